Background: an optimization exercise with open tools, aiming at a short achievable clock period and few clock cycles per item. Do not read the settings as production practice.
Where RTL was checked, it was by simulation tests only, not by an equivalence proof against the original.
The runs stand in the order in which they began. Some may have run side by side, so a run need not build on the results above it, and the first need not be the original design.
Some runs may be left out. An edit can pass the tests and still lose a function that they never use.
No functional check of the RTL was part of run 2.
Power is estimated from default activity; no workload was simulated.

==> design.v <==
module mppc_tokdec (
    input  wire        clk,
    input  wire        rst,
    input  wire        in_valid,
    output wire        in_ready,
    input  wire [31:0] in_data,
    input  wire        in_last,
    input  wire [1:0]  in_bytes,
    output reg         out_valid,
    input  wire        out_ready,
    output reg  [1:0]  out_type,
    output reg  [7:0]  out_lit,
    output reg  [12:0] out_off,
    output reg  [12:0] out_len
);
    localparam [1:0] T_LIT = 2'd0, T_MATCH = 2'd1, T_END_OK = 2'd2, T_END_ERR = 2'd3;
    localparam [1:0] S_TOK = 2'd0, S_LEN = 2'd1, S_DRAIN = 2'd2;
    reg [63:0] bits;       
    reg [6:0]  cnt;        
    reg        ended;      
    reg [1:0]  state;
    reg [13:0] off_r;      
    wire can_emit = !out_valid || out_ready;
    assign in_ready = (state == S_DRAIN) ? 1'b1 : (!ended && cnt <= 7'd32);
    wire in_fire = in_valid && in_ready;
    wire [2:0]  in_nbytes = in_last ? ({1'b0, in_bytes} + 3'd1) : 3'd4;
    reg  [31:0] in_masked;
    always @(*) begin
        case (in_nbytes)
            3'd1:    in_masked = {in_data[31:24], 24'd0};
            3'd2:    in_masked = {in_data[31:16], 16'd0};
            3'd3:    in_masked = {in_data[31:8], 8'd0};
            default: in_masked = in_data;
        endcase
    end
    reg        tok_go;         
    reg [5:0]  use_tok;
    reg        tok_lit;        
    reg [7:0]  tok_lit_val;
    reg        tok_off;        
    reg [13:0] tok_off_val;
    reg        tok_end_ok;
    reg        tok_err;
    always @(*) begin
        tok_go = 1'b0; use_tok = 6'd0; tok_lit = 1'b0; tok_lit_val = 8'd0;
        tok_off = 1'b0; tok_off_val = 14'd0; tok_end_ok = 1'b0; tok_err = 1'b0;
        if (cnt < 7'd8) begin
            tok_end_ok = ended;
        end else if (!bits[63]) begin
            tok_go = 1'b1; use_tok = 6'd8; tok_lit = 1'b1; tok_lit_val = bits[63:56];
        end else if (!bits[62]) begin
            if (cnt >= 7'd9) begin
                tok_go = 1'b1; use_tok = 6'd9; tok_lit = 1'b1;
                tok_lit_val = {1'b1, bits[61:55]};
            end else begin
                tok_err = ended;
            end
        end else if (bits[63:60] == 4'hF) begin
            if (cnt >= 7'd10) begin
                tok_go = 1'b1; use_tok = 6'd10; tok_off = 1'b1;
                tok_off_val = {8'd0, bits[59:54]};
            end else begin
                tok_err = ended;
            end
        end else if (bits[63:60] == 4'hE) begin
            if (cnt >= 7'd12) begin
                tok_go = 1'b1; use_tok = 6'd12; tok_off = 1'b1;
                tok_off_val = 14'd64 + {6'd0, bits[59:52]};
            end else begin
                tok_err = ended;
            end
        end else begin
            if (cnt >= 7'd16) begin
                tok_go = 1'b1; use_tok = 6'd16; tok_off = 1'b1;
                tok_off_val = 14'd320 + {1'b0, bits[60:48]};
            end else begin
                tok_err = ended;
            end
        end
    end
    reg [3:0]  ones;           
    always @(*) begin
        casez (bits[63:52])
            12'b0???????????: ones = 4'd0;
            12'b10??????????: ones = 4'd1;
            12'b110?????????: ones = 4'd2;
            12'b1110????????: ones = 4'd3;
            12'b11110???????: ones = 4'd4;
            12'b111110??????: ones = 4'd5;
            12'b1111110?????: ones = 4'd6;
            12'b11111110????: ones = 4'd7;
            12'b111111110???: ones = 4'd8;
            12'b1111111110??: ones = 4'd9;
            12'b11111111110?: ones = 4'd10;
            12'b111111111110: ones = 4'd11;
            default:          ones = 4'd12;
        endcase
    end
    wire [3:0]  len_k     = ones + 4'd1;
    wire [5:0]  len_width = (ones == 4'd0) ? 6'd1 : {1'b0, len_k, 1'b0};
    wire [11:0] len_window = bits[(63 - len_k) -: 12];
    wire [11:0] len_field  = len_window >> (4'd12 - len_k);
    wire [13:0] len_val    = (ones == 4'd0) ? 14'd3
                           : ((14'd1 << len_k) + {2'd0, len_field});
    wire        len_twelve = (ones == 4'd12);
    wire        len_have   = !len_twelve && ({1'b0, len_width} <= cnt);
    wire        off_bad    = (off_r == 14'd0) || (off_r > 14'd8191);
    reg [5:0] use_bits;
    always @(*) begin
        use_bits = 6'd0;
        if (state == S_TOK && can_emit && tok_go)
            use_bits = use_tok;
        else if (state == S_LEN && can_emit && len_have)
            use_bits = len_width;
    end
    wire [63:0] bits_used = bits << use_bits;
    wire [6:0]  cnt_used  = cnt - {1'b0, use_bits};
    always @(posedge clk) begin
        if (rst) begin
            bits      <= 64'd0;
            cnt       <= 7'd0;
            ended     <= 1'b0;
            state     <= S_TOK;
            off_r     <= 14'd0;
            out_valid <= 1'b0;
            out_type  <= T_LIT;
            out_lit   <= 8'd0;
            out_off   <= 13'd0;
            out_len   <= 13'd0;
        end else begin
            if (out_valid && out_ready)
                out_valid <= 1'b0;
            if (state != S_DRAIN) begin
                if (in_fire) begin
                    bits  <= bits_used | ({in_masked, 32'd0} >> cnt_used);
                    cnt   <= cnt_used + {1'b0, in_nbytes, 3'd0};
                    ended <= in_last;
                end else begin
                    bits <= bits_used;
                    cnt  <= cnt_used;
                end
            end
            case (state)
                S_TOK: if (can_emit) begin
                    if (tok_lit) begin
                        out_valid <= 1'b1;
                        out_type  <= T_LIT;
                        out_lit   <= tok_lit_val;
                    end else if (tok_off) begin
                        off_r <= tok_off_val;
                        state <= S_LEN;
                    end else if (tok_end_ok || tok_err) begin
                        out_valid <= 1'b1;
                        out_type  <= tok_end_ok ? T_END_OK : T_END_ERR;
                        bits  <= 64'd0;
                        cnt   <= 7'd0;
                        ended <= 1'b0;
                    end
                end
                S_LEN: if (can_emit) begin
                    if (len_have && !off_bad) begin
                        out_valid <= 1'b1;
                        out_type  <= T_MATCH;
                        out_off   <= off_r[12:0];
                        out_len   <= len_val[12:0];
                        state     <= S_TOK;
                    end else if (len_have || len_twelve || ended) begin
                        out_valid <= 1'b1;
                        out_type  <= T_END_ERR;
                        bits  <= 64'd0;
                        cnt   <= 7'd0;
                        state <= (ended || (in_fire && in_last)) ? S_TOK : S_DRAIN;
                        ended <= 1'b0;
                    end
                end
                S_DRAIN: begin
                    if (in_fire && in_last)
                        state <= S_TOK;
                end
                default: state <= S_TOK;
            endcase
        end
    end
endmodule
==> run.sh <==
#!/bin/bash
# synth_recipe.tcl (not shown) runs the flow's synth.tcl, then flattens the netlist and writes it again
# the make line also repeats each setting of config.mk as NAME=value (left out here)
make -C /OpenROAD-flow-scripts/flow DESIGN_CONFIG=/design/flow/config.mk WORK_HOME=/design/flow/orfs CLKGATE_MAP_FILE= SYNTH_SCRIPT=/design/flow/synth_recipe.tcl finish
==> config.mk <==
export PLATFORM = sky130hd
export DESIGN_NAME = mppc_tokdec
export DESIGN_NICKNAME = mppc_tokdec
export VERILOG_FILES = /design/flow/design.v
export SDC_FILE = /design/flow/constraint.sdc
export NUM_CORES = 4
export LEC_CHECK = 0
export CAP_MARGIN = 20
export CORE_MARGIN = 2
export CORE_UTILIZATION = 40
export SLEW_MARGIN = 20
==> constraint.sdc <==
create_clock -name core_clock -period 10.0 [get_ports {clk}]
set_input_delay 2.0000 -clock core_clock [delete_from_list [all_inputs] [get_ports {clk}]]
set_output_delay 2.0000 -clock core_clock [all_outputs]
set_load 0.01 [all_outputs]
==> results.json, run 1 <==
{
  "max_freq_mhz": 108,
  "netlist_instances": 2133,
  "die_w_um": 204,
  "cts-root-buf": "clkbuf_16",
  "synth.top_cell.area_share": 0.221,
  "final_layout_size_suffix_gt1_frac": 0.0932,
  "min_period_ps": 9280,
  "core_um2": 39600,
  "syn-cell-area_um2": 16000,
  "clockBufferDepth": 2,
  "hold_viol": 0,
  "drt-pass1-iter-count": 8,
  "slowest_delay_ps": 880,
  "cts_tree": "built",
  "die_y_um": 204,
  "io_pins": 77,
  "crit_top_cell": "ha_1",
  "first_global_vias": 16389,
  "ys_top_cells_by_area": "mux2i_1, dfxtp_1, nand2_1",
  "relSlewSlack": 0.333,
  "holdBufCountCts": 0,
  "area_growth_pct": 9.89,
  "irDropWorstVdd_mv": 0.280,
  "avgSynthCellArea_um2": 7.52,
  "fin_crit_sh": 0.928,
  "via_count": 17339,
  "cts_sinks": 125,
  "fp-row-count": 73,
  "ys_async_sr_fraction": 0,
  "start_util": 0.405,
  "worstPathArrival_ps": 9610,
  "synth-edff-count": 0,
  "track_usage": 0.308,
  "synth_top_area_cell": "mux2i_1",
  "grt_pass1_wl_um": 99800,
  "clk_latency_ps": 460,
  "dpl.hpwl_um": 49100,
  "nets": 2147,
  "nFillCells": 4091,
  "leakage_uw": 0.00673,
  "r2r_setup_slack_ps": 720,
  "yosysUniqueCellTypes": 103,
  "routedWlPerCell_um": 25.2,
  "worst_slew_pin_slew_ps": 998,
  "synth_ff_type": "dfxtp_1",
  "grt-ovfl-total": 0,
  "ys_seq_elements": 125,
  "cp-end-kind": "flip-flop",
  "ctsHtreeMaxLevel": 4,
  "antenna_found_initial": 0,
  "cp_max_fo": 30,
  "drc": 0,
  "gp_congestion": 0.984,
  "setup-violations-final": 0,
  "drv_slew": 0,
  "cp_slowest_cell": "dfxtp_1",
  "via_per_inst": 6.65,
  "power_density_nw_per_um2": 347,
  "portBuffers": 76,
  "synth-seq-area-share": 0.156,
  "final_core_util": 0.445,
  "drtIter0Drc": 2060,
  "path_clk_slew_ps": 70,
  "antenna_cells": 0,
  "status": "complete, no violations",
  "route.antenna.remaining_nets": 0,
  "wl_um": 65600,
  "cap_violations": 0,
  "finalSetupTns_ps": 0,
  "syn-num-nets": 2211,
  "cts_made_buffers": 17,
  "worstSetupPathType": "reg -> reg",
  "rsz0062_at_grt": "false",
  "min_path_type": "reg -> reg",
  "finClkSkew_ps": 15.0,
  "yosysWarnings": 1,
  "die_area_um2": 41700,
  "grt_max_degree": 84,
  "cp_data_required_time_ps": 10330,
  "worstSetupStartpointType": "flip-flop"
}
-- where the power goes --
part | internal (uW) | leakage (uW) | switching [uW]
sequential | 631 | 0.00102 | 311
clock | 330 | 0.000273 | 298
combinational | 1620 | 0.00544 | 2930
total | 2580 | 0.00673 | 3540
-- metrics by stage --
step / hold slack [ps] / setup slack (ps) / cell area (um2) / std cells / power [uW]
after detailed placement: 443 / 783 / 17100 / 2575 / 5330
final: 448 / 718 / 17600 / 2607 / 6120
after global placement: 441 / 808 / 17100 / 2575 / 5350
after CTS: 452 / 697 / 17600 / 2607 / 5970
after global routing: 469 / 84.3 / 17600 / 2607 / 6460
after floorplan: 438 / 670 / 16000 / 2133 / 3970
-- logic make-up (layout without fill, tap and decap cells) --
logic type,Yosys count,count (layout),synth area share
AOI/OAI and AO/OA,661,661,0.275
xor gates and xnor gates,19,19,0.0104
adders and majority gates,39,39,0.0318
buffers and inverters,249,198,0.0658
DFF,125,125,0.156
muxes,408,408,0.273
and+or+nand+nor,632,632,0.188
-- metal layers --
| metal | vias to the layer above | track usage | part of all wire |
|---|---|---|---|
| li1 | 7971 | - | - |
| met1 | 8373 | 0.400 | 0.42 |
| met2 | 839 | 0.503 | 0.46 |
| met3 | 156 | 0.0480 | 0.072 |
| met4 | 0 | 0.134 | 0.040 |
| met5 | - | 0 | 0 |
-- critical path: cells and delay by family (launching register included) --
family          cells  cell delay (ps)
fa+ha+maj           5             1470
simple gates        8             2020
mux                 1              100
buf+inv             6             1550
flops               1              880
compound gates     11             3050
-- cells in the mapped netlist (21+ instances only) --
master    number
mux2i_1      354
nand2_1      221
a21oi_1      161
nor2_1       139
clkbuf_1     128
dfxtp_1      125
o21ai_0       85
o21ai_1       61
a211oi_1      60
nand3_1       59
nor3_1        56
buf_2         46
a31oi_1       42
ha_1          36
inv_1         32
and3_1        29
mux2_2        28
o22ai_1       24
o211ai_1      22
mux4_2        21
-- flip-flops by register name (all words and copies together) (netlist names) --
signal,count
state,2
out_lit,8
ended,1
bits,64
out_off,13
out_type,2
cnt,7
off_r,14
out_len,13
out_valid,1
-- cell type report --
cell class              count  area [um2]  area share
repair buffers            123        1120      0.0636
inverters                  43         161     0.00915
clock inverters            15         148     0.00837
well taps                 525         657      0.0372
multi-input cells        1759       12600       0.716
clock buffers              17         425      0.0241
flip-flops and latches    125        2500       0.142
-- repair_timing --
| action | CTS | global route |
|---|---|---|
| setup buffers | 0 | 0 |
| setup endpoints to repair | 0 | 1 |
| gates resized for setup | 0 | 1 |
-- layout by cell type, fill, tap and decap left out, types with 16 or more instances in the layout --
cell	synthesis	final
clkdlybuf4s50_1	0	75
nor3_1	56	54
a31oi_1	42	42
a311oi_1	17	17
dfxtp_1	125	125
nand3_1	59	59
ha_1	36	35
nand2_1	221	221
o22ai_1	24	24
o21ai_0	85	85
clkbuf_16	0	17
mux2i_1	354	354
and2_1	16	16
inv_1	32	32
o21ai_1	61	61
a211oi_1	60	60
a21oi_1	161	160
nor2_1	139	136
mux2_2	28	28
o211ai_1	22	22
and3_1	29	29
mux4_2	21	21
buf_4	14	46
-- final timing paths --
check                            end                    start  depth (start not counted)
min reg2reg  out_len[2]$_SDFFE_PP0P_  out_len[2]$_SDFFE_PP0P_                          2
min          out_len[2]$_SDFFE_PP0P_  out_len[2]$_SDFFE_PP0P_                          2
max reg2reg      bits[22]$_SDFF_PP0_      bits[59]$_SDFF_PP0_                         31
max              bits[22]$_SDFF_PP0_      bits[59]$_SDFF_PP0_                         31
Testbench counts, summed over its fixed seeds: cycles 28,377, tokens 19,554.
==> run 2, diff against run 1 <==
==> design.v (replaced) <==
module mppc_tokdec (
    input  wire        clk,
    input  wire        rst,
    input  wire        in_valid,
    output reg         in_ready,
    input  wire [31:0] in_data,
    input  wire        in_last,
    input  wire [1:0]  in_bytes,
    output reg         out_valid,
    input  wire        out_ready,
    output reg  [1:0]  out_type,
    output reg  [7:0]  out_lit,
    output reg  [12:0] out_off,
    output reg  [12:0] out_len
);
    localparam integer W   = 4;         
    localparam integer N   = 32 * W;    
    localparam integer CAP = 12;        
    localparam integer FD  = 16;        
    localparam [1:0] T_LIT = 2'd0, T_MATCH = 2'd1, T_END_OK = 2'd2, T_END_ERR = 2'd3;
    localparam [40:0] LMASK = (41'd1 << 8) | (41'd1 << 9) | (41'd1 << 11) | (41'd1 << 13)
                            | (41'd1 << 14) | (41'd1 << 16) | (41'd1 << 17) | (41'd1 << 18)
                            | (41'd1 << 20) | (41'd1 << 22) | (41'd1 << 24) | (41'd1 << 26)
                            | (41'd1 << 28) | (41'd1 << 30) | (41'd1 << 32) | (41'd1 << 34)
                            | (41'd1 << 36) | (41'd1 << 38) | (41'd1 << 40);
    reg [31:0] qd0, qd1;
    reg        ql0, ql1;
    reg [2:0]  qn0, qn1;      
    reg [1:0]  qv;
    reg        qwp, qrp;
    wire       in_fire = in_valid && in_ready;
    wire [2:0] in_nb   = in_last ? {1'b0, in_bytes} + 3'd1 : 3'd4;
    reg [N-1:0]   rb;         
    reg [W-1:0]   sv;         
    reg [W-1:0]   snv;        
    reg [W-1:0]   slast;      
    reg [3*W-1:0] snb;        
    reg [W-1:0]   hd;         
    reg [W-1:0]   tl;         
    wire [W-1:0] hdm1  = {hd[0], hd[W-1:1]};    
    wire [31:0]  q_d   = qrp ? qd1 : qd0;
    wire         q_l   = qrp ? ql1 : ql0;
    wire [2:0]   q_n   = qrp ? qn1 : qn0;
    wire         wr_go = qv[qrp] && ((sv & hd) == {W{1'b0}});
    wire [13*W-1:0] th;       
    wire [W-1:0]    sek;      
    genvar s;
    generate
        for (s = 0; s < W; s = s + 1) begin : g_meta
            localparam integer S1 = (s + 1) % W;
            localparam integer S2 = (s + 2) % W;
            wire [3:0] bav = !sv[s]     ? 4'd0
                           : slast[s]   ? {1'b0, snb[3*s +: 3]}
                           : !snv[s]    ? 4'd4
                           : slast[S1]  ? 4'd4 + {1'b0, snb[3*S1 +: 3]}
                           : !snv[S1]   ? 4'd8
                           : slast[S2]  ? 4'd8 + {1'b0, snb[3*S2 +: 3]}
                           :              4'd12;
            assign sek[s] = sv[s] && (slast[s] || (snv[s] && (slast[S1] ||
                            (snv[S1] && slast[S2]))));
            genvar xx;
            for (xx = 0; xx < 13; xx = xx + 1) begin : g_th
                assign th[13*s + xx] = (bav >= xx);
            end
        end
    endgenerate
    reg [41*N-1:0] A;         
    reg [3*N-1:0]  Z;         
    reg [N-1:0]    ER;        
    reg [N-1:0]    KP;        
    reg [N-1:0]    ZA;        
    reg [N-1:0]    DC;        
    genvar j, d, c, m;
    generate
        for (j = 0; j < N; j = j + 1) begin : g_pos
            wire [28:0] x;
            for (d = 0; d < 29; d = d + 1) begin : g_x
                assign x[d] = rb[(j + d) % N];
            end
            wire [40:0] a_n;
            wire [2:0]  z_n;
            wire        err_n, kp_n, za_n, dc_n;
            mppc_tokdec_pos #(.B(j % 32)) u_pos (
                .x(x), .t(th[13*(j/32) +: 13]), .ek(sek[j/32]),
                .a(a_n), .z(z_n), .err(err_n), .kp(kp_n), .za(za_n), .dc(dc_n)
            );
            always @(posedge clk) begin
                A[41*j +: 41] <= a_n;
                Z[3*j +: 3]   <= z_n;
                ER[j] <= err_n;
                KP[j] <= kp_n;
                ZA[j] <= za_n;
                DC[j] <= dc_n;
            end
        end
    endgenerate
    reg [N-1:0] p;            
    reg         E;            
    reg         S;            
    reg         en;           
    wire [W-1:0] cs;          
    wire [31:0]  ob;          
    genvar k;
    generate
        for (k = 0; k < W; k = k + 1) begin : g_cs
            assign cs[k] = |p[32*k +: 32];
        end
        for (k = 0; k < 32; k = k + 1) begin : g_ob
            wire [W-1:0] v;
            for (m = 0; m < W; m = m + 1) begin : g_v
                assign v[m] = p[32*m + k];
            end
            assign ob[k] = |v;
        end
    endgenerate
    wire [N-1:0] p_norm, p_skip;
    generate
        for (k = 0; k < N; k = k + 1) begin : g_p
            wire [40:0] t;
            for (d = 0; d < 41; d = d + 1) begin : g_t
                if (LMASK[d]) begin : gl
                    assign t[d] = p[(k - d + N) % N] && A[41*((k - d + N) % N) + d];
                end else begin : gz
                    assign t[d] = 1'b0;
                end
            end
            wire zt;
            if (k % 32 == 0) begin : gs
                wire [95:0] u;
                for (d = 1; d < 4; d = d + 1) begin : g_r
                    for (m = 0; m < 32; m = m + 1) begin : g_b
                        assign u[32*(d-1) + m] = p[(k - 32*d + m + N) % N]
                                               && Z[3*((k - 32*d + m + N) % N) + d - 1];
                    end
                end
                assign zt = |u;
                assign p_skip[k] = (cs[(k / 32 + W - 1) % W] && sv[(k / 32 + W - 1) % W])
                                 || (p[k] && !sv[k / 32]);
            end else begin : gn
                assign zt = 1'b0;
                assign p_skip[k] = p[k] && !sv[k / 32];
            end
            assign p_norm[k] = (p[k] && KP[k]) || (|t) || zt;
        end
    endgenerate
    wire hit_dc   = |(p & DC);
    wire hit_er   = |(p & ER);
    wire hit_z    = |(p & ZA);
    wire cs_valid = |(cs & sv);
    wire cs_last  = |(cs & sv & slast);
    wire emit = en && (E || (!S && hit_dc));
    wire [1:0] ev_kind = E ? T_END_OK : hit_er ? T_END_ERR : T_LIT;
    reg         x1_v;  reg [1:0] x1_k;  reg [31:0] x1_ob;  reg [70:0] x1_seg;
    reg         x2_v;  reg [1:0] x2_k;  reg [39:0] x2_w;
    reg         x3_v;  reg [1:0] x3_t;  reg [7:0] x3_lit; reg [12:0] x3_off, x3_len;
    wire [70:0] seg_n;
    wire [39:0] w_n;
    generate
        for (k = 0; k < 71; k = k + 1) begin : g_seg
            wire [W-1:0] v;
            for (m = 0; m < W; m = m + 1) begin : g_v
                assign v[m] = cs[m] && rb[(32*m + k) % N];
            end
            assign seg_n[k] = |v;
        end
        for (k = 0; k < 40; k = k + 1) begin : g_w
            wire [31:0] v;
            for (m = 0; m < 32; m = m + 1) begin : g_v
                assign v[m] = x1_ob[m] && x1_seg[m + k];
            end
            assign w_n[k] = |v;
        end
    endgenerate
    wire [39:0] w = x2_w;
    wire [7:0] dlit = w[0] ? {1'b1, w[2], w[3], w[4], w[5], w[6], w[7], w[8]}
                           : {w[0], w[1], w[2], w[3], w[4], w[5], w[6], w[7]};
    wire [12:0] off6  = {7'd0, w[4], w[5], w[6], w[7], w[8], w[9]};
    wire [12:0] off8  = 13'd64 + {5'd0, w[4], w[5], w[6], w[7], w[8], w[9], w[10], w[11]};
    wire [12:0] off13 = 13'd320 + {w[3], w[4], w[5], w[6], w[7], w[8], w[9], w[10],
                                   w[11], w[12], w[13], w[14], w[15]};
    wire [12:0] doff  = !w[2] ? off13 : w[3] ? off6 : off8;
    wire [2:0]  dc_o  = {!w[2], w[2] && !w[3], w[2] && w[3]};
    wire [13*36-1:0] lpart;
    generate
        for (c = 0; c < 3; c = c + 1) begin : g_lc3
            localparam integer OL = (c == 0) ? 10 : (c == 1) ? 12 : 16;
            for (m = 0; m < 12; m = m + 1) begin : g_lm
                wire hit;
                if (m == 0) begin : g0
                    assign hit = dc_o[c] && !w[OL];
                    assign lpart[13*(12*c + m) +: 13] = hit ? 13'd3 : 13'd0;
                end else begin : gm
                    assign hit = dc_o[c] && (&w[OL + m - 1 : OL]) && !w[OL + m];
                    wire [12:0] v;
                    genvar ii;
                    for (ii = 0; ii < 13; ii = ii + 1) begin : g_v
                        if (ii == m + 1) begin : g1
                            assign v[ii] = 1'b1;
                        end else if (ii <= m) begin : gf
                            assign v[ii] = w[OL + 2 * m + 1 - ii];
                        end else begin : g0
                            assign v[ii] = 1'b0;
                        end
                    end
                    assign lpart[13*(12*c + m) +: 13] = hit ? v : 13'd0;
                end
            end
        end
    endgenerate
    reg [12:0] dlen;
    integer li;
    always @(*) begin
        dlen = 13'd0;
        for (li = 0; li < 36; li = li + 1)
            dlen = dlen | lpart[13*li +: 13];
    end
    wire [1:0] dt = (x2_k != T_LIT) ? x2_k : (!w[0] || !w[1]) ? T_LIT : T_MATCH;
    reg [35:0] fq [0:FD-1];
    reg [3:0]  fwp, frp;
    reg [4:0]  fcnt;
    reg [3:0]  ecnt;           
    reg        taken_r;
    wire        load   = !out_valid || out_ready;
    wire        f_ne   = (fcnt != 5'd0);
    wire [35:0] f_head = fq[frp];
    wire [3:0] ecnt_n  = ecnt + {3'd0, emit} - {3'd0, taken_r};
    wire       do_free = |(tl & sv & ~cs);
    reg [1:0]   qv_n;
    reg [W-1:0] sv_n, snv_n;
    always @(*) begin
        qv_n = qv;
        if (wr_go) qv_n[qrp] = 1'b0;
        if (in_fire) qv_n[qwp] = 1'b1;
        sv_n = sv;
        snv_n = snv;
        if (wr_go) begin
            sv_n  = sv_n | hd;
            snv_n = (snv_n & ~hd) | hdm1;
        end
        if (do_free) begin
            sv_n  = sv_n & ~tl;
            snv_n = snv_n & ~tl;
        end
    end
    integer si, bi;
    always @(posedge clk) begin
        if (in_ready && !qwp) begin
            qd0 <= in_data; ql0 <= in_last; qn0 <= in_nb;
        end
        if (in_ready && qwp) begin
            qd1 <= in_data; ql1 <= in_last; qn1 <= in_nb;
        end
        for (si = 0; si < W; si = si + 1)
            if (wr_go && hd[si]) begin
                for (bi = 0; bi < 32; bi = bi + 1)
                    rb[32*si + bi] <= q_d[31 - bi];
                snb[3*si +: 3] <= q_n;
            end
        x1_seg <= seg_n;
        x1_ob  <= ob;
        x1_k   <= ev_kind;
        x2_w   <= w_n;
        x2_k   <= x1_k;
        x3_t   <= dt;
        x3_lit <= dlit;
        x3_off <= doff;
        x3_len <= dlen;
        if (x3_v)
            fq[fwp] <= {x3_t, x3_lit, x3_off, x3_len};
        if (load && f_ne) begin
            out_type <= f_head[35:34];
            out_lit  <= f_head[33:26];
            out_off  <= f_head[25:13];
            out_len  <= f_head[12:0];
        end
        if (rst) begin
            qv        <= 2'b00;
            qwp       <= 1'b0;
            qrp       <= 1'b0;
            in_ready  <= 1'b1;
            sv        <= {W{1'b0}};
            snv       <= {W{1'b0}};
            slast     <= {W{1'b0}};
            hd        <= {{(W-1){1'b0}}, 1'b1};
            tl        <= {{(W-1){1'b0}}, 1'b1};
            p         <= {{(N-1){1'b0}}, 1'b1};
            E         <= 1'b0;
            S         <= 1'b0;
            en        <= 1'b0;
            x1_v      <= 1'b0;
            x2_v      <= 1'b0;
            x3_v      <= 1'b0;
            fwp       <= 4'd0;
            frp       <= 4'd0;
            fcnt      <= 5'd0;
            ecnt      <= 4'd0;
            taken_r   <= 1'b0;
            out_valid <= 1'b0;
        end else begin
            qv <= qv_n;
            if (in_fire) qwp <= !qwp;
            if (wr_go) qrp <= !qrp;
            in_ready <= !qv_n[qwp ^ in_fire];
            sv  <= sv_n;
            snv <= snv_n;
            if (wr_go) begin
                slast <= (slast & ~hd) | (q_l ? hd : {W{1'b0}});
                hd    <= {hd[W-2:0], hd[W-1]};
            end
            if (do_free)
                tl <= {tl[W-2:0], tl[W-1]};
            if (en) begin
                if (E) begin
                    E <= 1'b0;
                end else if (S) begin
                    p <= p_skip;
                    if (cs_valid && cs_last) S <= 1'b0;
                end else begin
                    p <= p_norm;
                    E <= hit_z;
                    S <= hit_er;
                end
            end
            ecnt <= ecnt_n;
            en   <= (ecnt_n < CAP);
            x1_v <= emit;
            x2_v <= x1_v;
            x3_v <= x2_v;
            if (x3_v) fwp <= fwp + 4'd1;
            if (load && f_ne) frp <= frp + 4'd1;
            fcnt <= fcnt + {4'd0, x3_v} - {4'd0, load && f_ne};
            if (load) out_valid <= f_ne;
            taken_r <= out_valid && out_ready;
        end
    end
endmodule
module mppc_tokdec_pos #(
    parameter integer B = 0
) (
    input  wire [28:0] x,
    input  wire [12:0] t,
    input  wire        ek,
    output wire [40:0] a,      
    output wire [2:0]  z,      
    output wire        err,    
    output wire        kp,     
    output wire        za,     
    output wire        dc      
);
    wire c_l7 = !x[0];
    wire c_l8 = x[0] && !x[1];
    wire [2:0] c_o;
    assign c_o[0] = x[0] && x[1] && x[2] && x[3];
    assign c_o[1] = x[0] && x[1] && x[2] && !x[3];
    assign c_o[2] = x[0] && x[1] && !x[2];
    wire [12:0] f13 = {x[3], x[4], x[5], x[6], x[7], x[8], x[9], x[10],
                       x[11], x[12], x[13], x[14], x[15]};
    wire bad0 = c_o[0] && !(x[4] | x[5] | x[6] | x[7] | x[8] | x[9]);
    wire bad2 = c_o[2] && (f13 >= 13'd7872);
    wire [35:0] lo;
    wire [2:0]  tw;
    genvar c, m, d;
    generate
        for (c = 0; c < 3; c = c + 1) begin : g_o
            localparam integer OL = (c == 0) ? 10 : (c == 1) ? 12 : 16;
            assign lo[12*c] = !x[OL];
            for (m = 1; m < 12; m = m + 1) begin : g_m
                assign lo[12*c + m] = (&x[OL + m - 1 : OL]) && !x[OL + m];
            end
            assign tw[c] = &x[OL + 11 : OL];
        end
    endgenerate
    wire [37:0] adv, zz, cut;
    wire [37:0] zr0, zr1, zr2;
    generate
        for (d = 0; d < 38; d = d + 1) begin : g_cd
            localparam integer OC = (d < 2) ? 0 : (d - 2) / 12;
            localparam integer MM = (d < 2) ? 0 : (d - 2) % 12;
            localparam integer OL = (OC == 0) ? 10 : (OC == 1) ? 12 : 16;
            localparam integer L  = (d == 0) ? 8 : (d == 1) ? 9
                                  : OL + ((MM == 0) ? 1 : 2 * MM + 2);
            localparam integer N0 = (B + L + 7) / 8;        
            localparam integer N1 = (B + L + 15) / 8;       
            localparam integer R  = (B + L - 1) / 32;       
            wire cand, ok;
            if (d == 0) begin : gl7
                assign cand = c_l7;
                assign ok = 1'b1;
            end else if (d == 1) begin : gl8
                assign cand = c_l8;
                assign ok = 1'b1;
            end else begin : gmt
                assign cand = c_o[OC] && lo[12*OC + MM];
                assign ok = (OC == 0) ? !bad0 : (OC == 2) ? !bad2 : 1'b1;
            end
            assign adv[d] = cand && ok && t[N1];
            assign zz[d]  = cand && ok && ek && t[N0] && !t[N1];
            assign cut[d] = cand && ek && !t[N0];
            assign zr0[d] = (R == 0) && zz[d];
            assign zr1[d] = (R == 1) && zz[d];
            assign zr2[d] = (R == 2) && zz[d];
        end
        for (d = 0; d < 41; d = d + 1) begin : g_a
            localparam integer E0 = (d - 10 == 1) ? 0 : (d - 10 >= 4 && d - 10 <= 24 && (d - 10) % 2 == 0) ? (d - 10) / 2 - 1 : -1;
            localparam integer E1 = (d - 12 == 1) ? 0 : (d - 12 >= 4 && d - 12 <= 24 && (d - 12) % 2 == 0) ? (d - 12) / 2 - 1 : -1;
            localparam integer E2 = (d - 16 == 1) ? 0 : (d - 16 >= 4 && d - 16 <= 24 && (d - 16) % 2 == 0) ? (d - 16) / 2 - 1 : -1;
            wire a0, a1, a2;
            if (E0 >= 0) begin : g0
                assign a0 = adv[2 + E0];
            end else begin : n0
                assign a0 = 1'b0;
            end
            if (E1 >= 0) begin : g1
                assign a1 = adv[14 + E1];
            end else begin : n1
                assign a1 = 1'b0;
            end
            if (E2 >= 0) begin : g2
                assign a2 = adv[26 + E2];
            end else begin : n2
                assign a2 = 1'b0;
            end
            assign a[d] = (d == 8) ? adv[0] : (d == 9) ? adv[1] : (a0 || a1 || a2);
        end
    endgenerate
    localparam integer N12_0 = (B + 10 + 12 + 7) / 8;
    localparam integer N12_1 = (B + 12 + 12 + 7) / 8;
    localparam integer N12_2 = (B + 16 + 12 + 7) / 8;
    localparam integer NO_0  = (B + 10 + 7) / 8;
    localparam integer NO_2  = (B + 16 + 7) / 8;
    wire e12 = (c_o[0] && tw[0] && (ek || t[N12_0]))
            || (c_o[1] && tw[1] && (ek || t[N12_1]))
            || (c_o[2] && tw[2] && (ek || t[N12_2]))
            || (bad0 && (ek || t[NO_0]))
            || (bad2 && (ek || t[NO_2]));
    assign err = (|cut) || e12;
    assign z   = {|zr2, |zr1, |zr0};
    assign za  = |zz;
    assign kp  = !((|adv) || za);
    assign dc  = (|adv) || za || err;
endmodule
==> run 2 against run 1 <==
  * The flow now stops in global routing (5_1_grt)
  * Synthesized cell count increased to 13 times the previous value
  * Area after synthesis increased to 14 times the previous value
==> results.json, run 2 <==
{
  "die_w_um": 760,
  "portBuffers": 76,
  "start_util": 0.402,
  "syn-num-nets": 26988,
  "place_area_um2": 246000,
  "synth_commonest_cells": "dfxtp_1, nor2_1, clkbuf_1",
  "track_usage": 0.849,
  "io_pins": 77,
  "lastStage": "global routing (5_1_grt)",
  "avgSynthCellArea_um2": 8.50,
  "synth_top_area_cell": "dfxtp_1",
  "ys_seq_elements": 4385,
  "cts_made_buffers": 483,
  "netlist_instances": 26929,
  "yosysUniqueCellTypes": 122,
  "status": "stopped before the end",
  "grt_pass1_wl_um": 3370000,
  "synth_simple_gate_area_frac": 0.218,
  "synth_most_common_cell": "dfxtp_1",
  "synth.top_cell.area_share": 0.312,
  "ys_top_cells_by_area": "dfxtp_1, edfxtp_1, a22oi_1",
  "synth.mux.area_fraction": 0.0219,
  "grt-ovfl-total": 276,
  "synth_ff_type": "dfxtp_1",
  "synth_compound_area_frac": 0.284,
  "gp_congestion": 1.37,
  "ys_async_sr_fraction": 0,
  "synth-xor-area-share": 0.000689,
  "error_line": "[ERROR GRT-0116] Global routing finished with congestion. Check the congestion regions in the DRC Viewer.",
  "synth-edff-count": 824,
  "synth_adder_area_share": 0.00116,
  "postCtsSetupBuffers": 0,
  "cts_sinks": 4385,
  "synth-seq-area-share": 0.420,
  "pre_cts_slack_ps": 3550,
  "cts-root-buf": "clkbuf_16",
  "fp-row-count": 277,
  "cts_resized": 0,
  "ctsHtreeMaxLevel": 5,
  "holdBufCountCts": 0,
  "first_global_vias": 319317,
  "clockBufferDepth": 4,
  "syn-cell-area_um2": 229000,
  "synth_comb_area_leader": "compound AO/OA/AOI/OAI gates",
  "dpl.hpwl_um": 1740000,
  "grt_max_degree": 127,
  "die_y_um": 760,
  "yosysWarnings": 1
}
-- run 2: logic make-up after synthesis --
| logic type | after synthesis |
|---|---|
| AOI/OAI and AO/OA | 9159 |
| xor gates and xnor gates | 18 |
| adders and majority gates | 20 |
| buffers and inverters | 3180 |
| DFF | 4385 |
| muxes | 269 |
| and+or+nand+nor | 9898 |
-- run 2: how the worst max path moves through the flow --
stage	depth (start not counted)	slack, ps	from	end
2_1_floorplan	13	5080	out_ready	fcnt[4]$_SDFF_PP0_
3_3_place_gp	9	2330	flip-flop	DC[46]$_DFF_P_
3_5_place_dp	9	3550	flip-flop	DC[105]$_DFF_P_
4_1_cts	9	3550	flip-flop	DC[105]$_DFF_P_
-- run 2: metrics by stage --
| step | util | instances |
|---|---|---|
| 3_3_place_gp | 0.430 | 33609 |
| 2_1_floorplan | - | 26929 |
| 3_5_place_dp | 0.431 | 33636 |
| 4_1_cts | 0.462 | 34541 |
-- run 2: power groups by stage --
| stage | logic [uW] | registers [uW] | clock network [uW] |
|---|---|---|---|
| floorplan | 3470 | 19600 | 0 |
| CTS | 7000 | 20000 | 19700 |
| global placement | 6850 | 20300 | 0 |
| detailed placement | 6900 | 20400 | 0 |
-- run 2: per-layer routing --
metal  GRT overflow  global-route usage
met5              6               0.625
met2             95               0.920
met3             48               0.781
met1             23               0.882
met4            104               0.768
==> run 3, diff against run 2 <==
--- a/design.v
+++ b/design.v
@@ -43,6 +43,10 @@
     wire [2:0]   q_n   = qrp ? qn1 : qn0;
     wire         wr_go = qv[qrp] && ((sv & hd) == {W{1'b0}});
-    wire [13*W-1:0] th;       
-    wire [W-1:0]    sek;      
+    reg [W-1:0]   sv_n, snv_n, slast_n;
+    reg [3*W-1:0] snb_n;
+    reg  [13*W-1:0] th;       
+    reg  [W-1:0]    sek;      
+    wire [13*W-1:0] th_n;
+    wire [W-1:0]    sek_n;
     genvar s;
     generate
@@ -50,16 +54,16 @@
             localparam integer S1 = (s + 1) % W;
             localparam integer S2 = (s + 2) % W;
-            wire [3:0] bav = !sv[s]     ? 4'd0
-                           : slast[s]   ? {1'b0, snb[3*s +: 3]}
-                           : !snv[s]    ? 4'd4
-                           : slast[S1]  ? 4'd4 + {1'b0, snb[3*S1 +: 3]}
-                           : !snv[S1]   ? 4'd8
-                           : slast[S2]  ? 4'd8 + {1'b0, snb[3*S2 +: 3]}
-                           :              4'd12;
-            assign sek[s] = sv[s] && (slast[s] || (snv[s] && (slast[S1] ||
-                            (snv[S1] && slast[S2]))));
+            wire [3:0] bav = !sv_n[s]     ? 4'd0
+                           : slast_n[s]   ? {1'b0, snb_n[3*s +: 3]}
+                           : !snv_n[s]    ? 4'd4
+                           : slast_n[S1]  ? 4'd4 + {1'b0, snb_n[3*S1 +: 3]}
+                           : !snv_n[S1]   ? 4'd8
+                           : slast_n[S2]  ? 4'd8 + {1'b0, snb_n[3*S2 +: 3]}
+                           :                4'd12;
+            assign sek_n[s] = sv_n[s] && (slast_n[s] || (snv_n[s] && (slast_n[S1] ||
+                              (snv_n[S1] && slast_n[S2]))));
             genvar xx;
             for (xx = 0; xx < 13; xx = xx + 1) begin : g_th
-                assign th[13*s + xx] = (bav >= xx);
+                assign th_n[13*s + xx] = (bav >= xx);
             end
         end
@@ -227,14 +231,19 @@
     wire       do_free = |(tl & sv & ~cs);
     reg [1:0]   qv_n;
-    reg [W-1:0] sv_n, snv_n;
+    integer ns;
     always @(*) begin
         qv_n = qv;
         if (wr_go) qv_n[qrp] = 1'b0;
         if (in_fire) qv_n[qwp] = 1'b1;
-        sv_n = sv;
-        snv_n = snv;
+        sv_n    = sv;
+        snv_n   = snv;
+        slast_n = slast;
+        snb_n   = snb;
         if (wr_go) begin
-            sv_n  = sv_n | hd;
-            snv_n = (snv_n & ~hd) | hdm1;
+            sv_n    = sv_n | hd;
+            snv_n   = (snv_n & ~hd) | hdm1;
+            slast_n = (slast & ~hd) | (q_l ? hd : {W{1'b0}});
+            for (ns = 0; ns < W; ns = ns + 1)
+                if (hd[ns]) snb_n[3*ns +: 3] = q_n;
         end
         if (do_free) begin
@@ -242,4 +251,9 @@
             snv_n = snv_n & ~tl;
         end
+        if (rst) begin
+            sv_n    = {W{1'b0}};
+            snv_n   = {W{1'b0}};
+            slast_n = {W{1'b0}};
+        end
     end
     integer si, bi;
@@ -255,6 +269,8 @@
                 for (bi = 0; bi < 32; bi = bi + 1)
                     rb[32*si + bi] <= q_d[31 - bi];
-                snb[3*si +: 3] <= q_n;
             end
+        snb <= snb_n;
+        th  <= th_n;
+        sek <= sek_n;
         x1_seg <= seg_n;
         x1_ob  <= ob;
@@ -302,10 +318,9 @@
             if (wr_go) qrp <= !qrp;
             in_ready <= !qv_n[qwp ^ in_fire];
-            sv  <= sv_n;
-            snv <= snv_n;
-            if (wr_go) begin
-                slast <= (slast & ~hd) | (q_l ? hd : {W{1'b0}});
-                hd    <= {hd[W-2:0], hd[W-1]};
-            end
+            sv    <= sv_n;
+            snv   <= snv_n;
+            slast <= slast_n;
+            if (wr_go)
+                hd <= {hd[W-2:0], hd[W-1]};
             if (do_free)
                 tl <= {tl[W-2:0], tl[W-1]};
==> flow/run.sh (new file) <==
#!/bin/bash
export SETUP_SLACK_MARGIN=6.5
bash standard.sh > standard.log 2>&1
status=$?
exit $status
==> standard.sh (new file) <==
#!/bin/bash
# synth_recipe.tcl (not shown) runs the flow's synth.tcl, then flattens the netlist and writes it again
# the make line also repeats each setting of config.mk as NAME=value (left out here)
make -C /OpenROAD-flow-scripts/flow DESIGN_CONFIG=/design/flow/config.mk WORK_HOME=/design/flow/orfs CLKGATE_MAP_FILE= SYNTH_SCRIPT=/design/flow/synth_recipe.tcl "${@:-finish}"
--- a/config.mk
+++ b/config.mk
@@ -8,4 +8,6 @@
 export CAP_MARGIN = 20
 export CORE_MARGIN = 2
-export CORE_UTILIZATION = 40
+export CORE_UTILIZATION = 30
+export GPL_ROUTABILITY_DRIVEN = 1
+export PLACE_DENSITY = 0.36
 export SLEW_MARGIN = 20
removed: run.sh
==> run 3 against run 2 <==
  * The run again fails in global routing (5_1_grt)
  * Area after synthesis rose by 2.9%
  * Synthesized cell count rose by 3.0%
==> results.json, run 3 <==
{
  "status": "stopped before the end",
  "lastStage": "global routing (5_1_grt)",
  "error_line": "[ERROR GRT-0232] Routing congestion too high. Check the congestion heatmap in the GUI.",
  "yosysUniqueCellTypes": 109,
  "gp_congestion": 1.22,
  "ys_seq_elements": 4429,
  "clockBufferDepth": 4,
  "synth_commonest_cells": "dfxtp_1, nor2_1, clkbuf_1",
  "grt_max_degree": 65,
  "synth-seq-area-share": 0.411,
  "portBuffers": 76,
  "track_usage": 0.730,
  "cts-root-buf": "clkbuf_16",
  "die_y_um": 890,
  "grt-ovfl-total": 6,
  "fp-row-count": 325,
  "ctsHtreeMaxLevel": 6,
  "dpl.hpwl_um": 2120000,
  "synth_most_common_cell": "dfxtp_1",
  "ys_top_cells_by_area": "dfxtp_1, edfxtp_1, a22oi_1",
  "start_util": 0.301,
  "yosysWarnings": 1,
  "avgSynthCellArea_um2": 8.48,
  "cts_made_buffers": 551,
  "syn-num-nets": 27800,
  "netlist_instances": 27741,
  "cts_sinks": 4429,
  "synth_top_area_cell": "dfxtp_1",
  "die_w_um": 890,
  "io_pins": 77,
  "ys_async_sr_fraction": 0,
  "synth-edff-count": 812,
  "syn-cell-area_um2": 235000,
  "synth_ff_type": "dfxtp_1",
  "synth.top_cell.area_share": 0.308,
  "dp.cells": 37328,
  "place_area_um2": 257000
}
-- run 3: cell count changes after synthesis, moves of 230 or more --
cell      change
nor3_1      -245
a21oi_1     -385
nand4_1     +340
clkbuf_1    +230
and2_1      +235
o21ai_0     -232
a222oi_1    -258
a22oi_1     -250
o22ai_1     +381
o21a_1      +331
-- run 3: worst min path at each step --
stage          depth (start not counted)         endpoint               start
2_1_floorplan                          0  x2_k[0]$_DFF_P_  x1_k[0]$_SDFF_PP0_
3_3_place_gp                           0  x2_k[0]$_DFF_P_  x1_k[0]$_SDFF_PP0_
3_5_place_dp                           0  x2_k[0]$_DFF_P_  x1_k[0]$_SDFF_PP0_
4_1_cts                                0  x2_k[0]$_DFF_P_  x1_k[0]$_SDFF_PP0_
-- run 3: what timing repair did --
| action | 4_1_cts |
|---|---|
| setup buffers | 1345 |
| pin swaps | 624 |
| resized for setup | 3647 |
| hold buffers | 0 |
| gates cloned | 153 |
| setup endpoints to repair | 1393 |
-- run 3: metal layers --
| metal | GRT usage | overflow |
|---|---|---|
| met1 | 0.739 | 0 |
| met2 | 0.852 | 2 |
| met3 | 0.601 | 4 |
| met4 | 0.714 | 0 |
| met5 | 0.453 | 0 |
-- run 3: through the flow --
stage / util / setup slack [ps]
detailed placement: 0.328 / 3870
global placement: 0.327 / 2470
floorplan: - / 6100
CTS: 0.393 / 6040
-- run 3: logic make-up after synthesis --
group	count (synthesis)	synth area share
AO/OA/AOI/OAI	9248	0.282
XOR/XNOR	18	0.000670
adder cells (fa/ha/maj)	20	0.00113
buffers and inverters	3589	0.0590
flip-flops	4429	0.411
multiplexers	272	0.0214
AND/OR/NAND/NOR	10165	0.224
-- run 3: power groups by stage --
stage / registers, uW / logic (uW) / clock network, uW
4_1_cts: 19800 / 7540 / 21700
3_5_place_dp: 20200 / 6830 / 0
3_3_place_gp: 20200 / 6850 / 0
2_1_floorplan: 19600 / 2900 / 0
Testbench counts for the RTL of run 3, summed over its fixed seeds: cycles 19,620, tokens 19,554.
==> run 4, diff against run 3 <==
==> design.v: back to that of run 1 <==
==> run.sh (new file) <==
#!/bin/bash
# synth_recipe.tcl (not shown) runs the flow's synth.tcl, then flattens the netlist and writes it again
# the make line also repeats each setting of config.mk as NAME=value (left out here)
make -C /OpenROAD-flow-scripts/flow DESIGN_CONFIG=/design/flow/config.mk WORK_HOME=/design/flow/orfs CLKGATE_MAP_FILE= SYNTH_SCRIPT=/design/flow/synth_recipe.tcl finish
--- a/config.mk
+++ b/config.mk
@@ -8,6 +8,5 @@
 export CAP_MARGIN = 20
 export CORE_MARGIN = 2
-export CORE_UTILIZATION = 30
-export GPL_ROUTABILITY_DRIVEN = 1
-export PLACE_DENSITY = 0.36
+export CORE_UTILIZATION = 40
+export SETUP_SLACK_MARGIN = 5
 export SLEW_MARGIN = 20
removed: flow/run.sh
removed: standard.sh
==> run 4 against run 3 <==
  * Synthesized cell count is 92% lower
  * Area after synthesis is 93% lower
  * The run now finishes clean
==> results.json, run 4 <==
{
  "fin_crit_sh": 0.669,
  "cts-root-buf": "clkbuf_16",
  "netlist_instances": 2133,
  "die_area_um2": 41700,
  "yosysUniqueCellTypes": 103,
  "final_core_util": 0.546,
  "avgSynthCellArea_um2": 7.52,
  "gp_congestion": 1.02,
  "irDropWorstVdd_mv": 0.424,
  "nFillCells": 3651,
  "fin_area_um2": 21600,
  "cp_max_fo": 16,
  "ctsHtreeMaxLevel": 4,
  "dp.cells": 2566,
  "syn-cell-area_um2": 16000,
  "worstSetupStartpointType": "flip-flop",
  "largestRegisters": "bits (64), off_r (14)",
  "rsz0062_at_grt": "true",
  "io_pins": 77,
  "drc": 0,
  "grt_pass1_wl_um": 105000,
  "fp-row-count": 73,
  "clockBufferDepth": 2,
  "grt_max_degree": 64,
  "min_period_ps": 6690,
  "portBuffers": 76,
  "worstSetupPathType": "reg -> reg",
  "finClkSkew_ps": 9.05,
  "worstPathArrival_ps": 7030,
  "yosysWarnings": 1,
  "drtIter0Drc": 2416,
  "crit_top_cell": "buf_4",
  "fin_cells": 2807,
  "synth_most_common_cell": "mux2i_1",
  "start_util": 0.405,
  "cp-end-kind": "flip-flop",
  "cts_tree": "built",
  "final_layout_size_suffix_gt1_frac": 0.306,
  "cp_slowest_cell": "fa_4",
  "wl_um": 71500,
  "routedWlPerCell_um": 25.5,
  "cp_data_required_time_ps": 10340,
  "synth-edff-count": 0,
  "cts_sinks": 125,
  "track_usage": 0.322,
  "slowest_delay_ps": 940,
  "die_w_um": 204,
  "antenna_found_initial": 1,
  "finalSetupTns_ps": 0,
  "cap_violations": 0,
  "path_clk_slew_ps": 70,
  "grt-ovfl-total": 0,
  "power_density_nw_per_um2": 377,
  "ys_seq_elements": 125,
  "setup-violations-final": 0,
  "max_freq_mhz": 149,
  "layout_common_cells": "mux2i_1, nand2_1, buf_4",
  "via_count": 18865,
  "first_global_vias": 17389,
  "synth.top_cell.area_share": 0.221,
  "layout_commonest_cell": "mux2i_1",
  "ys_async_sr_fraction": 0,
  "syn-num-nets": 2211,
  "drt-pass1-iter-count": 8,
  "min_path_type": "reg -> reg",
  "r2r_setup_slack_ps": 3310,
  "antenna_cells": 0,
  "clk_latency_ps": 440,
  "area_growth_pct": 34.8,
  "place_area_um2": 17300,
  "via_per_inst": 6.72,
  "hold_viol": 0,
  "synth_commonest_cells": "mux2i_1, nand2_1, a21oi_1",
  "holdBufCountCts": 0,
  "worst_slew_pin_slew_ps": 965,
  "synth_top_area_cell": "mux2i_1",
  "relSlewSlack": 0.352,
  "nets": 2347,
  "drv_slew": 0,
  "largest_reg_flops": 64,
  "synth_ff_type": "dfxtp_1",
  "status": "complete, no violations",
  "leakage_uw": 0.00822,
  "ys_top_cells_by_area": "mux2i_1, dfxtp_1, nand2_1",
  "regMostFlops": "bits",
  "dpl.hpwl_um": 46900,
  "cts_made_buffers": 17,
  "die_y_um": 204,
  "core_um2": 39600,
  "synth-seq-area-share": 0.156,
  "route.antenna.remaining_nets": 0
}
-- run 4: worst max-delay path, delay by kind of cell, from the launching register on --
family / cells / cell delay (ps)
AND/OR/NAND/NOR: 7 / 1740
AO/OA/AOI/OAI: 10 / 1580
adder cells (fa/ha/maj): 3 / 1390
multiplexers: 2 / 780
buffers and inverters: 5 / 610
flip-flops: 1 / 440
-- run 4: worst paths after layout --
| kind | from | endpoint | depth (start not counted) |
|---|---|---|---|
| worst max-delay path | bits[58]$_SDFF_PP0_ | bits[6]$_SDFF_PP0_ | 27 |
| worst min-delay path | out_len[2]$_SDFFE_PP0P_ | out_len[2]$_SDFFE_PP0P_ | 2 |
| worst max register to register | bits[58]$_SDFF_PP0_ | bits[6]$_SDFF_PP0_ | 27 |
| worst min register to register | out_len[2]$_SDFFE_PP0P_ | out_len[2]$_SDFFE_PP0P_ | 2 |
-- run 4: timing repair --
item,CTS,global route
endpoints found under the setup margin,103,99
gates resized for setup,256,163
gates cloned,14,6
setup buffers,123,66
pin swaps,79,81
-- run 4: kinds of logic after synthesis --
family,synth area share
compound gates,0.275
simple gates,0.188
mux,0.273
buf+inv,0.0658
flops,0.156
fa+ha+maj,0.0318
xor+xnor,0.0104
-- run 4: layout make-up --
class,instances,area (um2),share of cell area
multi-input combinational,1766,14500,0.672
timing repair buffer,312,3020,0.140
sequential,125,2530,0.117
tap,525,657,0.0304
clock buffer,17,425,0.0197
inverter,43,263,0.0121
clock inverter,15,168,0.00775
timing repair inverter,4,31.3,0.00145
-- run 4: metal layers --
| layer | track usage | up-vias | routed length [um] |
|---|---|---|---|
| li1 | - | 8375 | - |
| met5 | 0 | - | 0 |
| met3 | 0.0593 | 299 | 6380 |
| met1 | 0.422 | 9038 | 29100 |
| met2 | 0.515 | 1153 | 31900 |
| met4 | 0.141 | 0 | 4100 |
-- run 4: report_power, final --
part | internal, uW | switching, uW | total [uW] | leakage, uW
clock network | 356 | 285 | 641 | 0.000287
logic | 2810 | 3780 | 6590 | 0.00691
registers | 638 | 294 | 933 | 0.00102
-- run 4: per-stage QoR --
stage | hold WS (ps) | power, uW | setup WS, ps
2_1_floorplan | 438 | 4320 | 2990
3_3_place_gp | 439 | 5370 | 1500
3_5_place_dp | 444 | 5390 | 1350
4_1_cts | 453 | 7070 | 3530
5_1_grt | 467 | 8480 | 3140
6_report | 449 | 8160 | 3310
Testbench counts for the RTL of run 4, summed over its fixed seeds: cycles 28,377, tokens 19,554.
==> run 5, diff against run 4 <==
--- a/design.v
+++ b/design.v
@@ -106,8 +106,39 @@
     wire        len_have   = !len_twelve && ({1'b0, len_width} <= cnt);
     wire        off_bad    = (off_r == 14'd0) || (off_r > 14'd8191);
+    wire [63:0] fb = (bits[63:60] == 4'hF) ? (bits << 10)
+                   : (bits[63:60] == 4'hE) ? (bits << 12) : (bits << 16);
+    wire [5:0] f_olen = (bits[63:60] == 4'hF) ? 6'd10 : (bits[63:60] == 4'hE) ? 6'd12 : 6'd16;
+    reg [3:0] fones;
+    always @(*) begin
+        casez (fb[63:52])
+            12'b0???????????: fones = 4'd0;
+            12'b10??????????: fones = 4'd1;
+            12'b110?????????: fones = 4'd2;
+            12'b1110????????: fones = 4'd3;
+            12'b11110???????: fones = 4'd4;
+            12'b111110??????: fones = 4'd5;
+            12'b1111110?????: fones = 4'd6;
+            12'b11111110????: fones = 4'd7;
+            12'b111111110???: fones = 4'd8;
+            12'b1111111110??: fones = 4'd9;
+            12'b11111111110?: fones = 4'd10;
+            12'b111111111110: fones = 4'd11;
+            default:          fones = 4'd12;
+        endcase
+    end
+    wire [3:0]  f_k      = fones + 4'd1;
+    wire [5:0]  f_width  = (fones == 4'd0) ? 6'd1 : {1'b0, f_k, 1'b0};
+    wire [11:0] f_window = fb[(63 - f_k) -: 12];
+    wire [11:0] f_field  = f_window >> (4'd12 - f_k);
+    wire [13:0] f_len    = (fones == 4'd0) ? 14'd3 : ((14'd1 << f_k) + {2'd0, f_field});
+    wire [6:0]  f_need   = {1'b0, f_olen} + {1'b0, f_width};
+    wire        f_bad    = (tok_off_val == 14'd0) || (tok_off_val > 14'd8191);
+    wire        f_go     = tok_off && (fones != 4'd12) && (f_need <= cnt) && !f_bad;
     reg [5:0] use_bits;
     always @(*) begin
         use_bits = 6'd0;
-        if (state == S_TOK && can_emit && tok_go)
+        if (state == S_TOK && can_emit && f_go)
+            use_bits = f_need[5:0];
+        else if (state == S_TOK && can_emit && tok_go)
             use_bits = use_tok;
         else if (state == S_LEN && can_emit && len_have)
@@ -147,4 +178,9 @@
                         out_type  <= T_LIT;
                         out_lit   <= tok_lit_val;
+                    end else if (f_go) begin
+                        out_valid <= 1'b1;
+                        out_type  <= T_MATCH;
+                        out_off   <= tok_off_val[12:0];
+                        out_len   <= f_len[12:0];
                     end else if (tok_off) begin
                         off_r <= tok_off_val;
==> run 5 against run 4 <==
  * Via count increased by 42%
  * Sequential cell count did not move
  * Area after synthesis is 29% higher
  * First-iteration DRC count is 53% higher
  * Register-to-register slack worse by 1800 ps
  * Synthesized cell count grew 40%
  * Hold slack gained 30 ps
  * Final cell count increased by 37%
  * Clock power rose by 6.9%
  * Power up 17%
  * Clock-buffer cell count is the same
  * Critical path depth is 14 higher
  * Still clean on timing, DRC and antenna
==> results.json, run 5 <==
{
  "gp_congestion": 1.07,
  "synth.top_cell.area_share": 0.155,
  "antenna_found_initial": 5,
  "power_density_nw_per_um2": 353,
  "grt_max_degree": 57,
  "cts-root-buf": "clkbuf_16",
  "portBuffers": 76,
  "synth-seq-area-share": 0.121,
  "ctsHtreeMaxLevel": 4,
  "holdBufCountCts": 0,
  "clockBufferDepth": 2,
  "avgSynthCellArea_um2": 6.95,
  "ys_seq_elements": 125,
  "met1_length_um": 45500,
  "rsz0062_at_grt": "true",
  "final_layout_size_suffix_gt1_frac": 0.264,
  "regMostFlops": "bits",
  "cp_slowest_cell": "dfxtp_1",
  "track_usage": 0.424,
  "worstSetupPathType": "reg -> reg",
  "io_pins": 77,
  "cts_made_buffers": 17,
  "via_per_inst": 7.00,
  "wl_met3_um": 11900,
  "die_w_um": 232,
  "fin_area_um2": 27000,
  "cp_max_fo": 6,
  "finalSetupTns_ps": 0,
  "clk_latency_ps": 490,
  "die_area_um2": 53600,
  "place_area_um2": 22600,
  "whs_ps": 479,
  "area_growth_pct": 30.3,
  "max_freq_mhz": 118,
  "wl_um": 118000,
  "largest_reg_flops": 64,
  "cts_sinks": 125,
  "fin_crit_sh": 0.847,
  "slowest_delay_ps": 650,
  "r2r_setup_slack_ps": 1530,
  "r2r-end": "bits[41]$_SDFF_PP0_",
  "setup_slack_ps": 1530,
  "synth_commonest_cells": "nand2_1, mux2i_1, nor2_1",
  "nets": 3253,
  "drt-pass1-iter-count": 8,
  "worstSetupStartpointType": "flip-flop",
  "cap_violations": 0,
  "dr_wl_met2_um": 51000,
  "grt_pass1_wl_um": 170000,
  "layout_commonest_cell": "nand2_1",
  "crit_top_cell": "ha_4",
  "path_clk_slew_ps": 70,
  "final_core_util": 0.526,
  "leakage_uw": 0.0108,
  "layout_common_cells": "nand2_1, nor2_1, mux2i_1",
  "drc": 0,
  "cp_data_required_time_ps": 10380,
  "dpl.hpwl_um": 83400,
  "die_y_um": 232,
  "grt-ovfl-total": 0,
  "hold_path_depth": 2,
  "cts_tree": "built",
  "synth_ff_type": "dfxtp_1",
  "r2r_start": "bits[40]$_SDFF_PP0_",
  "syn-num-nets": 3091,
  "worstHoldStart": "out_len[0]$_SDFFE_PP0P_",
  "min_period_ps": 8470,
  "via_count": 26844,
  "setup-violations-final": 0,
  "largestRegisters": "bits (64), off_r (14)",
  "cp-end-kind": "flip-flop",
  "synth_most_common_cell": "nand2_1",
  "fp-row-count": 83,
  "reg2reg_depth": 41,
  "routedWlPerCell_um": 30.6,
  "worstPathArrival_ps": 8840,
  "drv_slew": 0,
  "yosysWarnings": 1,
  "cp_num_buf_inv": 8,
  "synth_top_area_cell": "mux2i_1",
  "syn-cell-area_um2": 20700,
  "first_global_vias": 25289,
  "pre_cts_slack_ps": 495,
  "ys_async_sr_fraction": 0,
  "min_path_type": "reg -> reg",
  "finClkSkew_ps": 23.0,
  "worst_slew_pin_slew_ps": 1120,
  "hold_viol": 0,
  "yosysUniqueCellTypes": 113,
  "status": "complete, no violations",
  "start_util": 0.404,
  "nFillCells": 5025,
  "hold-path-endpoint": "out_len[0]$_SDFFE_PP0P_",
  "top_layer": "met5",
  "relSlewSlack": 0.248,
  "netlist_instances": 2980,
  "core_um2": 51300,
  "synth-edff-count": 0,
  "cp_top_family": "adder cells",
  "ys_top_cells_by_area": "mux2i_1, dfxtp_1, nand2_1",
  "route.antenna.remaining_nets": 0,
  "irDropWorstVdd_mv": 0.295,
  "drtIter0Drc": 3685
}
[run 5: cell types whose count changed after synthesis, sizes merged, moves of 24 or more]
| cell | change |
|---|---|
| a21oi | +68 |
| a221oi | +24 |
| a22oi | +50 |
| clkbuf | +54 |
| ha | +31 |
| inv | +29 |
| mux2i | -32 |
| nand2 | +122 |
| nand3 | +32 |
| nor2 | +182 |
| nor3 | +44 |
| o21ai | +44 |
| o22ai | +38 |
[run 5: area by class of cell]
class | instances | area, um2 | area share
Sequential cell | 125 | 2520 | 0.0934
Clock buffer | 17 | 425 | 0.0158
Timing Repair Buffer | 395 | 3660 | 0.136
Timing Repair inverter | 4 | 37.5 | 0.00139
Antenna cell | 1 | 2.50 | 0.0000927
Inverter | 71 | 350 | 0.0130
Multi-Input combinational cell | 2528 | 19000 | 0.703
Clock inverter | 15 | 178 | 0.00658
Tap cell | 680 | 851 | 0.0315
[run 5: worst register-to-register path, delay by kind of cell, from the launching register on]
kind	cells	cell delay [ps]
muxes	3	880
DFF	1	650
buffers and inverters	8	770
xor gates and xnor gates	1	200
adders and majority gates	7	2030
and+or+nand+nor	12	1990
AOI/OAI and AO/OA	10	1820
[run 5: cell families (layout without fill, tap and decap cells)]
kind of cell	count (synthesis)	after routing	share of synthesized area
AO/OA/AOI/OAI	969	971	0.317
XOR/XNOR	38	38	0.0161
adder cells (fa/ha/maj)	72	72	0.0453
buffers and inverters	335	502	0.0701
flip-flops	125	125	0.121
multiplexers	381	381	0.198
other	0	1	0
AND/OR/NAND/NOR	1060	1066	0.233
[run 5: per-layer routing]
metal | track usage | up-vias
met1 | 0.523 | 13043
met4 | 0.279 | 4
met3 | 0.106 | 488
met2 | 0.652 | 1707
li1 | - | 11602
met5 | 0 | -
[run 5: where the power goes]
| group | leakage [uW] | switching (uW) | internal (uW) | total [uW] |
|---|---|---|---|---|
| logic | 0.00950 | 4770 | 3100 | 7860 |
| registers | 0.00102 | 352 | 628 | 980 |
| clock network | 0.000288 | 309 | 377 | 685 |
| total | 0.0108 | 5430 | 4100 | 9530 |
[run 5: repair_timing]
| action | CTS | global route |
|---|---|---|
| cloned | 12 | 4 |
| gates resized for setup | 363 | 156 |
| setup endpoints to repair | 117 | 117 |
| hold endpoints to repair | 0 | 0 |
| pin swaps | 146 | 86 |
| setup buffers | 118 | 54 |
[run 5: per-stage QoR]
stage          cells  power [uW]
6_report        3836        9530
5_1_grt         3836        9850
4_1_cts         3777        8420
3_5_place_dp    3615        6560
3_3_place_gp    3615        6570
2_1_floorplan   2980        4580
[run 5: worst max path at each step]
stage / startpoint / end / slack [ps] / depth (start not counted)
final: bits[40]$_SDFF_PP0_ / bits[41]$_SDFF_PP0_ / 1530 / 41
after global routing: bits[60]$_SDFF_PP0_ / bits[45]$_SDFF_PP0_ / 1250 / 43
after CTS: bits[60]$_SDFF_PP0_ / bits[45]$_SDFF_PP0_ / 1660 / 43
after detailed placement: bits[60]$_SDFF_PP0_ / bits[7]$_SDFF_PP0_ / 490 / 40
after global placement: bits[58]$_SDFF_PP0_ / bits[7]$_SDFF_PP0_ / 640 / 33
after floorplan: bits[60]$_SDFF_PP0_ / cnt[6]$_SDFF_PP0_ / 650 / 57
Testbench counts for the RTL of run 5, summed over its fixed seeds: cycles 20,251, tokens 19,554.
==> run 6, diff against run 5 <==
--- a/design.v
+++ b/design.v
@@ -164,5 +164,5 @@
             if (state != S_DRAIN) begin
                 if (in_fire) begin
-                    bits  <= bits_used | ({in_masked, 32'd0} >> cnt_used);
+                    bits  <= (bits | ({in_masked, 32'd0} >> cnt)) << use_bits;
                     cnt   <= cnt_used + {1'b0, in_nbytes, 3'd0};
                     ended <= in_last;
==> run 6 against run 5 <==
  * Hold slack improved by 2.2 ps
  * Power increased by 11%
  * Routed wire length is 12% higher
  * The layout now fails its checks (max-capacitance violations, max-slew violations)
  * Largest cell class unchanged
  * Global-route usage increased by 2.0 points
  * Sequential cell count unchanged
  * Critical path depth is 9 lower
  * Critical endpoint is now out_len[11]$_SDFFE_PP0P_
  * Sequential share of layout area shrank 1.2 points
  * Final cell count increased by 3.9%
  * Highest routed layer unchanged
  * Combinational power rose by 14%
==> results.json, run 6 <==
{
  "status": "finished with violations",
  "so_faults": "max-capacitance violations, max-slew violations",
  "fin_area_um2": 31200,
  "track_usage": 0.444,
  "syn-num-nets": 3118,
  "switching_power_uw": 5950,
  "min_path_type": "reg -> reg",
  "cp_max_fo": 17,
  "synth.top_cell.area_share": 0.117,
  "irDropWorstVdd_mv": 0.302,
  "synth_commonest_cells": "nand2_1, nor2_1, mux2i_1",
  "clk_latency_ps": 460,
  "start_util": 0.406,
  "die_w_um": 236,
  "area_growth_pct": 45.6,
  "crit_top_cell": "a21oi_2",
  "worstSetupStartpointType": "flip-flop",
  "largest_reg_flops": 64,
  "cp_data_required_time_ps": 10340,
  "die_y_um": 236,
  "setup-violations-final": 0,
  "drtIter0Drc": 4931,
  "cp_slowest_cell": "mux2i_1",
  "portBuffers": 76,
  "clock_power_share": 0.065,
  "fin_crit_sh": 0.738,
  "hold_path_depth": 2,
  "layout_common_cells": "nand2_1, buf_4, nor2_1",
  "via_per_inst": 7.31,
  "regMostFlops": "bits",
  "worst_slew_pin_slew_ps": 1510,
  "ctsHtreeMaxLevel": 4,
  "avgSynthCellArea_um2": 7.13,
  "clockBufferDepth": 2,
  "leakage_uw": 0.0114,
  "grt-ovfl-total": 0,
  "internal_power_uw": 4670,
  "final_core_util": 0.592,
  "synth-seq-area-share": 0.117,
  "hold_viol": 0,
  "multi_input_area_um2": 21400,
  "yosysUniqueCellTypes": 103,
  "antenna_found_initial": 5,
  "slowest_delay_ps": 550,
  "io_pins": 77,
  "synth-edff-count": 0,
  "route.antenna.remaining_nets": 0,
  "synth_top_area_cell": "dfxtp_1",
  "drc": 0,
  "cts_tree": "built",
  "max_freq_mhz": 136,
  "seq_area_um2": 2550,
  "r2r_setup_slack_ps": 2620,
  "first_global_vias": 26814,
  "ys_async_sr_fraction": 0,
  "cts_made_buffers": 17,
  "largestRegisters": "bits (64), off_r (14)",
  "pwr-share-seq": 0.089,
  "wl_um": 132000,
  "grt_max_degree": 60,
  "synth_ff_type": "dfxtp_1",
  "swShare": 0.560,
  "reg2reg_depth": 32,
  "core_um2": 52800,
  "combPwrFrac": 0.846,
  "final_layout_size_suffix_gt1_frac": 0.357,
  "cts_sinks": 125,
  "netlist_instances": 3007,
  "ys_seq_elements": 125,
  "worstPathArrival_ps": 7720,
  "via_count": 29142,
  "drv_slew": 5,
  "power_density_nw_per_um2": 340,
  "gp_congestion": 1.05,
  "grt_pass1_wl_um": 185000,
  "cts-root-buf": "clkbuf_16",
  "place_area_um2": 23200,
  "synth_most_common_cell": "nand2_1",
  "path_clk_slew_ps": 70,
  "finClkSkew_ps": 15.6,
  "cap_violations": 1,
  "ys_top_cells_by_area": "dfxtp_1, mux2i_1, nand2_1",
  "yosysWarnings": 1,
  "relSlewSlack": -0.0113,
  "layout_commonest_cell": "nand2_1",
  "fp-row-count": 84,
  "die_area_um2": 55500,
  "drt-pass1-iter-count": 7,
  "rsz0062_at_grt": "true",
  "nets": 3391,
  "routedWlPerCell_um": 33.1,
  "dpl.hpwl_um": 87600,
  "worstSetupPathType": "reg -> reg",
  "finalSetupTns_ps": 0,
  "whs_ps": 482,
  "syn-cell-area_um2": 21400,
  "cp-end-kind": "flip-flop",
  "min_period_ps": 7380,
  "nFillCells": 4713
}
[run 6: cell types whose count changed in the layout (fill, tap and decap cells not counted), sizes merged, moves of 24 or more]
| cell | delta |
|---|---|
| o211ai | +24 |
| o22ai | -31 |
| buf | +111 |
| mux2 | +44 |
| nor3 | -24 |
| mux2i | -80 |
| a22oi | -30 |
| mux4 | +30 |
[run 6: path summary, 6_finish.rpt]
kind | start | to
min reg2reg | out_type[1]$_SDFFE_PP0P_ | out_type[1]$_SDFFE_PP0P_
max reg2reg | bits[45]$_SDFF_PP0_ | out_len[11]$_SDFFE_PP0P_
min | out_type[1]$_SDFFE_PP0P_ | out_type[1]$_SDFFE_PP0P_
max | bits[45]$_SDFF_PP0_ | out_len[11]$_SDFFE_PP0P_
[run 6: cell type report]
cell class	instances	share of cell area
diodes	4	0.000321
clock buffers	19	0.0142
clock inverters	13	0.00533
inverters	76	0.0108
multi-input cells	2546	0.686
flip-flops and latches	125	0.0818
well taps	688	0.0276
repair buffers	514	0.174
[run 6: per-stage QoR]
| stage | std cells | total power [uW] | setup WS (ps) |
|---|---|---|---|
| after global routing | 3981 | 10800 | 2400 |
| after floorplan | 3007 | 4880 | 2230 |
| after global placement | 3584 | 6970 | 458 |
| after CTS | 3867 | 9280 | 2830 |
| after detailed placement | 3584 | 6940 | 551 |
| final | 3985 | 10600 | 2620 |
[run 6: power by group through the flow]
stage	Clock, uW	Sequential (uW)	Combinational [uW]
after global placement	0	930	6040
after global routing	702	931	9200
final	686	948	8990
after floorplan	0	700	4180
after detailed placement	0	936	6010
after CTS	682	899	7700
[run 6: logic make-up after synthesis]
group	Yosys count	share of synthesized area
and+or+nand+nor	1043	0.221
AOI/OAI and AO/OA	997	0.324
muxes	375	0.209
buffers and inverters	353	0.0681
DFF	125	0.117
adders and majority gates	72	0.0438
xor gates and xnor gates	42	0.0172
[run 6: worst max-delay path, delay by kind of cell (launching register included)]
family | cells | cell delay [ps]
buf+inv | 5 | 850
compound gates | 18 | 3940
xor+xnor | 1 | 250
simple gates | 4 | 620
flops | 1 | 390
fa+ha+maj | 2 | 520
mux | 2 | 650
[run 6: per-layer routing]
layer,vias to the layer above,part of all wire,GRT usage
li1,12044,-,-
met5,-,0.00014,0
met4,2,0.098,0.326
met1,13950,0.36,0.542
met3,755,0.13,0.125
met2,2391,0.42,0.667
[run 6: timing repair]
action / CTS / global route
hold endpoints to repair: 0 / 0
setup endpoints to repair: 118 / 117
pin swaps: 111 / 141
setup buffers: 216 / 111
cloned: 35 / 2
gates resized for setup: 574 / 259
hold buffers: 0 / 0
Testbench counts for the RTL of run 6, summed over its fixed seeds: cycles 20,251, tokens 19,554.
==> run 7, diff against run 6 <==
--- a/design.v
+++ b/design.v
@@ -106,33 +106,46 @@
     wire        len_have   = !len_twelve && ({1'b0, len_width} <= cnt);
     wire        off_bad    = (off_r == 14'd0) || (off_r > 14'd8191);
-    wire [63:0] fb = (bits[63:60] == 4'hF) ? (bits << 10)
-                   : (bits[63:60] == 4'hE) ? (bits << 12) : (bits << 16);
-    wire [5:0] f_olen = (bits[63:60] == 4'hF) ? 6'd10 : (bits[63:60] == 4'hE) ? 6'd12 : 6'd16;
-    reg [3:0] fones;
-    always @(*) begin
-        casez (fb[63:52])
-            12'b0???????????: fones = 4'd0;
-            12'b10??????????: fones = 4'd1;
-            12'b110?????????: fones = 4'd2;
-            12'b1110????????: fones = 4'd3;
-            12'b11110???????: fones = 4'd4;
-            12'b111110??????: fones = 4'd5;
-            12'b1111110?????: fones = 4'd6;
-            12'b11111110????: fones = 4'd7;
-            12'b111111110???: fones = 4'd8;
-            12'b1111111110??: fones = 4'd9;
-            12'b11111111110?: fones = 4'd10;
-            12'b111111111110: fones = 4'd11;
-            default:          fones = 4'd12;
+    function [3:0] ones12(input [11:0] v);
+        casez (v)
+            12'b0???????????: ones12 = 4'd0;
+            12'b10??????????: ones12 = 4'd1;
+            12'b110?????????: ones12 = 4'd2;
+            12'b1110????????: ones12 = 4'd3;
+            12'b11110???????: ones12 = 4'd4;
+            12'b111110??????: ones12 = 4'd5;
+            12'b1111110?????: ones12 = 4'd6;
+            12'b11111110????: ones12 = 4'd7;
+            12'b111111110???: ones12 = 4'd8;
+            12'b1111111110??: ones12 = 4'd9;
+            12'b11111111110?: ones12 = 4'd10;
+            12'b111111111110: ones12 = 4'd11;
+            default:          ones12 = 4'd12;
         endcase
-    end
-    wire [3:0]  f_k      = fones + 4'd1;
-    wire [5:0]  f_width  = (fones == 4'd0) ? 6'd1 : {1'b0, f_k, 1'b0};
-    wire [11:0] f_window = fb[(63 - f_k) -: 12];
-    wire [11:0] f_field  = f_window >> (4'd12 - f_k);
-    wire [13:0] f_len    = (fones == 4'd0) ? 14'd3 : ((14'd1 << f_k) + {2'd0, f_field});
-    wire [6:0]  f_need   = {1'b0, f_olen} + {1'b0, f_width};
-    wire        f_bad    = (tok_off_val == 14'd0) || (tok_off_val > 14'd8191);
-    wire        f_go     = tok_off && (fones != 4'd12) && (f_need <= cnt) && !f_bad;
+    endfunction
+    function [13:0] lenval(input [23:0] v, input [3:0] o);
+        reg [3:0]  k;
+        reg [11:0] win, fld;
+        begin
+            k   = o + 4'd1;
+            win = v[(23 - k) -: 12];
+            fld = win >> (4'd12 - k);
+            lenval = (o == 4'd0) ? 14'd3 : ((14'd1 << k) + {2'd0, fld});
+        end
+    endfunction
+    function [6:0] need(input [5:0] olen, input [3:0] o);
+        need = {1'b0, olen} + ((o == 4'd0) ? 7'd1 : {2'd0, o + 4'd1, 1'b0});
+    endfunction
+    wire [3:0]  o6 = ones12(bits[53:42]);
+    wire [3:0]  o8 = ones12(bits[51:40]);
+    wire [3:0]  o13 = ones12(bits[47:36]);
+    wire        is6  = (bits[63:60] == 4'hF);
+    wire        is8  = (bits[63:60] == 4'hE);
+    wire        ok6  = (o6 != 4'd12)  && (need(6'd10, o6)  <= cnt) && (bits[59:54] != 6'd0);
+    wire        ok8  = (o8 != 4'd12)  && (need(6'd12, o8)  <= cnt);
+    wire        ok13 = (o13 != 4'd12) && (need(6'd16, o13) <= cnt) && (bits[60:48] < 13'd7872);
+    wire [6:0]  f_need = is6 ? need(6'd10, o6) : is8 ? need(6'd12, o8) : need(6'd16, o13);
+    wire [13:0] f_len  = is6 ? lenval(bits[53:30], o6) : is8 ? lenval(bits[51:28], o8)
+                             : lenval(bits[47:24], o13);
+    wire        f_go   = tok_off && (is6 ? ok6 : is8 ? ok8 : ok13);
     reg [5:0] use_bits;
     always @(*) begin
==> run 7 against run 6 <==
  * Now clean on timing, DRC and antenna
  * Die area increased by 13%
  * Sequential share of layout area shrank 0.70 points
  * Routed wire length is 5.5% lower
  * Fmax grew 8.5%
  * Register-to-register slack improved by 570 ps
  * Clock skew increased by 17 ps
==> results.json, run 7 <==
{
  "holdBufCountCts": 0,
  "path_clk_slew_ps": 80,
  "dpl.hpwl_um": 78100,
  "route.antenna.remaining_nets": 0,
  "die_w_um": 250,
  "via_count": 31048,
  "place_area_um2": 26000,
  "ctsHtreeMaxLevel": 4,
  "largestRegisters": "bits (64), off_r (14)",
  "ys_seq_elements": 125,
  "synth-seq-area-share": 0.103,
  "cp_data_required_time_ps": 10310,
  "ys_async_sr_fraction": 0,
  "fin_crit_sh": 0.680,
  "largest_reg_flops": 64,
  "leakage_uw": 0.0133,
  "synth_top_area_cell": "mux2i_1",
  "drv_slew": 0,
  "status": "complete, no violations",
  "wl_um": 125000,
  "grt-ovfl-total": 0,
  "cts_tree": "built",
  "avgSynthCellArea_um2": 7.26,
  "drc": 0,
  "max_freq_mhz": 147,
  "cts_made_buffers": 17,
  "synth_commonest_cells": "mux2i_1, nand2_1, nor2_1",
  "routedWlPerCell_um": 28.1,
  "antenna_found_initial": 7,
  "die_area_um2": 62700,
  "cp_max_fo": 32,
  "gp_congestion": 1.03,
  "setup-violations-final": 0,
  "clockBufferDepth": 2,
  "min_period_ps": 6800,
  "synth-edff-count": 0,
  "synth_most_common_cell": "mux2i_1",
  "track_usage": 0.362,
  "worstSetupPathType": "reg -> reg",
  "layout_common_cells": "buf_4, nand2_1, nor2_1",
  "irDropWorstVdd_mv": 0.266,
  "worstPathArrival_ps": 7120,
  "grt_max_degree": 67,
  "core_um2": 60100,
  "portBuffers": 76,
  "via_per_inst": 6.99,
  "io_pins": 77,
  "drt-pass1-iter-count": 17,
  "netlist_instances": 3342,
  "worst_slew_pin_slew_ps": 1160,
  "final_core_util": 0.572,
  "finalSetupTns_ps": 0,
  "power_density_nw_per_um2": 337,
  "cp-end-kind": "flip-flop",
  "yosysWarnings": 1,
  "regMostFlops": "bits",
  "fin_area_um2": 34400,
  "clk_latency_ps": 490,
  "grt_pass1_wl_um": 177000,
  "rsz0062_at_grt": "true",
  "hold_viol": 0,
  "finClkSkew_ps": 32.8,
  "worstSetupStartpointType": "flip-flop",
  "yosysUniqueCellTypes": 115,
  "fin_cells": 4442,
  "cts_sinks": 125,
  "syn-num-nets": 3504,
  "area_growth_pct": 41.7,
  "dp.cells": 3990,
  "nets": 3805,
  "first_global_vias": 28357,
  "synth_ff_type": "dfxtp_1",
  "die_y_um": 250,
  "min_path_type": "reg -> reg",
  "fp-row-count": 90,
  "syn-cell-area_um2": 24300,
  "drtIter0Drc": 5284,
  "layout_commonest_cell": "buf_4",
  "whs_ps": 496,
  "final_layout_size_suffix_gt1_frac": 0.343,
  "relSlewSlack": 0.226,
  "synth.top_cell.area_share": 0.156,
  "start_util": 0.404,
  "cts-root-buf": "clkbuf_16",
  "ys_top_cells_by_area": "mux2i_1, dfxtp_1, ha_1",
  "cap_violations": 0
}
[run 7: cell count changes after synthesis, sizes merged, moves of 16 or more]
| cell | delta |
|---|---|
| mux2 | +16 |
| buf | +28 |
| nand3 | +25 |
| a221oi | -16 |
| and3 | +19 |
| clkbuf | -27 |
| ha | +50 |
| mux2i | +137 |
| o221ai | -24 |
| mux4 | -20 |
| a211oi | +19 |
| o21ai | +16 |
[run 7: final timing paths]
check	from	end	slack (ps)	depth (start not counted)
max	bits[54]$_SDFF_PP0_	bits[44]$_SDFF_PP0_	3200	27
min	out_off[8]$_SDFFE_PP0P_	out_off[8]$_SDFFE_PP0P_	500	2
max reg2reg	bits[54]$_SDFF_PP0_	bits[44]$_SDFF_PP0_	3200	27
min reg2reg	out_off[8]$_SDFFE_PP0P_	out_off[8]$_SDFFE_PP0P_	500	2
[run 7: kinds of logic after synthesis]
group / share of synthesized area
AO/OA/AOI/OAI: 0.297
buffers and inverters: 0.0665
AND/OR/NAND/NOR: 0.215
XOR/XNOR: 0.0238
flip-flops: 0.103
adder cells (fa/ha/maj): 0.0652
multiplexers: 0.230
[run 7: worst max-delay path, cell delays in order, from the launching register on]
cell	delay [ps]
dfxtp_4	380
buf_8	150
inv_6	60
ha_4	120
inv_4	40
a2111oi_4	430
nor2_2	110
ha_4	210
buf_4	140
buf_4	130
and2_4	140
or3_4	430
o22ai_2	190
buf_6	130
clkinvlp_4	150
ha_4	250
and3_4	140
a311o_1	340
a21o_1	210
buf_6	140
buf_4	120
nor2_1	110
o21ai_2	120
nand3_1	150
a21oi_4	90
a21oi_4	920
o21ai_0	620
nor4_2	610
[run 7: what timing repair did]
action,in CTS,in global routing
cloned,30,9
gates resized for setup,579,315
setup buffers,255,122
setup endpoints to repair,118,116
pin swaps,169,180
[run 7: layout make-up]
type | instances | area (um2)
inverter | 83 | 402
tap | 782 | 978
multi-input combinational | 2869 | 24300
fill | 5197 | 25700
timing repair buffer | 543 | 5510
clock buffer | 17 | 425
sequential | 125 | 2570
antenna | 4 | 10.0
timing repair inverter | 4 | 35.0
clock inverter | 15 | 130
[run 7: power by group]
group / internal [uW] / switching (uW)
combinational: 4160 / 5900
sequential: 634 / 277
clock: 325 / 304
[run 7: metal layers]
layer / wire [um] / vias up / global-route usage
met5: 236 / - / 0
met4: 11300 / 10 / 0.271
met3: 16600 / 804 / 0.103
met2: 51500 / 2391 / 0.535
met1: 44900 / 14568 / 0.447
li1: - / 13275 / -
[run 7: through the flow]
step / total power, uW / worst slack [ps]
2_1_floorplan: 5780 / 3170
3_3_place_gp: 7530 / 1700
3_5_place_dp: 7510 / 1530
4_1_cts: 9950 / 3460
5_1_grt: 11900 / 3050
6_report: 11600 / 3200
Testbench counts for the RTL of run 7, summed over its fixed seeds: cycles 20,251, tokens 19,554.
==> run 8, diff against run 7 <==
==> design.v: back to that of run 6 <==
--- a/config.mk
+++ b/config.mk
@@ -6,7 +6,7 @@
 export NUM_CORES = 4
 export LEC_CHECK = 0
-export CAP_MARGIN = 20
+export CAP_MARGIN = 45
 export CORE_MARGIN = 2
 export CORE_UTILIZATION = 40
 export SETUP_SLACK_MARGIN = 5
-export SLEW_MARGIN = 20
+export SLEW_MARGIN = 45
==> run 8 against run 7 <==
  * Power decreased by 10%
  * Routed wire length increased by 3.2%
  * Final cell count decreased by 11%
  * Largest power group unchanged
==> results.json, run 8 <==
{
  "synth_adder_area_share": 0.0438,
  "layout_commonest_cell": "nand2_1",
  "synth_most_common_cell": "nand2_1",
  "cts_made_buffers": 17,
  "io_pins": 77,
  "yosysWarnings": 1,
  "path_clk_slew_ps": 70,
  "drt-pass1-iter-count": 8,
  "worstPathArrival_ps": 7760,
  "worstSetupPathType": "reg -> reg",
  "seq_area_um2": 2560,
  "cp_top_family": "compound AO/OA/AOI/OAI gates",
  "via_per_inst": 7.27,
  "nFillCells": 4745,
  "grt_busiest_layer": "met2",
  "largest_reg_flops": 64,
  "die_w_um": 236,
  "core_um2": 52800,
  "synth-xor-area-share": 0.0172,
  "gp_congestion": 1.05,
  "worst_slew_pin_slew_ps": 1390,
  "holdBufCountCts": 0,
  "synth_simple_gate_area_frac": 0.221,
  "grt_max_degree": 60,
  "area_growth_pct": 42.2,
  "ys_top_cells_by_area": "dfxtp_1, mux2i_1, nand2_1",
  "antenna_found_initial": 4,
  "cts-root-buf": "clkbuf_16",
  "ys_async_sr_fraction": 0,
  "synth_top_area_cell": "dfxtp_1",
  "first_global_vias": 26496,
  "ys_seq_elements": 125,
  "min_path_type": "reg -> reg",
  "portBuffers": 76,
  "synth_ff_type": "dfxtp_1",
  "regMostFlops": "bits",
  "cp_num_buf_inv": 12,
  "synth_commonest_cells": "nand2_1, nor2_1, mux2i_1",
  "synth-seq-area-share": 0.117,
  "avgSynthCellArea_um2": 7.13,
  "synth.mux.area_fraction": 0.209,
  "slowest_delay_ps": 430,
  "min_period_ps": 7410,
  "grt_util_met3": 0.104,
  "start_util": 0.406,
  "fin_crit_sh": 0.741,
  "route.antenna.remaining_nets": 0,
  "clockBufferDepth": 2,
  "ctsHtreeMaxLevel": 4,
  "leakage_uw": 0.0111,
  "cts_tree": "built",
  "track_usage": 0.435,
  "via_count": 28691,
  "yosysUniqueCellTypes": 103,
  "synth_compound_area_frac": 0.324,
  "met2_usage": 0.647,
  "dpl.hpwl_um": 87700,
  "hold_viol": 0,
  "routedWlPerCell_um": 32.6,
  "worstSetupStartpointType": "flip-flop",
  "finClkSkew_ps": 12.6,
  "cp_slowest_cell": "mux4_2",
  "syn-cell-area_um2": 21400,
  "status": "complete, no violations",
  "fp-row-count": 84,
  "power_density_nw_per_um2": 342,
  "cp_data_required_time_ps": 10350,
  "syn-num-nets": 3118,
  "dp.cells": 3588,
  "fin_area_um2": 30500,
  "drv_slew": 0,
  "place_area_um2": 23400,
  "grt_use_met1": 0.539,
  "cts_sinks": 125,
  "largestRegisters": "bits (64), off_r (14)",
  "synth_comb_area_leader": "compound AO/OA/AOI/OAI gates",
  "final_layout_size_suffix_gt1_frac": 0.353,
  "drc": 0,
  "multi_input_area_um2": 21100,
  "relSlewSlack": 0.0710,
  "synth-edff-count": 0,
  "die_y_um": 236,
  "irDropWorstVdd_mv": 0.268,
  "grt_pass1_wl_um": 181000,
  "cap_violations": 0,
  "max_freq_mhz": 135,
  "rsz0062_at_grt": "true",
  "netlist_instances": 3007,
  "drtIter0Drc": 4505,
  "setup-violations-final": 0,
  "die_area_um2": 55500,
  "fin_cells": 3949,
  "grt-ovfl-total": 0,
  "finalSetupTns_ps": 0,
  "cp-end-kind": "flip-flop",
  "layout_common_cells": "nand2_1, nor2_1, buf_4",
  "wl_um": 129000,
  "cp_max_fo": 11,
  "whs_ps": 476,
  "nets": 3357,
  "synth.top_cell.area_share": 0.117,
  "clk_latency_ps": 460,
  "crit_top_cell": "buf_6"
}
## run 8: cell types whose count changed after synthesis, sizes merged, moves of 16 or more
cell and change:
o221ai +24, a211oi -19, clkbuf +27, ha -50, mux4 +20, mux2i -137
mux2 -16, a221oi +16, nand3 -25, o21ai -16, and3 -19, buf -28
## run 8: repair_timing
item                                    CTS  global route
pin swaps                               115           150
endpoints found under the setup margin  118           118
setup buffers                           204            92
resized for setup                       507           258
cloned                                   26             4
## run 8: final cells by class
cell class,instances,share of cell area
tap,688,0.0282
sequential,125,0.0839
antenna,2,0.000164
clock inverter,11,0.00308
inverter,76,0.0109
multi-input combinational,2543,0.693
timing repair buffer,483,0.166
clock buffer,21,0.0148
## run 8: layer usage
| layer | vias to the layer above | share of wire |
|---|---|---|
| li1 | 11930 | - |
| met3 | 673 | 0.12 |
| met2 | 2299 | 0.42 |
| met1 | 13787 | 0.37 |
| met4 | 2 | 0.093 |
| met5 | - | 0.00010 |
## run 8: metrics by stage
| stage | util | worst slack (ps) | total power, uW |
|---|---|---|---|
| floorplan | - | 2230 | 4880 |
| global placement | 0.440 | 458 | 6970 |
| detailed placement | 0.443 | 896 | 6970 |
| CTS | 0.538 | 2930 | 9170 |
| global route | 0.578 | 2470 | 10700 |
| finish | 0.578 | 2590 | 10400 |
## run 8: final timing paths
| check | start | endpoint | slack [ps] | cells after the start |
|---|---|---|---|---|
| max | bits[45]$_SDFF_PP0_ | bits[47]$_SDFF_PP0_ | 2590 | 37 |
| min | out_len[1]$_SDFFE_PP0P_ | out_len[1]$_SDFFE_PP0P_ | 480 | 2 |
| max reg2reg | bits[45]$_SDFF_PP0_ | bits[47]$_SDFF_PP0_ | 2590 | 37 |
| min reg2reg | out_len[1]$_SDFFE_PP0P_ | out_len[1]$_SDFFE_PP0P_ | 480 | 2 |
## run 8: report_power, final
group,leakage (uW),switching (uW),internal [uW],total (uW)
sequential,0.00103,319,623,942
combinational,0.00983,5240,3620,8870
clock,0.000259,273,346,619
total,0.0111,5830,4590,10400
## run 8: cell families (layout without fill, tap and decap cells)
group                    after synthesis  count (layout)
adder cells (fa/ha/maj)               72              72
other                                  0               2
AND/OR/NAND/NOR                     1043            1057
buffers and inverters                353             591
flip-flops                           125             125
multiplexers                         375             375
XOR/XNOR                              42              42
AO/OA/AOI/OAI                        997             997
## run 8: tightest hold or removal path: cells and delay by family (launching register included)
kind | cells | cell delay [ps]
AOI/OAI and AO/OA | 1 | 50
DFF | 1 | 310
and+or+nand+nor | 1 | 70
Testbench counts for the RTL of run 8, summed over its fixed seeds: cycles 20,251, tokens 19,554.

[separate check: timing with driven ports]
The results above use ideal ports. As a check the final layouts listed here were re-extracted and re-timed, cells and wires unchanged. Step 1, drivers: a clkbuf_16 drives clk and a buf_2 each remaining input, both assumed. Step 2 adds t to the input delays and takes it off the output delays; t is the mean of the earliest and latest rising clock arrival at the registers after step 1. Input paths then give back, and output paths get back, about the clock's delay inside the block. Three values: ideal ports, drivers, drivers and shift; two values: the first two.
run | t (ns) | slack for setup (ns) | hold WS [ns] | worst slew at a driven data input, ns
run 1 | 0.502 | 0.718 / 0.718 / 0.718 | 0.448 / 0.448 / 0.448 | 0.04
run 4 | 0.493 | 3.308 / 3.308 / 3.308 | 0.449 / 0.449 / 0.449 | 0.05
run 5 | 0.534 | 1.535 / 1.535 / 1.535 | 0.479 / 0.479 / 0.479 | 0.04
run 6 | 0.510 | 2.624 / 2.624 / 2.528 | 0.482 / 0.482 / 0.482 | 0.05
run 7 | 0.528 | 3.199 / 3.199 / 3.140 | 0.496 / 0.496 / 0.496 | 0.05
run 8 | 0.516 | 2.590 / 2.590 / 2.590 | 0.476 / 0.476 / 0.476 | 0.04
For run 6, which loses most, drivers alone change the setup slack by 0.000 ns; drivers and shift together by -0.096 ns.
